Context: an optimization exercise on an open-source flow, tuned for small area and few clock cycles. The choices shown serve that exercise and are no tape-out recipe.
The RTL was checked by simulation tests, not by an equivalence proof against the original design.
Order is by start time. A run may have started before the one above it ended, and the first run may already hold edits.
Not every run is shown, and edits may drop behaviour that the tests do not exercise.
No activity file was given, so power comes from the tool's default toggle rates.

==> design/flow/design.v <==
module pqc_out (
    input  wire        clk,
    input  wire        rst,
    input  wire        enq_valid,
    input  wire [15:0] enq_func,
    input  wire [15:0] enq_dev,
    input  wire [2:0]  enq_n,         
    input  wire [63:0] enq_data,      
    output wire        enq_full,
    input  wire        cmd_valid,
    input  wire        cmd_kind,
    input  wire [35:0] cmd_data,
    output wire        cmd_ready,
    output wire        wr_valid,
    output wire        wr_word,
    output wire [15:0] wr_data,
    input  wire        wr_ready,
    output wire [35:0] status,
    output wire        irq,
    output wire        irq_live
);
    localparam NW = 4;                  
    localparam ST_IDLE = 2'd0;
    localparam ST_ANN  = 2'd1;
    localparam ST_SEND = 2'd2;
    localparam K_WHOLE = 2'd0;
    localparam K_IHDR  = 2'd1;
    localparam K_CONT  = 2'd2;
    reg [15:0]      oq_func [0:31];
    reg [15:0]      oq_dev  [0:31];
    reg [15:0]      oq_cnt  [0:31];
    reg [15:0]      oq_dcnt [0:31];
    reg [16*NW-1:0] oq_data [0:31];
    reg [4:0] out_prod;
    reg [4:0] out_cons;
    wire q_empty = (out_prod == out_cons);
    assign enq_full = ((out_prod + 5'd1) == out_cons);
    wire [15:0]      h_func = oq_func[out_cons];
    wire [15:0]      h_dev  = oq_dev[out_cons];
    wire [15:0]      h_cnt  = oq_cnt[out_cons];
    wire [15:0]      h_dcnt = oq_dcnt[out_cons];
    wire [16*NW-1:0] h_data = oq_data[out_cons];
    reg        d10, db10, sind, reld, pie;
    reg [2:0]  pia;
    reg        irq_r;
    reg        ann;
    reg        t10rq;
    reg [11:0] t10cnt;
    reg [15:0] scur;
    reg [1:0]  state;
    reg [1:0]  kind;
    reg [15:0] idx;
    reg [15:0] last;
    wire do_push = t10rq && !q_empty;
    wire do_ann  = !q_empty && !ann && !db10 && !sind;
    assign cmd_ready = (state == ST_IDLE) && !do_push && !do_ann;
    function [7:0] payload_byte;
        input [16*NW-1:0] data;
        input [15:0]      k;
        reg   [15:0]      w;
        begin
            w = data[16*k[2:1] +: 16];
            payload_byte = k[0] ? w[7:0] : w[15:8];
        end
    endfunction
    reg [7:0] cur_byte;
    always @(*) begin
        cur_byte = 8'h00;
        case (kind)
            K_WHOLE: begin
                if (idx < 16'd8) begin
                    case (idx[2:0])
                        3'd0: cur_byte = h_cnt[15:8];
                        3'd1: cur_byte = h_cnt[7:0];
                        3'd2: cur_byte = h_func[15:8];
                        3'd3: cur_byte = h_func[7:0];
                        3'd4: cur_byte = h_dev[15:8];
                        3'd5: cur_byte = h_dev[7:0];
                        default: cur_byte = 8'h00;
                    endcase
                end else begin
                    cur_byte = payload_byte(h_data, idx - 16'd8);
                end
            end
            K_IHDR: begin
                case (idx[3:0])
                    4'd0: cur_byte = 8'h00;
                    4'd1: cur_byte = 8'd10;
                    4'd2: cur_byte = h_func[15:8];
                    4'd3: cur_byte = h_func[7:0];
                    4'd4: cur_byte = h_dev[15:8];
                    4'd5: cur_byte = h_dev[7:0];
                    4'd8: cur_byte = h_dcnt[15:8];
                    4'd9: cur_byte = h_dcnt[7:0];
                    default: cur_byte = 8'h00;
                endcase
            end
            default: cur_byte = payload_byte(h_data, idx);
        endcase
    end
    wire sending = (state == ST_SEND) && (idx != last);
    assign wr_valid = (state == ST_ANN) || sending;
    assign wr_word  = (state == ST_ANN);
    assign wr_data  = (state == ST_ANN) ? h_cnt : {8'h00, cur_byte};
    assign status = {13'd0, sind, 1'b0, 1'b0, 1'b0, reld, 4'd0,
                     1'b0, 3'd0, db10, 1'b0, 1'b0, 1'b0, d10, 1'b0, pie, pia};
    assign irq      = irq_r;
    assign irq_live = irq_r && pie && (pia != 3'd0);
    wire [15:0] budget = {4'd0, t10cnt};
    wire [15:0] remain = h_dcnt - scur;
    wire [15:0] cont_n = (budget < remain) ? budget : remain;
    always @(posedge clk) begin
        if (enq_valid && !enq_full) begin
            oq_func[out_prod] <= enq_func;
            oq_dev[out_prod]  <= enq_dev;
            oq_cnt[out_prod]  <= 16'd8 + {12'd0, enq_n, 1'b0};
            oq_dcnt[out_prod] <= {12'd0, enq_n, 1'b0};
            oq_data[out_prod] <= enq_data;
        end
        if (state == ST_IDLE && do_push && !sind && (h_cnt > budget))
            oq_func[out_cons] <= h_func | 16'h8000;
        if (state == ST_SEND && idx == last && (kind == K_WHOLE ||
            (kind == K_CONT && last == h_dcnt)))
            oq_cnt[out_cons] <= 16'd0;
    end
    always @(posedge clk) begin
        if (rst) begin
            out_prod <= 5'd0;
            out_cons <= 5'd0;
            d10      <= 1'b0;
            db10     <= 1'b0;
            sind     <= 1'b0;
            reld     <= 1'b0;
            pie      <= 1'b0;
            pia      <= 3'd0;
            irq_r    <= 1'b0;
            ann      <= 1'b0;
            t10rq    <= 1'b0;
            t10cnt   <= 12'd0;
            scur     <= 16'd0;
            state    <= ST_IDLE;
            kind     <= K_WHOLE;
            idx      <= 16'd0;
            last     <= 16'd0;
        end else begin
            if (enq_valid && !enq_full)
                out_prod <= out_prod + 5'd1;
            case (state)
                ST_IDLE: begin
                    if (do_push) begin
                        t10rq <= 1'b0;
                        irq_r <= 1'b0;
                        state <= ST_SEND;
                        if (sind) begin
                            kind <= K_CONT;
                            idx  <= scur;
                            last <= scur + cont_n;
                        end else if (h_cnt > budget) begin
                            kind <= K_IHDR;
                            idx  <= 16'd0;
                            last <= 16'd10;
                        end else begin
                            kind <= K_WHOLE;
                            idx  <= 16'd0;
                            last <= h_cnt;
                        end
                    end else if (do_ann) begin
                        state <= ST_ANN;
                    end else if (cmd_valid) begin
                        if (cmd_kind) begin
                            t10cnt <= cmd_data[11:0];
                            t10rq  <= 1'b1;
                        end else begin
                            if (cmd_data[4]) begin
                                pie <= cmd_data[3];
                                pia <= cmd_data[2:0];
                            end
                            if (cmd_data[5])  d10  <= 1'b0;
                            if (cmd_data[9])  db10 <= 1'b0;
                            if (cmd_data[12]) reld <= 1'b0;
                            if (cmd_data[11]) reld <= 1'b1;
                            irq_r <= (d10 && !cmd_data[5]) || (db10 && !cmd_data[9]);
                        end
                    end
                end
                ST_ANN: begin
                    if (wr_ready) begin
                        ann   <= 1'b1;
                        db10  <= 1'b1;
                        irq_r <= 1'b1;
                        state <= ST_IDLE;
                    end
                end
                ST_SEND: begin
                    if (idx != last) begin
                        if (wr_ready)
                            idx <= idx + 16'd1;
                    end else begin
                        d10   <= 1'b1;
                        irq_r <= 1'b1;
                        state <= ST_IDLE;
                        case (kind)
                            K_WHOLE: begin
                                out_cons <= out_cons + 5'd1;
                                ann      <= 1'b0;
                            end
                            K_IHDR: begin
                                sind <= 1'b1;
                                scur <= 16'd0;
                            end
                            default: begin
                                if (last == h_dcnt) begin
                                    sind     <= 1'b0;
                                    scur     <= 16'd0;
                                    out_cons <= out_cons + 5'd1;
                                    ann      <= 1'b0;
                                end else begin
                                    scur <= last;
                                end
                            end
                        endcase
                    end
                end
                default: state <= ST_IDLE;
            endcase
        end
    end
endmodule
==> design/flow/run.sh <==
#!/bin/bash
# synth_recipe.tcl (not shown) runs the flow's synth.tcl, then flattens the netlist and writes it again
# the make line also repeats each setting of config.mk as NAME=value (left out here)
make -C /OpenROAD-flow-scripts/flow DESIGN_CONFIG=/design/flow/config.mk WORK_HOME=/design/flow/orfs CLKGATE_MAP_FILE= SYNTH_SCRIPT=/design/flow/synth_recipe.tcl finish
==> design/flow/config.mk <==
export PLATFORM = sky130hd
export DESIGN_NAME = pqc_out
export DESIGN_NICKNAME = pqc_out
export VERILOG_FILES = /design/flow/design.v
export SDC_FILE = /design/flow/constraint.sdc
export NUM_CORES = 4
export LEC_CHECK = 0
export CAP_MARGIN = 20
export CORE_MARGIN = 2
export CORE_UTILIZATION = 40
export PLACE_DENSITY = 0.6
export SLEW_MARGIN = 20
==> design/flow/constraint.sdc <==
create_clock -name core_clock -period 10.0 [get_ports {clk}]
set_input_delay 2.0000 -clock core_clock [delete_from_list [all_inputs] [get_ports {clk}]]
set_output_delay 2.0000 -clock core_clock [all_outputs]
set_load 0.01 [all_outputs]
==> summary.txt, run 1 <==
WP data arrival between 7000 and 8000 ps; asr flop ratio synth 0; Net Sw Power 8.070 mW; WL/cell 33.89 µm; die width 595.0 µm; DP HPWL approximately 230,000 µm; DRC 0; GPL Wtd Cong 0.8626; Slew Limit Fails 0; Avg Inst Size Synth 19.12 µm²; Via Count roughly 77,000; antenna violations before repair 57; Final Setup Violations 0; CP max FO between 40 and 50; most frequent cell after synthesis edfxtp_1; Routed WL 419,200 µm; Critical Path End Type output port; clock network fraction of total power 0.407; Synth top area share 0.6741; drt via density approximately 6.2; RSZ-0062 raised after global routing false; nets roughly 7,700; P_leak 49.46 nW; DIE HEIGHT approximately 600 µm; Synth top cells by count 3,136 x edfxtp_1, 910 x mux4_2, 380 x o2bb2ai_1; cell internal pwr approximately 24 mW; area of the mapped netlist ~140,000 µm²; # Post-CTS Setup Buffers 0; CP max stage delay around 940 ps; filler cell count between 20,000 and 30,000; pin count of the biggest net entering global routing 120; Resize count post-CTS 0; Final ANT Viol Nets 0; clk latency of the worst-skew pair around 960 ps; CTS tree done; slowest cell on the critical path nor4b_4; total CTS buffers 361; std cell rows 217; Sink Count 3,386; Slew headroom 0.2016; Cell Chain, Critical Path buf_4 -> buf_4 -> mux4_2 -> mux4_2 -> a22oi_1 -> a21oi_1 -> nor4b_4 -> o22a_1 -> nor3_1 -> clkdlybuf4s50_1; layout overhead on the synthesized area 12.58%; Clock Tree Root clkbuf_16; CTS Hold Bufs 0; Mapped Cells roughly 7,300; Crit Path Category reg -> out; synth top area cells edfxtp_1 67%, mux4_2 15%, dfxtp_1 3.6%; gr usage total 0.2319; CTS clk-pin slew, worst paths 60 ps; Worst-Margin Slew 1187 ps; CP Launch Type flip-flop; max cap viols 0; share of cells above drive strength 1 0.2222; register area share after synthesis 0.7099; synth warn 1; post-layout util 0.4511; minimum clock period 9040 ps; Tcrit/Tclk final 0.9040; Worst Slack Setup Final around 960 ps; pre-CTS WS roughly 1600 ps; clk buf depth 4; Top delay family on crit path buffers and inverters; drt initial violations ~10,000; Combinational Power Share 0.104; TNS Setup 0 ps; Initial Utilization 0.4007; number of buffers added on ports 139; I/O pins approximately 200; hold crit path type reg -> reg; Sw Ratio 0.2491; post-synth top area cell edfxtp_1; skew final 46.26 ps; Post-synth top flop edfxtp_1; status complete, no violations; GRT overflow 0; first-pass GRT wire length between 500,000 and 600,000 µm; CP Data Required Time 8000 ps; core box area 348,600 µm²; Sequential Power Share 0.489; Power Dens Cells 206.0 nW/µm²; Netlist cell types 89; number of global-route vias before repair 75,450; H-tree levels 5; Final Hold Fails 0; Yosys reg bits about 3,400; total iterations of the first detailed-routing run 9; maximum VDD drop about 0.15 mV; area of the die about 350,000 µm²; Buf+Inv Stages, Crit Path 3; EDFF count, synth around 3,100; f_max 110.6 MHz
## routing by layer
layer,global-route usage,part of all wire,up-vias
li1,-,-,30710
met1,0.3207,0.40,41190
met5,0,0.00043,-
met4,0.07488,0.034,28
met3,0.04320,0.089,772
met2,0.3721,0.48,3998
## state kept, by name, indices dropped and copies added, names as in the netlist, named ones only
signal,cells
d10,1
pie,1
oq_cnt,128
pia,3
oq_dev,512
out_cons,5
db10,1
oq_func,512
oq_data,2048
reld,1
last,16
state,2
t10cnt,12
scur,16
sind,1
oq_dcnt,96
idx,16
t10rq,1
kind,2
irq_r,1
out_prod,5
ann,1
## cells in the final DEF, fill, tap and decap left out, types with 16 or more instances in the layout
cell type        count
clkbuf_16          365
a21oi_1            143
o2bb2ai_1          380
o22ai_1             43
a32oi_1             23
clkinv_1            85
a31oi_1            143
o21ai_0             50
nor3_1              46
ha_1                49
a211oi_1            39
clkdlybuf4s50_1    122
xnor2_1             28
a211o_1             16
and2_1              39
conb_1              37
nand4_1             22
xor2_1              27
nand3_1             55
clkinv_2            50
clkbuf_1            85
buf_4              199
a22o_1             112
and3_1              27
nor2_1             231
nand2_1            321
bufinv_16           28
inv_1               58
mux4_2             910
dfxtp_1            244
mux4_1              22
inv_6               35
mux2i_1            233
a22oi_1             40
edfxtp_1          3136
## stage by stage
| step | hold WS [ps] | area [µm²] | instances | total power [mW] |
|---|---|---|---|---|
| 4_1_cts | 453.7 | 157300 | 12360 | 32.50 |
| 3_5_place_dp | 445.0 | 145700 | 11700 | 19.46 |
| 5_1_grt | 464.9 | 157300 | 12360 | 33.26 |
| 2_1_floorplan | 426.5 | 139800 | 7343 | 17.91 |
| 6_report | 453.4 | 157300 | 12370 | 32.40 |
| 3_3_place_gp | 434.6 | 145700 | 11700 | 19.38 |
## tightest hold or removal path, cell delays in order, from the launching register on
cell and delay [ps]:
dfxtp_1 310, nand2_1 50, a32oi_1 50
## power by group through the flow
stage	Clock (mW)	Combinational [mW]	Sequential (mW)
6_report	13.2	3.37	15.9
5_1_grt	13.9	3.52	15.9
2_1_floorplan	0	1.83	16.1
3_5_place_dp	0	3.31	16.1
4_1_cts	13.3	3.32	15.8
3_3_place_gp	0	3.25	16.1
## logic make-up (layout without fill, tap and decap cells)
logic type,Yosys count,count (layout),share of synthesized area
mux,1177,1177,0.1685
flops,3386,3386,0.7099
simple gates,841,841,0.02704
other cells,1,49,0.00002684
xor+xnor,55,55,0.003448
buf+inv,683,1099,0.02614
compound gates,1113,1113,0.06025
fa+ha+maj,51,51,0.004675
## cell type report
| type | instances | area (µm²) | area share |
|---|---|---|---|
| Clock inverter | 199 | 1988 | 0.01264 |
| Antenna cell | 12 | 30.03 | 0.0001909 |
| Inverter | 96 | 540.5 | 0.003437 |
| Tap cell | 4599 | 5754 | 0.03659 |
| Clock buffer | 456 | 9535 | 0.06063 |
| Sequential cell | 3386 | 99200 | 0.6307 |
| Multi-Input combinational cell | 3274 | 37210 | 0.2366 |
| Timing Repair Buffer | 348 | 3024 | 0.01923 |
## worst paths after layout
path                start      endpoint  slack, ps  depth (start not counted)
max reg2reg     flip-flop      last[15]       1410                         26
max             flip-flop    wr_data[5]        960                         10
min          oq_cnt[3][4]  oq_cnt[3][4]        450                          2
min reg2reg  oq_cnt[3][4]  oq_cnt[3][4]        450                          2
Testbench counts, summed over its fixed seeds: cycles 55,755.
==> run 2: changes to the inputs <==
==> design/flow/design.v (replaced) <==
module pqc_out (
    input  wire        clk,
    input  wire        rst,
    input  wire        enq_valid,
    input  wire [15:0] enq_func,
    input  wire [15:0] enq_dev,
    input  wire [2:0]  enq_n,         
    input  wire [63:0] enq_data,      
    output wire        enq_full,
    input  wire        cmd_valid,
    input  wire        cmd_kind,
    input  wire [35:0] cmd_data,
    output wire        cmd_ready,
    output wire        wr_valid,
    output wire        wr_word,
    output wire [15:0] wr_data,
    input  wire        wr_ready,
    output wire [35:0] status,
    output wire        irq,
    output wire        irq_live
);
    localparam NS = 31;                 
    localparam SW = 99;                 
    reg [SW-1:0] st [0:NS-1];
    reg [NS-1:0] v;                     
    wire deq;
    wire q_full = &v;
    assign enq_full = q_full;
    wire enq_ok = enq_valid && !q_full;
    wire q_empty = !v[0];               
    wire [NS-1:0] free;
    assign free[0] = !v[0] || deq;
    genvar g;
    generate
        for (g = 1; g < NS; g = g + 1) begin : g_free
            assign free[g] = !v[g] || free[g-1];
        end
    endgenerate
    wire [NS-1:0] take;
    generate
        for (g = 0; g < NS - 1; g = g + 1) begin : g_take
            assign take[g] = v[g+1] && free[g];
        end
    endgenerate
    assign take[NS-1] = enq_ok;
    always @(posedge clk) begin
        if (rst)
            v <= {NS{1'b0}};
        else
            v <= take | (v & ~free);
    end
    integer i;
    always @(posedge clk) begin
        for (i = 0; i < NS - 1; i = i + 1)
            if (take[i])
                st[i] <= st[i+1];
        if (take[NS-1])
            st[NS-1] <= {enq_func, enq_dev, enq_n, enq_data};
    end
    wire [SW-1:0] h = st[0];
    wire [63:0] h_data = h[63:0];
    wire [2:0]  h_n    = h[66:64];
    wire [15:0] h_dev  = h[82:67];
    wire [15:0] h_func = h[98:83];
    wire [4:0]  h_cnt  = {h_n, 1'b0} + 5'd8;
    reg        d10, db10, sind, reld, pie;
    reg [2:0]  pia;
    reg        irq_r;
    reg        ann;         
    reg        annw;        
    reg        snd;         
    reg        hdr;         
    reg [4:0]  p;           
    reg [3:0]  b;           
    wire dw_pend   = cmd_valid && cmd_kind;
    wire can_start = !q_empty && !snd && !annw;
    wire ann_cond  = !q_empty && !ann && !db10 && !sind && !snd && !dw_pend;
    wire ann_act   = annw || ann_cond;
    assign cmd_ready = !cmd_kind || can_start;
    wire take_cw = cmd_valid && !cmd_kind;
    wire take_dw = dw_pend && can_start;
    reg [7:0] cur_byte;
    always @(*) begin
        case (p[3:0])
            4'd1:  cur_byte = hdr ? 8'd10 : {3'd0, h_cnt};
            4'd2:  cur_byte = {h_func[15] | hdr, h_func[14:8]};
            4'd3:  cur_byte = h_func[7:0];
            4'd4:  cur_byte = h_dev[15:8];
            4'd5:  cur_byte = h_dev[7:0];
            4'd8:  cur_byte = hdr ? 8'd0 : h_data[15:8];
            4'd9:  cur_byte = hdr ? {4'd0, h_n, 1'b0} : h_data[7:0];
            4'd10: cur_byte = h_data[31:24];
            4'd11: cur_byte = h_data[23:16];
            4'd12: cur_byte = h_data[47:40];
            4'd13: cur_byte = h_data[39:32];
            4'd14: cur_byte = h_data[63:56];
            4'd15: cur_byte = h_data[55:48];
            default: cur_byte = 8'd0;
        endcase
    end
    assign wr_valid = snd || ann_act;
    assign wr_word  = !snd;
    assign wr_data  = snd ? {8'h00, cur_byte} : {11'd0, h_cnt};
    assign status = {13'd0, sind, 1'b0, 1'b0, 1'b0, reld, 4'd0,
                     1'b0, 3'd0, db10, 1'b0, 1'b0, 1'b0, d10, 1'b0, pie, pia};
    assign irq      = irq_r;
    assign irq_live = irq_r && pie && (pia != 3'd0);
    wire [11:0] budget = cmd_data[11:0];
    wire        bud0   = (budget == 12'd0);
    wire [4:0]  p_inc  = p + 5'd1;
    wire        p_end  = (p == h_cnt);                     
    wire        last   = hdr  ? (p[3:0] == 4'd9) :
                         sind ? (p_inc == h_cnt || b == 4'd1) :
                                (p_inc == h_cnt);
    wire        byte_t = snd && wr_ready;
    wire        fin    = byte_t && last;
    assign deq = (fin && !hdr && (!sind || p_inc == h_cnt)) ||
               (take_dw && sind && p_end);
    always @(posedge clk) begin
        if (rst) begin
            d10      <= 1'b0;
            db10     <= 1'b0;
            sind     <= 1'b0;
            reld     <= 1'b0;
            pie      <= 1'b0;
            pia      <= 3'd0;
            irq_r    <= 1'b0;
            ann      <= 1'b0;
            annw     <= 1'b0;
            snd      <= 1'b0;
            hdr      <= 1'b0;
            p        <= 5'd0;
            b        <= 4'd0;
        end else begin
            if (take_cw) begin
                if (cmd_data[4]) begin
                    pie <= cmd_data[3];
                    pia <= cmd_data[2:0];
                end
                if (cmd_data[5])  d10  <= 1'b0;
                if (cmd_data[9])  db10 <= 1'b0;
                if (cmd_data[12]) reld <= 1'b0;
                if (cmd_data[11]) reld <= 1'b1;
                irq_r <= (d10 && !cmd_data[5]) || (db10 && !cmd_data[9]);
            end
            if (ann_act) begin
                if (wr_ready) begin
                    annw  <= 1'b0;
                    ann   <= 1'b1;
                    db10  <= 1'b1;
                    irq_r <= 1'b1;
                end else begin
                    annw  <= 1'b1;
                end
            end
            if (take_dw) begin
                irq_r <= 1'b0;
                if (sind) begin
                    b <= (budget > 12'd8) ? 4'd8 : budget[3:0];
                    if (p_end || bud0) begin
                        d10   <= 1'b1;
                        irq_r <= 1'b1;
                        if (p_end) begin
                            sind <= 1'b0;
                            ann  <= 1'b0;
                            p    <= 5'd0;
                        end
                    end else begin
                        snd <= 1'b1;
                    end
                end else begin
                    snd <= 1'b1;
                    hdr <= ({7'd0, h_cnt} > budget);
                    p   <= 5'd0;
                end
            end
            if (byte_t) begin
                p <= p_inc;
                b <= b - 4'd1;
                if (last) begin
                    snd   <= 1'b0;
                    d10   <= 1'b1;
                    irq_r <= 1'b1;
                    if (hdr) begin
                        hdr  <= 1'b0;
                        sind <= 1'b1;
                        p    <= 5'd8;
                    end else if (!sind || p_inc == h_cnt) begin
                        sind <= 1'b0;
                        ann  <= 1'b0;
                        p    <= 5'd0;
                    end
                end
            end
        end
    end
endmodule
==> run 2 against run 1 <==
Still clean. Die area shrank 31%. Clock power shrank 17%. Core utilization grew 1.5 points. Synthesized cell count shrank 50%. Critical path type unchanged.
==> summary.txt, run 2 <==
Top delay family on crit path compound AO/OA/AOI/OAI gates; Synth top area share 0.9558 (+0.2817); core box area 240,100 µm² (-31%); minimum clock period 6185 ps (-2856 ps); layout overhead on the synthesized area 16.07%; Synth top cells by count 3,069 x edfxtp_1, 61 x nand2_1, 53 x dfxtp_1; most common cell after layout, fill and taps aside edfxtp_1; I/O pins 199 (unchanged); std cell rows 180 (-17%); most frequent cell after synthesis edfxtp_1; number of global-route vias before repair 31,480 (-58%); P_leak 34.75 nW (-30%); Net Sw Power 4.377 mW (-46%); Resize count post-CTS 0 (unchanged); CP Launch Type flip-flop; Slew headroom 0.2370 (+0.03537); Sw Ratio 0.1728 (-0.07630); post-layout util 0.4661 (+0.01499); GPL Wtd Cong 0.9059 (+5.0%); DP HPWL 56,420 µm (-75%); cell internal pwr 20.95 mW (-14%); Combinational Power Share 0.004 (-0.100); Mapped Cells 3,640 (-50%); hold crit path type reg -> reg; Power Dens Cells 226.4 nW/µm² (+9.9%); CTS tree done; gr usage total 0.08074 (-0.1512); CP max stage delay 950 ps (about the same); clk latency of the worst-skew pair 900 ps (-60 ps); GRT overflow 0 (unchanged); number of buffers added on ports 139 (unchanged); EDFF count, synth 3,069 (-2.1%); DRC 0 (unchanged); register area share after synthesis 0.9668 (+0.2569); slowest cell on the critical path a222oi_1; Avg Inst Size Synth 26.49 µm² (+39%); pin count of the biggest net entering global routing 79 (-34%); Tcrit/Tclk final 0.6185 (-0.2856); RSZ-0062 raised after global routing false; skew final 78.50 ps (+32.24 ps); DIE HEIGHT 495.0 µm (-17%); Buf+Inv Stages, Crit Path 3 (unchanged); Sequential Power Share 0.563 (+0.074); Biggest register st; CP Data Required Time 8000 ps (about the same); synth warn 2 (+1); Final Instance Area 111,900 µm² (-29%); CP max FO 21 (-55%); status complete, no violations; Slew Limit Fails 0 (unchanged); total iterations of the first detailed-routing run 7 (-2); antenna violations before repair 3 (-95%); Via Count 31,460 (-59%); WL/cell 12.98 µm (-62%); TNS Setup 0 ps (unchanged); Routed WL 97,460 µm (-77%); first-pass GRT wire length 162,500 µm (-72%); asr flop ratio synth 0 (unchanged); Crit Path Category reg -> out; H-tree levels 5 (unchanged); total CTS buffers 315 (-13%); area of the mapped netlist 96,420 µm² (-31%); Worst-Margin Slew 1138 ps (-48.31 ps); Yosys reg bits 3,122 (-7.8%); Critical Path End Type output port; Final ANT Viol Nets 0 (unchanged); # Post-CTS Setup Buffers 0 (unchanged); Post-synth top flop edfxtp_1; area of the die 245,000 µm² (-31%); CTS Hold Bufs 0 (unchanged); Initial Utilization 0.4016 (+0.0008698); Cell Chain, Critical Path inv_1 -> ha_1 -> buf_4 -> a222oi_1 -> o2bb2ai_1 -> a221oi_1 -> o21ai_0 -> o21a_1 -> clkdlybuf4s50_1; most frequent cells in the layout 3,069 x edfxtp_1, 324 x clkbuf_16, 138 x clkdlybuf4s50_1, 67 x clkbuf_1, 61 x nand2_1; Final Hold Fails 0 (unchanged); max cap viols 0 (unchanged); Clock Tree Root clkbuf_16; drt initial violations 1,658 (-83%); clk buf depth 4 (unchanged); f_max 161.7 MHz (+46%); Final Setup Violations 0 (unchanged); nets 4,244 (-45%); synth top area cells edfxtp_1 96%, dfxtp_1 1.1%, buf_4 0.33%; filler cell count 19,280 (-35%); post-synth top area cell edfxtp_1; WP data arrival 4180 ps (-2860 ps); max FFs per register 3,069 (+50%); CTS clk-pin slew, worst paths 60 ps (about the same); Post-DP Area 102,100 µm² (-30%); Regs by FF count st x3069, p x5, b x4; clock network fraction of total power 0.433 (+0.026); Sink Count 3,122 (-7.8%); Netlist cell types 67 (-25%); drt via density 4.191 (-32%); maximum VDD drop 0.1470 mV (-2.9%); die width 495.0 µm (-17%); share of cells above drive strength 1 0.1190 (-0.1032)
==> run 2: changes by cell type in the layout (fill, tap and decap cells not counted), moves of 132 or more <==
cell       change
mux4_2       -909
o2bb2ai_1    -376
nand2_1      -260
mux2i_1      -228
nor2_1       -194
dfxtp_1      -191
buf_4        -157
a31oi_1      -132
==> run 2: cells by family (layout without fill, tap and decap cells) <==
family,count (synthesis),count (layout),synth area share
other cells,1,40,0.00003889
buf+inv,111,754,0.006138
fa+ha+maj,10,10,0.001298
flops,3122,3122,0.9668
simple gates,195,195,0.01025
xor+xnor,5,5,0.0004543
compound gates,188,188,0.01403
mux,8,8,0.0009862
==> run 2: final cells by class <==
type / instances / area (µm²) / share of cell area
Antenna cell: 4 / 10.01 / 0.00008944
Clock buffer: 399 / 8469 / 0.07568
Clock inverter: 143 / 1375 / 0.01229
Inverter: 31 / 118.9 / 0.001062
Multi-Input combinational cell: 442 / 3030 / 0.02708
Sequential cell: 3122 / 93220 / 0.8330
Tap cell: 3185 / 3985 / 0.03561
Timing Repair Buffer: 181 / 1702 / 0.01521
==> run 2: metal layers <==
metal  up-vias  routed length [µm]  GRT usage
met1     14930               41590     0.1030
li1      15560                   -          -
met3       318                5335    0.02229
met4         0                4089    0.04286
met2       664               46440     0.1263
met5         -                   0          0
==> run 2: power by group through the flow <==
stage / clock (mW) / sequential [mW] / combinational (mW)
after CTS: 11.3 / 14.3 / 0.104
after global routing: 11.9 / 14.3 / 0.111
after floorplan: 0 / 14.5 / 0.0483
after detailed placement: 0 / 14.5 / 0.104
final: 11.0 / 14.3 / 0.102
after global placement: 0 / 14.5 / 0.102
==> run 2: stage by stage <==
step	setup slack [ps]	cells	power [mW]	hold WS (ps)
global route	3601	7507	26.27	383.2
global placement	4234	6961	14.65	401.4
finish	3815	7507	25.33	368.2
floorplan	1205	3675	14.60	400.3
CTS	3761	7503	25.72	365.4
detailed placement	4131	6961	14.65	404.5
==> run 2: final timing paths <==
kind              cells past startpoint        from    endpoint  slack (ps)
setup / recovery                      9        p[0]  wr_data[2]        3820
hold / removal                        0  st[21][40]  st[20][40]         370
setup reg to reg                      8        p[0]  st[18][97]        5460
hold reg to reg                       0  st[21][40]  st[20][40]         370
Testbench counts for the RTL of run 2, summed over its fixed seeds: cycles 44,371.
==> run 3: changes to the inputs <==
--- a/design/flow/config.mk
+++ b/design/flow/config.mk
@@ -7,6 +7,9 @@
 export LEC_CHECK = 0
 export CAP_MARGIN = 20
 export CORE_MARGIN = 2
-export CORE_UTILIZATION = 40
-export PLACE_DENSITY = 0.6
+export CORE_UTILIZATION = 60
+export CTS_BUF_LIST = sky130_fd_sc_hd__clkbuf_8
+export CTS_CLUSTER_DIAMETER = 40
+export CTS_CLUSTER_SIZE = 20
+export PLACE_DENSITY = 0.75
 export SLEW_MARGIN = 20
==> run 3 against run 2 <==
Area after synthesis is the same. Die area down 33%. Global-route usage increased by 5.3 points. Via count grew 2.0%. Core utilization increased by 20 points. Largest cell class unchanged. Clock skew fell by 6.5 ps. Count of clock-buffer cells in the layout decreased by 116. Non-clock buffer count rose by 8. Critical path type unchanged. Maximum frequency hardly changed. Power down 14%. Sequential power is essentially flat. Still clean on timing, DRC and antenna. Sequential share of layout area is 4.2 points higher.
==> summary.txt, run 3 <==
skew final 71.98 ps (-6.520 ps); RR Startpoint p[0]; H-tree levels 5 (unchanged); Power Dens Cells 203.7 nW/µm² (-10%); Final Instance Area 106,500 µm² (-4.8%); Layout Cells excl Fill 6,346 (-15%); DIE HEIGHT 404.9 µm (-18%); CP Data Required Time 8000 ps (about the same); Routed WL 106,400 µm (+9.2%); Yosys reg bits 3,122 (unchanged); maximum VDD drop 0.2008 mV (+37%); WL/cell 16.77 µm (+29%); nets 4,212 (-0.75%); most common cell after layout, fill and taps aside edfxtp_1; critical path launch point p[0]; CTS Hold Bufs 0 (unchanged); multiplexer share of the synthesized area 0.0009862 (unchanged); Mapped Cells 3,640 (unchanged); Synth top area share 0.9558 (unchanged); I/O pins 199 (unchanged); hold_sp st[21][45]; pin count of the biggest net entering global routing 63 (-20%); CP max FO 15 (-29%); post-synthesis compound-gate area fraction 0.01403 (unchanged); Final Hold Fails 0 (unchanged); register area share after synthesis 0.9668 (unchanged); most frequent cell after synthesis edfxtp_1; share of cells above drive strength 1 0.1261 (+0.007049); number of global-route vias before repair 32,310 (+2.6%); max FFs per register 3,069 (unchanged); area of the mapped netlist 96,420 µm² (unchanged); core box area 160,000 µm² (-33%); number of buffers added on ports 139 (unchanged); status complete, no violations; layout overhead on the synthesized area 10.45%; Slew headroom 0.3079 (+0.07088); Slew Limit Fails 0 (unchanged); DRC 0 (unchanged); area of the die 163,900 µm² (-33%); DP HPWL 59,690 µm (+5.8%); post-synth top area cell edfxtp_1; Final Setup Violations 0 (unchanged); std cell rows 147 (-18%); Crit Path Category reg -> out; Post-DP Area 100,700 µm² (-1.3%); most frequent cells in the layout 3,069 x edfxtp_1, 283 x clkbuf_8, 138 x clkdlybuf4s50_1, 61 x nand2_1; CTS clk-pin slew, worst paths 100 ps (+40 ps); Synth top cells by count 3,069 x edfxtp_1, 61 x nand2_1, 53 x dfxtp_1; simple-gate share of the synthesized area 0.01025 (unchanged); hold crit path type reg -> reg; post-layout util 0.6655 (+0.1994); Final ANT Viol Nets 0 (unchanged); hold slack final 374.6 ps (+6.355 ps); minimum clock period 6187 ps (+2.650 ps); Avg Inst Size Synth 26.49 µm² (unchanged); Worst-Margin Slew 1038 ps (-100.1 ps); Critical Path End Type output port; WP data arrival 4190 ps (about the same); Tcrit/Tclk final 0.6187 (about the same); Clock Tree Root clkbuf_8; clk buf depth 4 (unchanged); P_leak 32.87 nW (-5.4%); Resize count post-CTS 0 (unchanged); total iterations of the first detailed-routing run 6 (-1); Regs by FF count st x3069, p x5, b x4; post-synthesis xor/xnor area fraction 0.0004542 (unchanged); die width 404.9 µm (-18%); Post-synth top flop edfxtp_1; gr usage total 0.1336 (+0.05285); synth warn 2 (unchanged); synth top area cells edfxtp_1 96%, dfxtp_1 1.1%, buf_4 0.33%; TNS Setup 0 ps (unchanged); # Post-CTS Setup Buffers 0 (unchanged); CTS tree done; Via Count 32,090 (+2.0%); first-pass GRT wire length 170,600 µm (+5.0%); drt via density 5.057 (+21%); f_max 161.6 MHz (about the same); dpl cells 5,870 (-16%); Initial Utilization 0.6026 (+0.2009); clk latency of the worst-skew pair 1000 ps (+100 ps); total CTS buffers 275 (-13%); max cap viols 0 (unchanged); post-synthesis adder-cell area fraction 0.001298 (unchanged); GRT overflow 0 (unchanged); antenna violations before repair 2 (-1); Netlist cell types 67 (unchanged); GPL Wtd Cong 0.9367 (+3.4%); Biggest register st; drt initial violations 2,148 (+30%); asr flop ratio synth 0 (unchanged); Sink Count 3,122 (unchanged); EDFF count, synth 3,069 (unchanged); CP Launch Type flip-flop; RSZ-0062 raised after global routing false; main combinational cell family by area after synthesis compound AO/OA/AOI/OAI gates
## run 3: cell counts after synthesis
Identical to the previous run, type by type.
## run 3: final timing paths
| path | cells after the start | slack, ps | to |
|---|---|---|---|
| max | 8 | 3810 | wr_data[2] |
| min | 0 | 370 | st[20][45] |
| max reg2reg | 8 | 5150 | st[17][19] |
| min reg2reg | 0 | 370 | st[20][45] |
## run 3: worst max-delay path: stages (launching register included)
cell and delay [ps]:
dfxtp_1 590, inv_1 120, ha_1 480, a222oi_1 850
o2bb2ai_1 160, a221oi_1 270, o21ai_0 140, o21a_1 150
clkdlybuf4s50_1 480
## run 3: through the flow
stage / power (mW) / setup slack (ps)
after floorplan: 14.60 / 1205
after global placement: 14.64 / 4510
after detailed placement: 14.65 / 4436
after CTS: 21.97 / 3870
after global routing: 22.39 / 3650
final: 21.69 / 3813
## run 3: cells by family (layout without fill, tap and decap cells)
family	count (synthesis)	after routing
xor+xnor	5	5
compound gates	188	188
other cells	1	37
buf+inv	111	695
simple gates	195	195
fa+ha+maj	10	10
flops	3122	3122
mux	8	8
## run 3: report_power, final
part           total, mW  leakage, nW  switching [mW]  internal [mW]
Sequential          14.2         28.2          0.0167           14.2
Clock               7.35         2.92            4.15           3.20
Combinational     0.0997         1.79          0.0528         0.0469
## run 3: final cells by class
class                   instances  area (µm²)
flip-flops and latches       3122       93220
well taps                    2086        2610
clock buffers                 283        3895
inverters                      31       118.9
diodes                          1       2.502
clock inverters               192        1854
fillers                      9067       53520
repair buffers                189        1762
multi-input cells             442        3037
## run 3: routing by layer
layer | routed length (µm) | global-route usage
met5 | 0 | 0
met1 | 39960 | 0.1581
met2 | 56500 | 0.2325
met3 | 5699 | 0.02878
met4 | 4270 | 0.06730
==> run 4: changes to the inputs <==
--- a/design/flow/config.mk
+++ b/design/flow/config.mk
@@ -8,8 +8,8 @@
 export CAP_MARGIN = 20
 export CORE_MARGIN = 2
 export CORE_UTILIZATION = 60
-export CTS_BUF_LIST = sky130_fd_sc_hd__clkbuf_8
-export CTS_CLUSTER_DIAMETER = 40
-export CTS_CLUSTER_SIZE = 20
+export CTS_BUF_LIST = sky130_fd_sc_hd__clkbuf_16
+export CTS_CLUSTER_DIAMETER = 60
+export CTS_CLUSTER_SIZE = 30
 export PLACE_DENSITY = 0.75
 export SLEW_MARGIN = 20
==> run 4 against run 3 <==
Still clean. Hold slack gained 27 ps. Global-route usage grew 1.8 points. Area after synthesis is the same. Count of clock-buffer cells in the layout shrank 138. Maximum frequency grew 5.2%. Non-clock buffer count is the same. First-iteration DRC count grew 11%. Clock skew shrank 31 ps. Critical endpoint unchanged. Largest cell class unchanged.
==> summary.txt, run 4 <==
status complete, no violations; clk latency of the worst-skew pair 800 ps (-200 ps); CP max FO 15 (unchanged); max cap viols 0 (unchanged); most frequent cell after synthesis edfxtp_1; layout overhead on the synthesized area 9.240%; Final Instance Area 105,300 µm² (-1.1%); Biggest register st; area of the die 163,900 µm² (unchanged); Regs by FF count st x3069, p x5, b x4; Netlist cell types 67 (unchanged); Worst-Margin Slew 1098 ps (+59.45 ps); register area share after synthesis 0.9668 (unchanged); number of global-route vias before repair 33,150 (+2.6%); TNS Setup 0 ps (unchanged); H-tree levels 4 (-1); skew final 41.26 ps (-30.72 ps); Mapped Cells 3,640 (unchanged); post-layout util 0.6582 (-0.007311); synth top area cells edfxtp_1 96%, dfxtp_1 1.1%, buf_4 0.33%; synth warn 2 (unchanged); P_leak 32.23 nW (-2.0%); Slew headroom 0.2682 (-0.03963); Resize count post-CTS 0 (unchanged); share of cells above drive strength 1 0.07710 (-0.04899); most common cell after layout, fill and taps aside edfxtp_1; Power Dens Cells 200.5 nW/µm² (-1.6%); total iterations of the first detailed-routing run 9 (+3); pin count of the biggest net entering global routing 63 (unchanged); Power, Total 21.12 mW (-2.6%); Post-synth top flop edfxtp_1; std cell rows 147 (unchanged); max FFs per register 3,069 (unchanged); Sink Count 3,122 (unchanged); Tcrit/Tclk final 0.5880 (-0.03074); RSZ-0062 raised after global routing false; area of the mapped netlist 96,420 µm² (unchanged); f_max 170.1 MHz (+5.2%); post-synth top area cell edfxtp_1; total CTS buffers 138 (-50%); Routed WL 119,400 µm (+12%); Synth top cells by count 3,069 x edfxtp_1, 61 x nand2_1, 53 x dfxtp_1; maximum VDD drop 0.2092 mV (+4.2%); drt initial violations 2,390 (+11%); DRC 0 (unchanged); I/O pins 199 (unchanged); # Post-CTS Setup Buffers 0 (unchanged); Synth top area share 0.9558 (unchanged); most frequent cells in the layout 3,069 x edfxtp_1, 145 x clkbuf_16, 138 x clkdlybuf4s50_1, 61 x nand2_1, 53 x dfxtp_1; DIE HEIGHT 404.9 µm (unchanged); WP data arrival 3880 ps (-310 ps); core box area 160,000 µm² (unchanged); hold crit path type reg -> reg; CTS Hold Bufs 0 (unchanged); first-pass GRT wire length 188,700 µm (+11%); Crit Path Category reg -> out; Via Count 32,010 (-0.25%); WL/cell 19.54 µm (+17%); drt via density 5.240 (+3.6%); gr usage total 0.1515 (+0.01788); asr flop ratio synth 0 (unchanged); Initial Utilization 0.6026 (unchanged); GPL Wtd Cong 0.9367 (unchanged); minimum clock period 5880 ps (-307.4 ps); EDFF count, synth 3,069 (unchanged); antenna violations before repair 0 (-2); CP Data Required Time 8000 ps (about the same); Slew Limit Fails 0 (unchanged); Clock Tree Root clkbuf_16; clk buf depth 3 (-1); Final Hold Fails 0 (unchanged); Final Setup Violations 0 (unchanged); Final ANT Viol Nets 0 (unchanged); number of buffers added on ports 139 (unchanged); Avg Inst Size Synth 26.49 µm² (unchanged); die width 404.9 µm (unchanged); Critical Path End Type output port; CP Launch Type flip-flop; CTS tree done; nets 4,075 (-3.3%); pre-CTS WS 4436 ps (unchanged); DP HPWL 59,690 µm (unchanged); Worst Slack Setup Final 4120 ps (+307.4 ps); Post-DP Area 100,700 µm² (unchanged); CTS clk-pin slew, worst paths 100 ps (about the same); GRT overflow 0 (unchanged); Yosys reg bits 3,122 (unchanged)
[run 4: cell types whose count changed in the layout (fill, tap and decap cells not counted), moves of 8 or more]
cell | previous run | this run
clkinv_4 | 22 | 9
clkinv_2 | 18 | 6
inv_8 | 22 | 6
clkinv_8 | 13 | 5
clkinvlp_4 | 32 | 8
clkbuf_8 | 283 | 0
inv_6 | 29 | 13
clkbuf_16 | 0 | 145
[run 4: final timing paths]
path              startpoint    endpoint  slack (ps)  cells past startpoint
setup / recovery        p[0]  wr_data[2]        4120                      8
hold / removal     st[7][30]   st[6][30]         400                      0
setup reg to reg        p[0]  st[28][80]        5110                      7
hold reg to reg    st[7][30]   st[6][30]         400                      0
[run 4: final cells by class]
cell class / instances / area [µm²]
sequential: 3122 / 93220
fill: 9459 / 54690
clock buffer: 145 / 3628
multi-input combinational: 442 / 3037
tap: 2086 / 2610
timing repair buffer: 189 / 1762
clock inverter: 92 / 950.9
inverter: 31 / 118.9
antenna: 1 / 2.502
[run 4: per-layer routing]
metal  GRT usage  share of wire
met5           0              0
met4     0.05283          0.029
met3     0.02684          0.045
met2      0.2818           0.56
met1      0.1762           0.37
[run 4: power breakdown]
| group | switching [mW] | internal [mW] | total, mW |
|---|---|---|---|
| Clock | 3.82 | 2.95 | 6.77 |
| Combinational | 0.0535 | 0.0469 | 0.100 |
| Sequential | 0.0178 | 14.2 | 14.2 |
| Total | 3.89 | 17.2 | 21.1 |
[run 4: kinds of logic after synthesis]
family / count (synthesis) / share of synthesized area
AO/OA/AOI/OAI: 188 / 0.01403
XOR/XNOR: 5 / 0.0004543
adder cells (fa/ha/maj): 10 / 0.001298
buffers and inverters: 111 / 0.006138
flip-flops: 3122 / 0.9668
multiplexers: 8 / 0.0009862
other: 1 / 0.00003889
AND/OR/NAND/NOR: 195 / 0.01025
[run 4: critical path: stages, from the launching register on]
cell	delay (ps)
dfxtp_1	570
inv_1	120
ha_1	470
a222oi_1	750
o2bb2ai_1	150
a221oi_1	260
o21ai_0	140
o21a_1	150
clkdlybuf4s50_1	480
[run 4: stage by stage]
step	std cells	hold WS [ps]
2_1_floorplan	3675	400.3
3_3_place_gp	5870	400.6
3_5_place_dp	5870	404.5
4_1_cts	6107	397.3
5_1_grt	6107	401.1
6_report	6108	401.2
==> run 5: changes to the inputs <==
--- a/design/flow/config.mk
+++ b/design/flow/config.mk
@@ -5,6 +5,7 @@
 export SDC_FILE = /design/flow/constraint.sdc
 export NUM_CORES = 4
 export LEC_CHECK = 0
+export ABC_AREA = 1
 export CAP_MARGIN = 20
 export CORE_MARGIN = 2
 export CORE_UTILIZATION = 60
==> run 5 against run 4 <==
Register-to-register slack gained 260 ps. Cell count increased by 0.31%. Worst setup slack worse by 100 ps. Flip-flop and latch count unchanged. Count of clock-buffer cells in the layout fell by 5. Die area fell by 0.31%. Global-route usage decreased by 0.69 points. Critical endpoint is now wr_data[7]. Largest power group unchanged.
==> summary.txt, run 5 <==
dpl cells 5,897 (+0.46%); Tcrit/Tclk final 0.5984 (+0.01043); core box area 158,700 µm² (-0.79%); die width 404.3 µm (-0.15%); Slew headroom 0.2110 (-0.05724); Netlist cell types 41 (-39%); Via Count 31,600 (-1.3%); Slew Limit Fails 0 (unchanged); slowest cell on the critical path a221oi_1; most frequent cell after synthesis edfxtp_1; Initial Utilization 0.6055 (+0.002949); antenna violations before repair 4 (+4); Power Dens Cells 199.9 nW/µm² (-0.29%); CP Launch Type flip-flop; GRT overflow 0 (unchanged); max FFs per register 3,069 (unchanged); clk latency of the worst-skew pair 790 ps (about the same); Mapped Cells 3,663 (+0.63%); number of global-route vias before repair 32,420 (-2.2%); skew final 41.01 ps (-0.2442 ps); total CTS buffers 137 (-0.72%); number of buffers added on ports 139 (unchanged); WL/cell 18.65 µm (-4.6%); asr flop ratio synth 0 (unchanged); register area share after synthesis 0.9698 (+0.002995); Post-DP Area 100,400 µm² (-0.38%); area of the die 163,400 µm² (-0.31%); DRC 0 (unchanged); Buf+Inv Stages, Crit Path 5 (+3); Final Instance Area 104,800 µm² (-0.52%); Clock Tree Root clkbuf_16; hold_sp st[8][54]; Cell Chain, Critical Path inv_1 -> ha_1 -> inv_1 -> nor3_1 -> buf_4 -> a32o_1 -> a221oi_1 -> nand4_1 -> nand2_1 -> inv_1 -> clkdlybuf4s50_1; hold crit path type reg -> reg; Avg Inst Size Synth 26.24 µm² (-0.93%); most common cell after layout, fill and taps aside edfxtp_1; GPL Wtd Cong 0.9584 (+2.3%); cell internal pwr 17.11 mW (-0.68%); area of the mapped netlist 96,120 µm² (-0.31%); Post-synth top flop edfxtp_1; DIE HEIGHT 404.3 µm (-0.15%); most frequent cells in the layout 3,069 x edfxtp_1, 140 x clkbuf_16, 138 x clkdlybuf4s50_1, 103 x nand2_1, 95 x inv_1; total iterations of the first detailed-routing run 5 (-4); RSZ-0062 raised after global routing false; clk buf depth 3 (unchanged); max cap viols 0 (unchanged); clock network fraction of total power 0.315 (-0.006); Layout Cells excl Fill 6,127 (+0.31%); std cell rows 146 (-0.68%); first-pass GRT wire length 181,300 µm (-4.0%); post-synth top area cell edfxtp_1; nets 4,115 (+0.98%); CP max stage delay 920 ps (+170 ps); CP Data Required Time 8000 ps (about the same); Routed WL 114,200 µm (-4.3%); I/O pins 199 (unchanged); Resize count post-CTS 0 (unchanged); share of cells above drive strength 1 0.07425 (-0.002848); CTS clk-pin slew, worst paths 100 ps (about the same); maximum VDD drop 0.2098 mV (+0.27%); drt initial violations 2,140 (-10%); Sw Ratio 0.1832 (-0.001087); drt via density 5.157 (-1.6%); Critical Path End Type output port; WP data arrival 3980 ps (+100 ps); TNS Setup 0 ps (unchanged); critical path launch point p[0]; minimum clock period 5984 ps (+104.3 ps); synth warn 2 (unchanged); Combinational Power Share 0.005 (about the same); Final Hold Fails 0 (unchanged); CTS tree done; Biggest register st; H-tree levels 4 (unchanged); Synth top cells by count 3,069 x edfxtp_1, 103 x nand2_1, 97 x inv_1; P_leak 32.34 nW (+0.35%); Crit Path Category reg -> out; status complete, no violations; Top delay family on crit path compound AO/OA/AOI/OAI gates; critical path's most frequent cell inv_1; synth top area cells edfxtp_1 96%, dfxtp_1 1.1%, nand2_1 0.40%; # Post-CTS Setup Buffers 0 (unchanged); Synth top area share 0.9588 (+0.002961); Final ANT Viol Nets 0 (unchanged); Worst-Margin Slew 1184 ps (+85.87 ps); Final Setup Violations 0 (unchanged); f_max 167.1 MHz (-1.7%); Regs by FF count st x3069, p x5, b x4; Sequential Power Share 0.680 (+0.005); RR Startpoint p[0]; pin count of the biggest net entering global routing 86 (+37%); Net Sw Power 3.837 mW (-1.4%); CP max FO 8 (-7); EDFF count, synth 3,069 (unchanged); Yosys reg bits 3,122 (unchanged); DP HPWL 59,370 µm (-0.53%); layout overhead on the synthesized area 9.009%; Sink Count 3,122 (unchanged); CTS Hold Bufs 0 (unchanged); gr usage total 0.1446 (-0.006900)
## run 5: cells by family after synthesis
family,synth area share
AO/OA/AOI/OAI,0.009190
AND/OR/NAND/NOR,0.01196
buffers and inverters,0.007615
flip-flops,0.9698
XOR/XNOR,0.00009113
adder cells (fa/ha/maj),0.001302
other,0.00003901
## run 5: final cells by class
type | count | area (µm²)
timing repair buffer | 178 | 1679
sequential | 3122 | 93220
antenna | 1 | 2.502
inverter | 101 | 397.9
clock buffer | 140 | 3503
clock inverter | 89 | 919.6
fill | 9325 | 53960
multi-input combinational | 424 | 2467
tap | 2072 | 2592
## run 5: power groups by stage
stage / registers, mW / logic (mW) / clock network, mW
floorplan: 14.5 / 0.0481 / 0
finish: 14.2 / 0.101 / 6.60
CTS: 14.2 / 0.102 / 6.83
global route: 14.3 / 0.112 / 7.19
detailed placement: 14.5 / 0.101 / 0
global placement: 14.5 / 0.0973 / 0
## run 5: worst register-to-register path, stage by stage, from the launching register on
cell	delay, ps
dfxtp_1	490
inv_1	140
ha_1	320
inv_1	50
nand2_1	50
nand2_1	60
nor2_1	120
nand3_1	120
nor2_1	150
nand2_2	90
nand2_2	100
nand3_4	110
o21bai_4	230
nor2_8	110
nand3_4	200
nor2_8	90
nand2_4	120
nor2_4	80
a21oi_4	750
buf_4	820
## run 5: layer usage
layer / GRT usage / share of wire / vias up
met2: 0.2666 / 0.56 / 728
li1: - / - / 14970
met3: 0.02470 / 0.045 / 218
met5: 0 / 0 / -
met1: 0.1705 / 0.37 / 15680
met4: 0.05198 / 0.031 / 0
## run 5: worst paths after layout
check / endpoint / slack [ps] / cells after the start
min: st[7][54] / 410 / 0
min reg2reg: st[7][54] / 410 / 0
max: wr_data[7] / 4020 / 11
max reg2reg: st[22][32] / 5370 / 19
## run 5: through the flow
step	util	hold WS, ps	total power [mW]	worst slack (ps)
floorplan	-	400.3	14.60	1563
global placement	0.6322	401.5	14.64	4193
detailed placement	0.6322	404.5	14.65	3907
CTS	0.6600	410.2	21.19	4083
global route	0.6600	416.5	21.56	3796
finish	0.6601	405.9	20.95	4016
==> run 6: changes to the inputs <==
==> design/flow/flow/run.sh (new file) <==
#!/bin/bash
# Standard ORFS layout, with two changes: the port buffers are the smallest
# buffer cell, and CTS inserts no dummy loads.
set -e
export BUFFER_PORTS_ARGS="-buffer_cell sky130_fd_sc_hd__buf_1"
export CTS_ARGS="-sink_clustering_enable -repair_clock_nets -sink_clustering_size 30 -sink_clustering_max_diameter 60 -buf_list sky130_fd_sc_hd__clkbuf_16 -dont_use_dummy_load"
bash standard.sh > standard_flow.log 2>&1
==> design/flow/standard.sh (new file) <==
#!/bin/bash
# synth_recipe.tcl (not shown) runs the flow's synth.tcl, then flattens the netlist and writes it again
# the make line also repeats each setting of config.mk as NAME=value (left out here)
make -C /OpenROAD-flow-scripts/flow DESIGN_CONFIG=/design/flow/config.mk WORK_HOME=/design/flow/orfs CLKGATE_MAP_FILE= SYNTH_SCRIPT=/design/flow/synth_recipe.tcl "${@:-finish}"
removed: design/flow/run.sh
==> run 6 against run 5 <==
Still clean. Hold slack worse by 40 ps. Global-route usage is 0.26 points lower. Clock power is 12% lower. Via count is 1.1% lower. Die area stayed put.
==> summary.txt, run 6 <==
skew final 93.62 ps (+52.61 ps); post-synth top area cell edfxtp_1; Post-DP Area 99,510 µm² (-0.85%); Slew Limit Fails 0 (unchanged); Resize count post-CTS 0 (unchanged); Biggest register st; DRC 0 (unchanged); Power Dens Cells 195.9 nW/µm² (-2.0%); max cap viols 0 (unchanged); dpl cells 5,898 (+0.017%); Sink Count 3,122 (unchanged); slowest cell on the critical path a221oi_1; DP HPWL 59,580 µm (+0.35%); Final Instance Area 102,900 µm² (-1.8%); worst-case reg-to-reg path depth 19 (unchanged); status complete, no violations; pin count of the biggest net entering global routing 85 (-1.2%); Synth top area share 0.9588 (unchanged); DIE HEIGHT 404.3 µm (unchanged); CTS clk-pin slew, worst paths 100 ps (about the same); global routing usage on met1 0.1677 (-0.002822); Avg Inst Size Synth 26.24 µm² (unchanged); Worst-Margin Slew 1121 ps (-62.27 ps); Crit Path Category reg -> out; Final ANT Viol Nets 0 (unchanged); gr usage total 0.1419 (-0.002642); most frequent cell after synthesis edfxtp_1; Via Count 31,250 (-1.1%); H-tree levels 4 (unchanged); synth warn 2 (unchanged); total CTS buffers 136 (-0.73%); Final Hold Fails 0 (unchanged); Cell Chain, Critical Path inv_1 -> ha_1 -> inv_1 -> nor2_1 -> buf_4 -> a22o_1 -> a221oi_1 -> nand4_1 -> nand2_1 -> inv_1 -> buf_1; number of buffers added on ports 139 (unchanged); most frequent cells in the layout 3,069 x edfxtp_1, 138 x buf_1, 136 x clkbuf_16, 103 x nand2_1, 83 x inv_1; std cell rows 146 (unchanged); asr flop ratio synth 0 (unchanged); drt initial violations 2,284 (+6.7%); area of the mapped netlist 96,120 µm² (unchanged); RSZ-0062 raised after global routing false; maximum VDD drop 0.2149 mV (+2.4%); Regs by FF count st x3069, p x5, b x4; layout overhead on the synthesized area 7.063%; Worst path depth 11 (unchanged); # Post-CTS Setup Buffers 0 (unchanged); I/O pins 199 (unchanged); CTS Hold Bufs 0 (unchanged); TNS Setup 0 ps (unchanged); WL/cell 18.57 µm (-0.42%); core box area 158,700 µm² (unchanged); Synth top cells by count 3,069 x edfxtp_1, 103 x nand2_1, 97 x inv_1; Mapped Cells 3,663 (unchanged); total iterations of the first detailed-routing run 7 (+2); area of the die 163,400 µm² (unchanged); critical path's most frequent cell inv_1; CP Data Required Time 8000 ps (about the same); CTS tree done; WP data arrival 3570 ps (-410 ps); Top delay family on crit path compound AO/OA/AOI/OAI gates; grt met3 use 0.02478 (+0.00007904); die width 404.3 µm (unchanged); hold depth 0 (unchanged); Top Usage Layer GRT met2; Routed WL 112,100 µm (-1.9%); Post-synth top flop edfxtp_1; antenna violations before repair 3 (-1); share of cells above drive strength 1 0.05881 (-0.01544); f_max 179.7 MHz (+7.5%); met2 Usage GRT 0.2628 (-0.003755); most common cell after layout, fill and taps aside edfxtp_1; Clock Tree Root clkbuf_16; Buf+Inv Stages, Crit Path 5 (unchanged); max FFs per register 3,069 (unchanged); P_leak 31.48 nW (-2.7%); Slew headroom 0.2525 (+0.04151); CP max stage delay 870 ps (-50 ps); minimum clock period 5566 ps (-418.5 ps); clk buf depth 3 (unchanged); EDFF count, synth 3,069 (unchanged); CP Launch Type flip-flop; Tcrit/Tclk final 0.5566 (-0.04185); clk latency of the worst-skew pair 790 ps (about the same); filler cell count 9,498 (+1.9%); register area share after synthesis 0.9698 (unchanged); first-pass GRT wire length 178,400 µm (-1.6%); Yosys reg bits 3,122 (unchanged); Critical Path End Type output port; synth top area cells edfxtp_1 96%, dfxtp_1 1.1%, nand2_1 0.40%; Layout Cells excl Fill 6,035 (-1.5%); hold crit path type reg -> reg; number of global-route vias before repair 31,920 (-1.5%); Netlist cell types 41 (unchanged); Initial Utilization 0.6055 (unchanged); CP max FO 8 (unchanged); nets 4,115 (unchanged); GRT overflow 0 (unchanged); GPL Wtd Cong 0.9319 (-2.8%); Final Setup Violations 0 (unchanged); drt via density 5.178 (+0.40%)
run 6: cells by family after synthesis:
group,after synthesis,synth area share
AOI/OAI and AO/OA,141,0.009190
xor gates and xnor gates,1,0.00009113
adders and majority gates,10,0.001302
buffers and inverters,152,0.007615
DFF,3122,0.9698
other,1,0.00003901
and+or+nand+nor,236,0.01196
run 6: per-layer routing:
layer / wire (µm) / up-vias
li1: - / 14870
met1: 41360 / 15500
met2: 62470 / 658
met3: 5028 / 227
met4: 3189 / 2
met5: 13 / -
run 6: cell type report:
class                   count  area (µm²)  area share
multi-input cells         424        2472     0.02402
flip-flops and latches   3122       93220      0.9058
repair buffers            179       823.3    0.008000
clock buffers             136        3403     0.03307
well taps                2072        2592     0.02519
diodes                      1       2.502  0.00002432
inverters                 101       397.9    0.003866
run 6: where the power goes:
group          switching, mW  internal [mW]  total, mW
Clock                   3.40           2.44       5.84
Sequential            0.0178           14.2       14.2
Combinational         0.0545         0.0155     0.0700
Total                   3.47           16.7       20.2
run 6: per-stage QoR:
stage                     setup slack [ps]  power (mW)    util  hold WS (ps)
after floorplan                       1563       14.60       -         400.3
after global placement                4595       14.61  0.6268         401.3
after detailed placement              4413       14.62  0.6268         404.5
after CTS                             4492       20.38  0.6483         369.5
after global routing                  4367       20.74  0.6483         361.9
final                                 4434       20.16  0.6483         365.7
run 6: final timing paths:
check | from | endpoint | slack, ps
worst max-delay path | p[0] | wr_data[5] | 4430
worst min-delay path | st[29][91] | st[28][91] | 370
worst max register to register | p[0] | st[29][91] | 5640
worst min register to register | st[29][91] | st[28][91] | 370
==> run 7: changes to the inputs <==
--- a/design/flow/design.v
+++ b/design/flow/design.v
@@ -20,7 +20,7 @@
     output wire        irq_live
 );
     localparam NS = 31;                 
-    localparam SW = 99;                 
+    localparam SW = 97;                 
     reg [SW-1:0] st [0:NS-1];
     reg [NS-1:0] v;                     
     wire deq;
@@ -49,19 +49,23 @@
         else
             v <= take | (v & ~free);
     end
+    wire        enq_n4   = enq_n[2];
+    wire [63:0] enq_word = {enq_data[63:50],
+                            enq_n4 ? enq_data[49:48] : enq_n[1:0],
+                            enq_data[47:0]};
     integer i;
     always @(posedge clk) begin
         for (i = 0; i < NS - 1; i = i + 1)
             if (take[i])
                 st[i] <= st[i+1];
         if (take[NS-1])
-            st[NS-1] <= {enq_func, enq_dev, enq_n, enq_data};
+            st[NS-1] <= {enq_func, enq_dev, enq_n4, enq_word};
     end
     wire [SW-1:0] h = st[0];
     wire [63:0] h_data = h[63:0];
-    wire [2:0]  h_n    = h[66:64];
-    wire [15:0] h_dev  = h[82:67];
-    wire [15:0] h_func = h[98:83];
+    wire [2:0]  h_n    = h[64] ? 3'd4 : {1'b0, h[49:48]};
+    wire [15:0] h_dev  = h[80:65];
+    wire [15:0] h_func = h[96:81];
     wire [4:0]  h_cnt  = {h_n, 1'b0} + 5'd8;
     reg        d10, db10, sind, reld, pie;
     reg [2:0]  pia;
==> design/flow/run.sh (new file) <==
#!/bin/bash
# synth_recipe.tcl (not shown) runs the flow's synth.tcl, then flattens the netlist and writes it again
# the make line also repeats each setting of config.mk as NAME=value (left out here)
make -C /OpenROAD-flow-scripts/flow DESIGN_CONFIG=/design/flow/config.mk WORK_HOME=/design/flow/orfs CLKGATE_MAP_FILE= SYNTH_SCRIPT=/design/flow/synth_recipe.tcl finish
removed: design/flow/flow/run.sh
removed: design/flow/standard.sh
==> run 7 against run 6 <==
Still clean. Sequential power is essentially flat. Core utilization grew 1.1 points. Non-clock buffer count is 6 lower. Register-to-register slack worse by 50 ps. Cell count rose by 0.28%. Sequential share of layout area down 1.9 points. Power is 2.3% higher. Routed wire length decreased by 1.8%. First-iteration DRC count fell by 9.5%. Critical endpoint unchanged.
==> summary.txt, run 7 <==
status complete, no violations; nets 4,055 (-1.5%); I/O pins 199 (unchanged); most common cell after layout, fill and taps aside edfxtp_1; core box area 156,200 µm² (-1.6%); Regs by FF count st x3007, p x5, b x4; CTS tree done; RSZ-0062 raised after global routing false; CTS clk-pin slew, worst paths 100 ps (about the same); Post-synth top flop edfxtp_1; Synth top cells by count 3,007 x edfxtp_1, 103 x inv_1, 102 x nand2_1; # Post-CTS Setup Buffers 0 (unchanged); Final ANT Viol Nets 0 (unchanged); EDFF count, synth 3,007 (-2.0%); layout overhead on the synthesized area 9.152%; post-synth top area cell edfxtp_1; synth warn 2 (unchanged); Netlist cell types 43 (+4.9%); H-tree levels 4 (unchanged); first-pass GRT wire length 176,500 µm (-1.1%); number of buffers added on ports 139 (unchanged); drt initial violations 2,068 (-9.5%); max cap viols 0 (unchanged); area of the die 160,500 µm² (-1.8%); clk buf depth 3 (unchanged); WL/cell 18.18 µm (-2.1%); TNS Setup 0 ps (unchanged); total CTS buffers 136 (unchanged); Initial Utilization 0.6041 (-0.001453); Final Setup Violations 0 (unchanged); Critical Path End Type output port; reg2reg end st[14][37]; RR Startpoint p[0]; CP max FO 9 (+1); maximum VDD drop 0.1975 mV (-8.1%); register area share after synthesis 0.9682 (-0.001599); GRT overflow 0 (unchanged); Resize count post-CTS 0 (unchanged); dpl cells 5,824 (-1.3%); critical path launch point p[0]; Sink Count 3,060 (-2.0%); Yosys reg bits 3,060 (-2.0%); Crit Path Category reg -> out; Slew headroom 0.1651 (-0.08739); minimum clock period 6020 ps (+454.1 ps); Diodes inserted 0 (-1); DRC 0 (unchanged); die width 400.6 µm (-0.91%); CP Data Required Time 8000 ps (about the same); f_max 166.1 MHz (-7.5%); antenna violations before repair 0 (-3); Worst-Margin Slew 1252 ps (+131.1 ps); Clock Tree Root clkbuf_16; DIE HEIGHT 400.6 µm (-0.91%); clk latency of the worst-skew pair 800 ps (about the same); GPL Wtd Cong 0.8284 (-11%); slowest cell on the critical path a221oi_1; Power Dens Cells 200.2 nW/µm² (+2.2%); total iterations of the first detailed-routing run 5 (-2); Slew Limit Fails 0 (unchanged); Tcrit/Tclk final 0.6020 (+0.04541); gr usage total 0.1414 (-0.0005636); skew final 44.28 ps (-49.34 ps); Synth top area share 0.9570 (-0.001805); Routed WL 110,100 µm (-1.8%); CP endpoint wr_data[5]; std cell rows 145 (-0.68%); area of the mapped netlist 94,360 µm² (-1.8%); pin count of the biggest net entering global routing 98 (+15%); max FFs per register 3,007 (-2.0%); worst-case reg-to-reg path depth 17 (-2); most frequent cells in the layout 3,007 x edfxtp_1, 140 x clkbuf_16, 138 x clkdlybuf4s50_1, 104 x inv_1, 102 x nand2_1; Final Hold Fails 0 (unchanged); CP max stage delay 960 ps (+90 ps); most frequent cell after synthesis edfxtp_1; DP HPWL 57,240 µm (-3.9%); number of global-route vias before repair 31,890 (-0.078%); share of cells above drive strength 1 0.07837 (+0.01956); asr flop ratio synth 0 (unchanged); Via Count 30,720 (-1.7%); synth top area cells edfxtp_1 96%, dfxtp_1 1.1%, inv_1 0.41%; CP Launch Type flip-flop; Biggest register st; CTS Hold Bufs 0 (unchanged); Cell Chain, Critical Path inv_1 -> ha_1 -> inv_1 -> nor3_1 -> buf_4 -> a32o_1 -> a221oi_1 -> nand4_1 -> nand2_1 -> inv_1 -> clkdlybuf4s50_1; hold crit path type reg -> reg; reg2reg setup slack 5590 ps (-50 ps); Layout Cells excl Fill 6,052 (+0.28%); WP data arrival 4020 ps (+450 ps); Mapped Cells 3,611 (-1.4%); P_leak 31.71 nW (+0.72%); Avg Inst Size Synth 26.13 µm² (-0.42%); drt via density 5.075 (-2.0%); critical path's most frequent cell inv_1
## run 7: worst min-delay path by stage
stage                           from         end  slack [ps]  cells past startpoint
final                     st[12][12]  st[11][12]         410                      0
after global routing      st[12][12]  st[11][12]         410                      0
after CTS                 st[27][15]  st[26][15]         410                      0
after detailed placement   st[1][15]   st[0][15]         400                      0
after global placement    st[30][76]  st[29][76]         400                      0
after floorplan             st[1][0]    st[0][0]         400                      0
## run 7: logic make-up (layout without fill, tap and decap cells)
kind of cell,Yosys count,count (layout),share of synthesized area
fa+ha+maj,10,10,0.001326
mux,2,2,0.0002387
buf+inv,161,509,0.008513
xor+xnor,2,2,0.0001857
simple gates,234,234,0.01209
compound gates,141,141,0.009402
flops,3060,3060,0.9682
other cells,1,36,0.00003974
## run 7: per-stage QoR
stage | setup slack (ps) | utilization | hold slack, ps | total power, mW | cell area [µm²]
after global placement | 4406 | 0.6306 | 401.9 | 14.35 | 98510
after CTS | 3891 | 0.6592 | 413.7 | 20.85 | 103000
after detailed placement | 4230 | 0.6307 | 404.5 | 14.36 | 98510
final | 3980 | 0.6593 | 410.3 | 20.62 | 103000
after global routing | 3770 | 0.6593 | 413.1 | 21.22 | 103000
after floorplan | 1784 | - | 400.3 | 14.31 | 94490
## run 7: area by class of cell
cell class	instances	area [µm²]
clock buffers	140	3503
clock inverters	88	955.9
fillers	9180	53210
inverters	108	431.7
multi-input cells	425	2511
flip-flops and latches	3060	91360
well taps	2058	2575
repair buffers	173	1659
## run 7: metal layers
metal	routed length, µm	track usage	up-vias
li1	-	-	14740
met1	40420	0.1629	15240
met2	62490	0.2647	572
met3	4158	0.02620	172
met4	2987	0.04758	0
met5	0	0	-
## run 7: report_power, final
group          leakage [nW]  switching, mW  total (mW)  internal (mW)
registers              27.6         0.0164        14.0           13.9
clock network          2.22           3.71        6.56           2.84
logic                  1.89         0.0521      0.0986         0.0466
total                  31.7           3.78        20.6           16.8
## run 7: worst max-delay path, delay by kind of cell, from the launching register on
| kind | cells | cell delay, ps |
|---|---|---|
| flip-flops | 1 | 530 |
| AO/OA/AOI/OAI | 2 | 1170 |
| adder cells (fa/ha/maj) | 1 | 220 |
| AND/OR/NAND/NOR | 3 | 360 |
| buffers and inverters | 5 | 970 |
Testbench counts for the RTL of run 7, summed over its fixed seeds: cycles 44,371.
==> run 8: changes to the inputs <==
==> design/flow/flow/run.sh (new file) <==
#!/bin/bash
# Standard ORFS layout, with two changes: the port buffers are the smallest
# buffer cell, and CTS inserts no dummy loads.
set -e
export BUFFER_PORTS_ARGS="-buffer_cell sky130_fd_sc_hd__buf_1"
export CTS_ARGS="-sink_clustering_enable -repair_clock_nets -sink_clustering_size 30 -sink_clustering_max_diameter 60 -buf_list sky130_fd_sc_hd__clkbuf_16 -dont_use_dummy_load"
bash standard.sh > standard_flow.log 2>&1
==> design/flow/standard.sh (new file) <==
#!/bin/bash
# synth_recipe.tcl (not shown) runs the flow's synth.tcl, then flattens the netlist and writes it again
# the make line also repeats each setting of config.mk as NAME=value (left out here)
make -C /OpenROAD-flow-scripts/flow DESIGN_CONFIG=/design/flow/config.mk WORK_HOME=/design/flow/orfs CLKGATE_MAP_FILE= SYNTH_SCRIPT=/design/flow/synth_recipe.tcl "${@:-finish}"
removed: design/flow/run.sh
==> run 8 against run 7 <==
Still clean on timing, DRC and antenna. Power is 4.4% lower. Flip-flop and latch count stayed put. Sequential power hardly changed. Maximum frequency is 4.8% higher. Critical path type unchanged. Critical endpoint unchanged. Largest cell class unchanged.
==> summary.txt, run 8 <==
hold crit path type reg -> reg; simple-gate share of the synthesized area 0.01209 (unchanged); Multi-input gate area 2506 µm² (-0.20%); clk latency of the worst-skew pair 790 ps (about the same); Crit Path Category reg -> out; TNS Setup 0 ps (unchanged); f_max 174.0 MHz (+4.8%); gr usage total 0.1415 (about the same); Routed WL 109,600 µm (-0.42%); WL/cell 18.40 µm (+1.2%); max layer used met4; nets 4,051 (-0.099%); critical path's most frequent cell inv_1; P_leak 30.74 nW (-3.0%); post-synthesis adder-cell area fraction 0.001326 (unchanged); Regs by FF count st x3007, p x5, b x4; Biggest register st; synth top area cells edfxtp_1 96%, dfxtp_1 1.1%, inv_1 0.41%; maximum VDD drop 0.2204 mV (+12%); most frequent cell after synthesis edfxtp_1; Mapped Cells 3,611 (unchanged); Yosys reg bits 3,060 (unchanged); Reg area 91,360 µm² (unchanged); GRT overflow 0 (unchanged); Critical Path End Type output port; max FFs per register 3,007 (unchanged); # Post-CTS Setup Buffers 0 (unchanged); EDFF count, synth 3,007 (unchanged); first-pass GRT wire length 175,900 µm (-0.34%); total iterations of the first detailed-routing run 5 (unchanged); drt via density 5.147 (+1.4%); Power Dens Cells 195.2 nW/µm² (-2.5%); Netlist cell types 43 (unchanged); most frequent cells in the layout 3,007 x edfxtp_1, 138 x buf_1, 132 x clkbuf_16, 102 x nand2_1, 88 x inv_1; slowest cell on the critical path a221oi_1; Sink Count 3,060 (unchanged); core box area 156,200 µm² (unchanged); asr flop ratio synth 0 (unchanged); post-synthesis xor/xnor area fraction 0.0001856 (unchanged); M1 WL 40,860 µm (+1.1%); most common cell after layout, fill and taps aside edfxtp_1; Avg Inst Size Synth 26.13 µm² (unchanged); layout overhead on the synthesized area 7.006%; RSZ-0062 raised after global routing false; CTS tree done; main combinational cell family by area after synthesis simple AND/OR/NAND/NOR gates; Final Hold Fails 0 (unchanged); CP Launch Type flip-flop; share of cells above drive strength 1 0.06080 (-0.01757); CP max stage delay 990 ps (+30 ps); post-synth top area cell edfxtp_1; Initial Utilization 0.6041 (unchanged); DIE HEIGHT 400.6 µm (unchanged); Synth top cells by count 3,007 x edfxtp_1, 103 x inv_1, 102 x nand2_1; Slew headroom 0.1381 (-0.02696); I/O pins 199 (unchanged); die width 400.6 µm (unchanged); H-tree levels 4 (unchanged); skew final 77.74 ps (+33.46 ps); CTS Hold Bufs 0 (unchanged); Final Setup Violations 0 (unchanged); DRC 0 (unchanged); CP Data Required Time 8000 ps (about the same); wire length on met3 4098 µm (-1.4%); Cell Chain, Critical Path inv_1 -> a32o_1 -> a221oi_1 -> nand4_1 -> nand2_1 -> inv_1 -> buf_1; Final Instance Area 101,000 µm² (-2.0%); status complete, no violations; CP max FO 16 (+7); number of global-route vias before repair 31,750 (-0.45%); DP HPWL 58,500 µm (+2.2%); max cap viols 0 (unchanged); Synth top area share 0.9570 (unchanged); synth warn 2 (unchanged); area of the die 160,500 µm² (unchanged); Post-DP Area 97,650 µm² (-0.88%); clk buf depth 3 (unchanged); post-synthesis compound-gate area fraction 0.009401 (unchanged); Top delay family on crit path compound AO/OA/AOI/OAI gates; Tcrit/Tclk final 0.5746 (-0.02739); Worst-Margin Slew 1293 ps (+40.44 ps); number of buffers added on ports 139 (unchanged); antenna violations before repair 0 (unchanged); Resize count post-CTS 0 (unchanged); met2 WL 61,320 µm (-1.9%); filler cell count 9,402 (+2.4%); WP data arrival 3750 ps (-270 ps); Via Count 30,660 (-0.19%); Post-synth top flop edfxtp_1; CTS clk-pin slew, worst paths 100 ps (about the same); total CTS buffers 132 (-2.9%); Slew Limit Fails 0 (unchanged); area of the mapped netlist 94,360 µm² (unchanged); minimum clock period 5746 ps (-273.9 ps); drt initial violations 1,996 (-3.5%); GPL Wtd Cong 0.8917 (+7.6%); multiplexer share of the synthesized area 0.0002387 (unchanged); std cell rows 145 (unchanged); Final ANT Viol Nets 0 (unchanged); Clock Tree Root clkbuf_16; register area share after synthesis 0.9682 (unchanged); pin count of the biggest net entering global routing 98 (unchanged); Buf+Inv Stages, Crit Path 3 (-2); Diodes inserted 0 (unchanged)
==> run 8: cells by family (layout without fill, tap and decap cells) <==
logic type               Yosys count  in the layout
flip-flops                      3060           3060
AND/OR/NAND/NOR                  234            234
buffers and inverters            161            413
AO/OA/AOI/OAI                    141            141
adder cells (fa/ha/maj)           10             10
XOR/XNOR                           2              2
multiplexers                       2              2
other                              1             36
==> run 8: area by class of cell <==
| type | instances | share of cell area |
|---|---|---|
| Tap cell | 2058 | 0.02550 |
| Inverter | 108 | 0.004275 |
| Multi-Input combinational cell | 425 | 0.02482 |
| Clock buffer | 132 | 0.03271 |
| Sequential cell | 3060 | 0.9048 |
| Timing Repair Buffer | 173 | 0.007881 |
==> run 8: per-stage QoR <==
step	power (mW)	util	hold slack, ps	worst slack (ps)	cells
global route	20.30	0.6464	361.5	4172	5956
detailed placement	14.33	0.6251	404.5	4588	5824
global placement	14.32	0.6251	400.6	4796	5824
floorplan	14.31	-	400.3	1784	3646
finish	19.71	0.6464	367.8	4254	5956
CTS	19.93	0.6463	354.5	4316	5956
==> run 8: final timing paths <==
kind	slack, ps	end	cells after the start	from
worst min-delay path	370	st[6][34]	0	st[7][34]
worst max register to register	5590	st[14][75]	17	p[0]
worst max-delay path	4250	wr_data[5]	7	hdr
worst min register to register	370	st[6][34]	0	st[7][34]
==> run 8: layer usage <==
layer	global-route usage	up-vias
met5	0	-
met4	0.04918	0
met3	0.02449	199
met1	0.1647	15260
li1	-	14620
met2	0.2637	578
==> run 8: where the power goes <==
| part | internal (mW) | switching [mW] |
|---|---|---|
| logic | 0.0159 | 0.0524 |
| clock network | 2.37 | 3.31 |
| registers | 13.9 | 0.0165 |
| total | 16.3 | 3.38 |
==> run 9: changes to the inputs <==
==> design/flow/flow/run.sh (replaced) <==
#!/bin/bash
# Standard ORFS layout, with two changes: the port buffers are the smallest
# buffer cell, and CTS inserts no dummy loads.
set -e
export BUFFER_PORTS_ARGS="-buffer_cell sky130_fd_sc_hd__buf_1"
export CTS_ARGS="-sink_clustering_enable -repair_clock_nets -sink_clustering_size 34 -sink_clustering_max_diameter 60 -buf_list sky130_fd_sc_hd__clkbuf_16 -dont_use_dummy_load"
bash standard.sh > standard_flow.log 2>&1
--- a/design/flow/config.mk
+++ b/design/flow/config.mk
@@ -8,9 +8,9 @@
 export ABC_AREA = 1
 export CAP_MARGIN = 20
 export CORE_MARGIN = 2
-export CORE_UTILIZATION = 60
+export CORE_UTILIZATION = 75
 export CTS_BUF_LIST = sky130_fd_sc_hd__clkbuf_16
 export CTS_CLUSTER_DIAMETER = 60
 export CTS_CLUSTER_SIZE = 30
-export PLACE_DENSITY = 0.75
+export PLACE_DENSITY = 0.9
 export SLEW_MARGIN = 20
==> run 9 against run 8 <==
The flow now stops in clock tree synthesis. Synthesized cell count unchanged. Area after synthesis unchanged.
==> summary.txt, run 9 <==
status stopped before the end; stopping stage clock tree synthesis; Error [ERROR DPL-0033] detailed placement checks failed during check placement.; DIE HEIGHT 358.7 µm (-10%); Resize count post-CTS 0 (unchanged); Post-DP Area 97,130 µm² (-0.54%); Clock Tree Root clkbuf_16; I/O pins 199 (unchanged); multiplexer share of the synthesized area 0.0002387 (unchanged); DP HPWL 90,260 µm (+54%); Synth top cells by count 3,007 x edfxtp_1, 103 x inv_1, 102 x nand2_1; Mapped Cells 3,611 (unchanged); post-synthesis compound-gate area fraction 0.009401 (unchanged); Netlist cell types 43 (unchanged); total CTS buffers 138 (+4.5%); most frequent cell after synthesis edfxtp_1; main combinational cell family by area after synthesis simple AND/OR/NAND/NOR gates; synth warn 2 (unchanged); register area share after synthesis 0.9682 (unchanged); H-tree levels 4 (unchanged); Post-synth top flop edfxtp_1; # Post-CTS Setup Buffers 0 (unchanged); post-synthesis adder-cell area fraction 0.001326 (unchanged); number of buffers added on ports 139 (unchanged); Sink Count 3,060 (unchanged); simple-gate share of the synthesized area 0.01209 (unchanged); synth top area cells edfxtp_1 96%, dfxtp_1 1.1%, inv_1 0.41%; die width 358.7 µm (-10%); post-synth top area cell edfxtp_1; GPL Wtd Cong 0.8853 (-0.72%); dpl cells 5,415 (-7.0%); area of the mapped netlist 94,360 µm² (unchanged); Avg Inst Size Synth 26.13 µm² (unchanged); CTS Hold Bufs 0 (unchanged); Yosys reg bits 3,060 (unchanged); asr flop ratio synth 0 (unchanged); std cell rows 130 (-10%); clk buf depth 3 (unchanged); EDFF count, synth 3,007 (unchanged); Synth top area share 0.9570 (unchanged); post-synthesis xor/xnor area fraction 0.0001856 (unchanged); Initial Utilization 0.7534 (+0.1493)
## run 9: cell counts after synthesis
Identical to the previous run, type by type.
## run 9: cells by family after synthesis
logic type | Yosys count
other | 1
AO/OA/AOI/OAI | 141
multiplexers | 2
buffers and inverters | 161
flip-flops | 3060
XOR/XNOR | 2
AND/OR/NAND/NOR | 234
adder cells (fa/ha/maj) | 10
## run 9: power by group through the flow
| stage | registers [mW] | logic, mW | clock network (mW) |
|---|---|---|---|
| 2_1_floorplan | 14.3 | 0.0481 | 0 |
| 3_3_place_gp | 14.3 | 0.0620 | 0 |
| 3_5_place_dp | 14.3 | 0.0715 | 0 |
## run 9: worst min-delay path by stage
stage               start    endpoint  slack, ps  cells past startpoint
3_3_place_gp   st[30][40]  st[29][40]        400                      0
3_5_place_dp    st[1][22]   st[0][22]        400                      0
2_1_floorplan    st[1][0]    st[0][0]        400                      0
## run 9: stage by stage
stage | total power [mW] | setup WS [ps]
3_5_place_dp | 14.34 | 4381
3_3_place_gp | 14.31 | 4834
2_1_floorplan | 14.31 | 1784
==> run 10: changes to the inputs <==
==> design/flow/flow/run.sh (replaced) <==
#!/bin/bash
# Standard ORFS layout, with two changes: the port buffers are the smallest
# buffer cell, and CTS inserts no dummy loads.
set -e
export BUFFER_PORTS_ARGS="-buffer_cell sky130_fd_sc_hd__buf_1"
export CTS_ARGS="-sink_clustering_enable -repair_clock_nets -sink_clustering_size 33 -sink_clustering_max_diameter 40 -buf_list sky130_fd_sc_hd__clkbuf_16 -dont_use_dummy_load"
bash standard.sh > standard_flow.log 2>&1
--- a/design/flow/config.mk
+++ b/design/flow/config.mk
@@ -8,9 +8,9 @@
 export ABC_AREA = 1
 export CAP_MARGIN = 20
 export CORE_MARGIN = 2
-export CORE_UTILIZATION = 75
+export CORE_UTILIZATION = 60
 export CTS_BUF_LIST = sky130_fd_sc_hd__clkbuf_16
 export CTS_CLUSTER_DIAMETER = 60
 export CTS_CLUSTER_SIZE = 30
-export PLACE_DENSITY = 0.9
+export PLACE_DENSITY = 0.75
 export SLEW_MARGIN = 20
==> run 10 against run 9 <==
Synthesized cell count did not move. Area after synthesis did not move. Now clean on timing, DRC and antenna.
==> summary.txt, run 10 <==
maximum VDD drop 0.1911 mV; die width 400.6 µm (+12%); Yosys reg bits 3,060 (unchanged); total CTS buffers 231 (+67%); total iterations of the first detailed-routing run 5; skew final between 100 and 150 ps; slowest cell on the critical path nor3_1; CP max FO 6; Final ANT Viol Nets 0; Worst-Margin Slew 1215 ps; Slew Limit Fails 0; asr flop ratio synth 0 (unchanged); first-pass GRT wire length between 150,000 and 200,000 µm; Routed WL 124,200 µm; hold crit path type reg -> reg; H-tree levels 4 (unchanged); Mapped Cells 3,611 (unchanged); Regs by FF count st x3007, p x5, b x4; Via Count 31,950; clk buf depth 3 (unchanged); core box area 156,200 µm²; area of the die 160,500 µm²; Reg area 91,360 µm²; Netlist cell types 43 (unchanged); Clock Tree Root clkbuf_16; Initial Utilization 0.6041 (-0.1493); TNS Setup 0 ps; Synth top area share 0.9570 (unchanged); post-synth top area cell edfxtp_1; Power Dens Cells 211.6 nW/µm²; DIE HEIGHT 400.6 µm (+12%); Critical Path End Type output port; hold depth 0; CTS tree done; number of global-route vias before repair 34,400; status complete, no violations; max FFs per register ~3,000; antenna violations before repair 2; CP Launch Type flip-flop; number of buffers added on ports 139 (unchanged); share of cells above drive strength 1 0.08406; area of the mapped netlist 94,360 µm² (unchanged); std cell rows 145 (+12%); GPL Wtd Cong 0.8917 (+0.72%); DP HPWL 58,500 µm (-35%); Sink Count 3,060 (unchanged); WP data arrival 3930 ps; synth warn 2 (unchanged); RR Startpoint st[0][64]; synth top area cells edfxtp_1 96%, dfxtp_1 1.1%, inv_1 0.41%; most frequent cell after synthesis edfxtp_1; CTS Hold Bufs 0 (unchanged); pin count of the biggest net entering global routing 98; P_leak 31.96 nW; WL/cell 20.52 µm; EDFF count, synth 3,007 (unchanged); hold slack final 358.4 ps; layout overhead on the synthesized area 9.632%; I/O pins 199 (unchanged); Power, Total 21.89 mW; Final Setup Violations 0; register area share after synthesis 0.9682 (unchanged); Post-synth top flop edfxtp_1; Crit Path Category reg -> out; most frequent cells in the layout 3,007 x edfxtp_1, 231 x clkbuf_16, 138 x buf_1, 102 x nand2_1, 88 x inv_1; Tcrit/Tclk final 0.5926; post-layout util 0.6622; reg2reg setup slack 5470 ps; most common cell after layout, fill and taps aside edfxtp_1; Resize count post-CTS 0 (unchanged); CP Data Required Time 8000 ps; CP max stage delay between 800 and 900 ps; drt via density 5.276; Slew headroom 0.1900; # Post-CTS Setup Buffers 0 (unchanged); Synth top cells by count 3,007 x edfxtp_1, 103 x inv_1, 102 x nand2_1; clk latency of the worst-skew pair 820 ps; f_max around 170 MHz; Cell Chain, Critical Path inv_1 -> nor3_1 -> nand2_1 -> nor3_1 -> nand3_1 -> inv_1 -> buf_1; nets 4,150; worst-case reg-to-reg path depth 16; DRC 0; max cap viols 0; CP endpoint enq_full; filler cell count ~9,100; Biggest register st; drt initial violations 2,129; Final Hold Fails 0; reg2reg end st[14][42]; CTS clk-pin slew, worst paths 80 ps; Diodes inserted 0; Multi-input gate area 2506 µm²; RSZ-0062 raised after global routing false; Avg Inst Size Synth 26.13 µm² (unchanged); gr usage total 0.1605; minimum clock period 5926 ps; GRT overflow 0
-- run 10: cell counts after synthesis --
Identical to the previous run, type by type.
-- run 10: report_power, final --
group,total [mW],switching (mW),internal (mW)
Clock,7.84,3.81,4.03
Sequential,14.0,0.0190,14.0
Combinational,0.0693,0.0535,0.0159
-- run 10: cell type report --
cell class              count  area share
well taps                2058     0.02489
flip-flops and latches   3060      0.8831
repair buffers            173    0.007692
clock buffers             231     0.05588
multi-input cells         425     0.02423
inverters                 108    0.004173
-- run 10: worst min path at each step --
stage / from / to / slack, ps
finish: st[5][89] / st[4][89] / 360
global route: st[30][63] / st[29][63] / 370
CTS: st[5][89] / st[4][89] / 350
detailed placement: st[1][43] / st[0][43] / 400
global placement: st[30][40] / st[29][40] / 400
floorplan: st[1][0] / st[0][0] / 400
-- run 10: kinds of logic after synthesis --
family | synth area share
buf+inv | 0.008513
flops | 0.9682
mux | 0.0002387
xor+xnor | 0.0001857
fa+ha+maj | 0.001326
simple gates | 0.01209
compound gates | 0.009402
other cells | 0.00003974
-- run 10: worst max-delay path: cells and delay by family, from the launching register on --
kind	cells	cell delay, ps
flops	1	510
buf+inv	3	410
simple gates	4	2210
-- run 10: layer usage --
metal / share of wire / wire (µm) / vias up / GRT usage
met4: 0.025 / 3089 / 0 / 0.05210
met3: 0.039 / 4788 / 244 / 0.02815
met1: 0.36 / 44490 / 16120 / 0.1802
li1: - / - / 14850 / -
met5: 0 / 0 / - / 0
met2: 0.58 / 71870 / 740 / 0.3073
-- run 10: stage by stage --
step	worst slack, ps	instance area [µm²]	cells
4_1_cts	4112	103400	6055
6_report	4074	103400	6055
5_1_grt	4033	103400	6055
3_5_place_dp	4588	97650	5824
2_1_floorplan	1784	94490	3646
3_3_place_gp	4796	97640	5824
==> run 11: changes to the inputs <==
==> design/flow/flow/run.sh (replaced) <==
#!/bin/bash
# Standard ORFS layout, with two changes: the port buffers are the smallest
# buffer cell, and CTS inserts no dummy loads.
set -e
export BUFFER_PORTS_ARGS="-buffer_cell sky130_fd_sc_hd__buf_1"
export CTS_ARGS="-sink_clustering_enable -repair_clock_nets -sink_clustering_size 32 -sink_clustering_max_diameter 60 -buf_list sky130_fd_sc_hd__clkbuf_16 -dont_use_dummy_load"
bash standard.sh > standard_flow.log 2>&1
--- a/design/flow/config.mk
+++ b/design/flow/config.mk
@@ -8,9 +8,9 @@
 export ABC_AREA = 1
 export CAP_MARGIN = 20
 export CORE_MARGIN = 2
-export CORE_UTILIZATION = 60
+export CORE_UTILIZATION = 70
 export CTS_BUF_LIST = sky130_fd_sc_hd__clkbuf_16
 export CTS_CLUSTER_DIAMETER = 60
 export CTS_CLUSTER_SIZE = 30
-export PLACE_DENSITY = 0.75
+export PLACE_DENSITY = 0.8
 export SLEW_MARGIN = 20
==> run 11 against run 10 <==
Critical path depth did not move. Synthesized cell count unchanged. Critical path type unchanged. Worst setup slack better by 180 ps. Largest power group unchanged.
==> summary.txt, run 11 <==
Worst-Margin Slew 1266 ps (+51.28 ps); minimum clock period 5749 ps (-176.5 ps); Layout Cells excl Fill 5,673 (-6.3%); CP max FO 16 (+10); Sink Count 3,060 (unchanged); CP max stage delay 970 ps (+120 ps); Post-DP Area 97,290 µm² (-0.36%); Sequential Power Share 0.701 (+0.062); # Post-CTS Setup Buffers 0 (unchanged); area of the mapped netlist 94,360 µm² (unchanged); area of the die 137,700 µm² (-14%); hold_sp st[30][79]; DP HPWL 68,620 µm (+17%); clk buf depth 3 (unchanged); synth top area cells edfxtp_1 96%, dfxtp_1 1.1%, inv_1 0.41%; drt initial violations 2,400 (+13%); std cell rows 134 (-7.6%); status complete, no violations; gr usage total 0.1947 (+0.03421); Final Setup Violations 0 (unchanged); core box area 133,600 µm² (-14%); nets 4,057 (-2.2%); I/O pins 199 (unchanged); GRT overflow 0 (unchanged); hold slack final 374.3 ps (+15.97 ps); CP Launch Type flip-flop; Final Hold Fails 0 (unchanged); RR Startpoint p[0]; Via Count 31,870 (-0.24%); EDFF count, synth 3,007 (unchanged); Final Instance Area 100,700 µm² (-2.6%); skew final 91.51 ps (-16.73 ps); synth warn 2 (unchanged); GPL Wtd Cong 0.8569 (-3.9%); Tcrit/Tclk final 0.5749 (-0.01765); hold depth 0 (unchanged); Initial Utilization 0.7061 (+0.1021); DRC 0 (unchanged); CTS Hold Bufs 0 (unchanged); Synth top area share 0.9570 (unchanged); pin count of the biggest net entering global routing 98 (unchanged); Combinational Power Share 0.004 (about the same); Netlist cell types 43 (unchanged); Yosys reg bits 3,060 (unchanged); share of cells above drive strength 1 0.06250 (-0.02156); Regs by FF count st x3007, p x5, b x4; Biggest register st; number of buffers added on ports 139 (unchanged); filler cell count 6,529 (-29%); worst-case reg-to-reg path depth 17 (+1); TNS Setup 0 ps (unchanged); Resize count post-CTS 0 (unchanged); post-layout util 0.7539 (+0.09162); Cell Chain, Critical Path inv_1 -> a32o_1 -> a221oi_1 -> nand4_1 -> nand2_1 -> inv_1 -> buf_1; Net Sw Power 3.502 mW (-9.7%); CTS clk-pin slew, worst paths 100 ps (+20 ps); max cap viols 0 (unchanged); post-synth top area cell edfxtp_1; Slew headroom 0.1558 (-0.03418); slowest cell on the critical path a221oi_1; most common cell after layout, fill and taps aside edfxtp_1; register area share after synthesis 0.9682 (unchanged); most frequent cell after synthesis edfxtp_1; RSZ-0062 raised after global routing false; total iterations of the first detailed-routing run 6 (+1); Power, Total 19.93 mW (-9.0%); Worst Slack Setup Final 4251 ps (+176.5 ps); Sw Ratio 0.1757 (-0.001528); cell internal pwr 16.43 mW (-8.8%); Routed WL 127,800 µm (+2.9%); critical path's most frequent cell inv_1; layout overhead on the synthesized area 6.758%; Critical Path End Type output port; P_leak 30.81 nW (-3.6%); Power Dens Cells 197.8 nW/µm² (-6.5%); WL/cell 22.53 µm (+9.8%); Final ANT Viol Nets 0 (unchanged); first-pass GRT wire length 196,800 µm (about the same); antenna violations before repair 2 (unchanged); f_max 173.9 MHz (+3.1%); Slew Limit Fails 0 (unchanged); drt via density 5.618 (+6.5%); DIE HEIGHT 371.1 µm (-7.3%); reg2reg end st[14][52]; Hold Crit Endpoint st[29][79]; Crit Path Category reg -> out; Synth top cells by count 3,007 x edfxtp_1, 103 x inv_1, 102 x nand2_1; total CTS buffers 137 (-41%); max FFs per register 3,007 (unchanged); maximum VDD drop 0.2440 mV (+28%); WP data arrival 3750 ps (-180 ps); hold crit path type reg -> reg; Avg Inst Size Synth 26.13 µm² (unchanged); most frequent cells in the layout 3,007 x edfxtp_1, 138 x buf_1, 137 x clkbuf_16, 102 x nand2_1, 88 x inv_1; H-tree levels 4 (unchanged); Clock Tree Root clkbuf_16; CP Data Required Time 8000 ps (about the same); clock network fraction of total power 0.295 (-0.063); number of global-route vias before repair 33,240 (-3.3%); pre-CTS WS 4618 ps (+29.98 ps); dpl cells 5,535 (-5.0%); clk latency of the worst-skew pair 780 ps (-40 ps); asr flop ratio synth 0 (unchanged); die width 371.1 µm (-7.3%); Post-synth top flop edfxtp_1; CTS tree done; Mapped Cells 3,611 (unchanged); reg2reg setup slack 5510 ps (+40 ps)
==> run 11: cell counts after synthesis <==
Identical to the previous run, type by type.
==> run 11: cells by family (layout without fill, tap and decap cells) <==
group | Yosys count | count (layout) | synth area share
flip-flops | 3060 | 3060 | 0.9682
AND/OR/NAND/NOR | 234 | 234 | 0.01209
buffers and inverters | 161 | 419 | 0.008513
AO/OA/AOI/OAI | 141 | 141 | 0.009402
adder cells (fa/ha/maj) | 10 | 10 | 0.001326
XOR/XNOR | 2 | 2 | 0.0001857
multiplexers | 2 | 2 | 0.0002387
other | 1 | 37 | 0.00003974
==> run 11: per-layer routing <==
layer	track usage	up-vias	share of wire
met5	0	-	0
met4	0.06828	0	0.032
met3	0.02931	255	0.038
met2	0.3757	869	0.58
met1	0.2179	16110	0.35
li1	-	14640	-
==> run 11: area by class of cell <==
cell class | instances | area, µm² | area share
Sequential cell | 3060 | 91360 | 0.9069
Inverter | 108 | 431.7 | 0.004285
Clock buffer | 137 | 3428 | 0.03403
Timing Repair Buffer | 174 | 792.0 | 0.007862
Multi-Input combinational cell | 425 | 2511 | 0.02493
Tap cell | 1768 | 2212 | 0.02196
Antenna cell | 1 | 2.502 | 0.00002484
==> run 11: worst max-delay path, delay by kind of cell, from the launching register on <==
| kind | cells | cell delay (ps) |
|---|---|---|
| flops | 1 | 770 |
| simple gates | 2 | 350 |
| compound gates | 2 | 1320 |
| buf+inv | 3 | 550 |
==> run 11: worst max path at each step <==
stage / end / slack, ps / depth (start not counted) / startpoint
after floorplan: st[12][0] / 1780 / 11 / cmd_valid
after detailed placement: st[14][45] / 4620 / 14 / cmd_kind
after CTS: enq_full / 3950 / 7 / flip-flop
after global routing: enq_full / 4200 / 7 / flip-flop
final: wr_data[6] / 4250 / 7 / hdr
after global placement: st[14][42] / 4840 / 14 / cmd_kind
==> run 11: power groups by stage <==
stage                     logic [mW]  registers [mW]  clock network [mW]
after floorplan               0.0481            14.3                   0
after global placement        0.0630            14.3                   0
after detailed placement      0.0684            14.3                   0
after CTS                     0.0699            14.0                6.07
after global routing          0.0788            14.0                6.39
final                         0.0697            14.0                5.89

[re-timing with driven ports]
In the flow no input, the clock included, has a driving cell. The finished layouts below were timed again as built, in two steps. Step 1: set_driving_cell puts a clkbuf_16 on clk and a buf_2 on each other input, an assumption about the parent block. Step 2 times the ports against the registers' clock, not the clock port: input delays grow and output delays shrink by t, the midpoint of the rising clock arrivals with the driver on. Three values: no drivers, after step 1, after step 2; two values: the first two.
| run | t (ns) | setup slack, ns | worst setup path after step 2 |
|---|---|---|---|
| run 1 | 1.036 | 0.960 / 0.856 / 1.413 | register to register |
| run 2 | 0.940 | 3.815 / 3.735 / 4.102 | input to register |
| run 3 | 1.028 | 3.813 / 3.739 / 4.350 | input to register |
| run 4 | 0.865 | 4.120 / 4.035 / 4.285 | input to register |
| run 5 | 0.841 | 4.016 / 3.944 / 3.790 | input to register |
| run 6 | 0.827 | 4.434 / 4.352 / 4.347 | input to register |
| run 7 | 0.847 | 3.980 / 3.901 / 4.143 | input to register |
| run 8 | 0.813 | 4.254 / 4.176 / 4.506 | input to register |
| run 10 | 0.860 | 4.074 / 3.994 / 4.407 | input to register |
| run 11 | 0.827 | 4.251 / 4.176 / 4.464 | input to register |
After both steps every run listed still meets setup and hold. For run 5, which loses most, drivers alone change the setup slack by -0.072 ns; drivers and shift together by -0.226 ns.
